What follows belongs to an exercise in optimizing a design on an open flow for small area; a production flow would make more cautious choices.
Function was checked by simulation only, so behaviour that the tests miss may differ from the original.
Runs are listed by start time; runs that overlapped did not see each other's results, and the first one shown may already differ from the original design.
Some runs may be left out. An edit can pass the tests and still lose a function that they never use.
No driver is modelled on the clock port, so clocking that relies on it looks cheaper here than on a real chip.
Power figures rest on the tool's default switching activity, not on a simulated workload.

==> design.v <==
module telem_core #(
    parameter NUM_IDLE_BITS = 4
) (
    input  wire        clk,
    input  wire        rst,
    input  wire        tick,
    input  wire        asm_req,
    input  wire        clr_ready,
    input  wire [47:0] time_field,
    input  wire [63:0] lat_field,
    input  wire [71:0] lon_field,
    input  wire [39:0] alt_field,
    input  wire [2:0]  alt_length,
    input  wire [15:0] sat_field,
    input  wire [15:0] batt_mv,
    input  wire [15:0] temp_c,
    output reg         line,
    output reg         carrier_on,
    output reg         carrier_off,
    output reg         carrier,
    output reg         blip,
    output wire        busy
);
    localparam FRAME_MAX = 68;
    localparam [2:0] S_IDLE     = 3'd0;
    localparam [2:0] S_PREAMBLE = 3'd2;
    localparam [2:0] S_START    = 3'd3;
    localparam [2:0] S_DATA     = 3'd4;
    localparam [2:0] S_STOP1    = 3'd5;
    localparam [2:0] S_STOP2    = 3'd6;
    localparam [4:0] R_SYNC  = 5'd0;
    localparam [4:0] R_SOF   = 5'd1;
    localparam [4:0] R_NAME  = 5'd2;
    localparam [4:0] R_C0    = 5'd3;
    localparam [4:0] R_ID    = 5'd4;
    localparam [4:0] R_C1    = 5'd5;
    localparam [4:0] R_TIME  = 5'd6;
    localparam [4:0] R_C2    = 5'd7;
    localparam [4:0] R_LAT   = 5'd8;
    localparam [4:0] R_C3    = 5'd9;
    localparam [4:0] R_LON   = 5'd10;
    localparam [4:0] R_C4    = 5'd11;
    localparam [4:0] R_ALT   = 5'd12;
    localparam [4:0] R_C5    = 5'd13;
    localparam [4:0] R_SAT   = 5'd14;
    localparam [4:0] R_C6    = 5'd15;
    localparam [4:0] R_VOLT  = 5'd16;
    localparam [4:0] R_C7    = 5'd17;
    localparam [4:0] R_TEMP  = 5'd18;
    localparam [4:0] R_STAR  = 5'd19;
    localparam [4:0] R_CKSUM = 5'd20;
    localparam [4:0] R_POST  = 5'd21;
    localparam [4:0] R_DONE  = 5'd22;
    reg  [2:0]  state;
    reg         ready;
    reg         phase;
    reg  [5:0]  blip_cnt;
    reg  [15:0] seq;
    reg  [6:0]  cursor;
    reg  [6:0]  frame_len;
    reg  [2:0]  n;
    reg  [7:0]  shift;
    reg  [7:0]  idle_cnt;
    reg  [7:0]  frame [0:FRAME_MAX-1];
    reg         assembling;
    reg  [4:0]  region;
    reg  [3:0]  k;
    reg  [6:0]  wr_ptr;
    reg  [15:0] crc;
    reg  [47:0] r_time;
    reg  [63:0] r_lat;
    reg  [71:0] r_lon;
    reg  [39:0] r_alt;
    reg  [2:0]  r_alt_len;
    reg  [15:0] r_sat;
    reg  [15:0] r_batt;
    reg  [15:0] r_temp;
    assign busy = ready | (state != S_IDLE) | assembling;
    function [7:0] dec_digit;
        input [15:0] v;
        dec_digit = 8'h30 + {4'd0, v[3:0]};
    endfunction
    function [7:0] hex_digit;
        input [3:0] h;
        hex_digit = (h < 4'd10) ? (8'h30 + {4'd0, h}) : (8'h41 + {4'd0, h} - 8'd10);
    endfunction
    wire [15:0] seq_d0 = seq % 16'd10;
    wire [15:0] seq_d1 = (seq / 16'd10) % 16'd10;
    wire [15:0] seq_d2 = (seq / 16'd100) % 16'd10;
    wire [15:0] seq_d3 = (seq / 16'd1000) % 16'd10;
    wire [15:0] seq_d4 = (seq / 16'd10000) % 16'd10;
    wire [2:0]  id_len = (seq >= 16'd10000) ? 3'd5 :
                         (seq >= 16'd1000)  ? 3'd4 :
                         (seq >= 16'd100)   ? 3'd3 :
                         (seq >= 16'd10)    ? 3'd2 : 3'd1;
    wire [15:0] volt_d0 = r_batt % 16'd10;
    wire [15:0] volt_d1 = (r_batt / 16'd10) % 16'd10;
    wire [15:0] volt_d2 = (r_batt / 16'd100) % 16'd10;
    wire [15:0] volt_d3 = (r_batt / 16'd1000) % 16'd10;
    wire        temp_neg = r_temp[15];
    wire [15:0] temp_mag = temp_neg ? (16'd0 - r_temp) : r_temp;
    wire [15:0] temp_d0  = temp_mag % 16'd10;
    wire [15:0] temp_d1  = (temp_mag / 16'd10) % 16'd10;
    reg [3:0] region_len;
    always @(*) begin
        case (region)
            R_SYNC:  region_len = 4'd5;
            R_SOF:   region_len = 4'd2;
            R_NAME:  region_len = 4'd4;
            R_ID:    region_len = {1'b0, id_len};
            R_TIME:  region_len = 4'd6;
            R_LAT:   region_len = 4'd8;
            R_LON:   region_len = 4'd9;
            R_ALT:   region_len = {1'b0, r_alt_len};
            R_SAT:   region_len = 4'd2;
            R_VOLT:  region_len = 4'd4;
            R_TEMP:  region_len = 4'd3;
            R_CKSUM: region_len = 4'd4;
            R_POST:  region_len = 4'd2;
            default: region_len = 4'd1;
        endcase
    end
    reg [7:0] asm_byte;
    reg [2:0] id_idx;
    always @(*) begin
        id_idx = id_len - 3'd1 - k[2:0];
        case (region)
            R_SYNC:  asm_byte = (k < 4'd3) ? 8'h20 : 8'h24;
            R_SOF:   asm_byte = 8'h24;
            R_NAME:  case (k[1:0])
                         2'd0: asm_byte = 8'h30;
                         2'd1: asm_byte = 8'h78;
                         2'd2: asm_byte = 8'h30;
                         default: asm_byte = 8'h37;
                     endcase
            R_ID:    case (id_idx)
                         3'd0: asm_byte = dec_digit(seq_d0);
                         3'd1: asm_byte = dec_digit(seq_d1);
                         3'd2: asm_byte = dec_digit(seq_d2);
                         3'd3: asm_byte = dec_digit(seq_d3);
                         default: asm_byte = dec_digit(seq_d4);
                     endcase
            R_TIME:  asm_byte = r_time[k*8 +: 8];
            R_LAT:   asm_byte = r_lat[k*8 +: 8];
            R_LON:   asm_byte = r_lon[k*8 +: 8];
            R_ALT:   asm_byte = r_alt[k*8 +: 8];
            R_SAT:   asm_byte = r_sat[k*8 +: 8];
            R_VOLT:  case (k[1:0])
                         2'd0: asm_byte = dec_digit(volt_d3);
                         2'd1: asm_byte = dec_digit(volt_d2);
                         2'd2: asm_byte = dec_digit(volt_d1);
                         default: asm_byte = dec_digit(volt_d0);
                     endcase
            R_TEMP:  case (k[1:0])
                         2'd0: asm_byte = temp_neg ? 8'h2D : 8'h2B;
                         2'd1: asm_byte = dec_digit(temp_d1);
                         default: asm_byte = dec_digit(temp_d0);
                     endcase
            R_STAR:  asm_byte = 8'h2A;
            R_CKSUM: case (k[1:0])
                         2'd0: asm_byte = hex_digit(crc[15:12]);
                         2'd1: asm_byte = hex_digit(crc[11:8]);
                         2'd2: asm_byte = hex_digit(crc[7:4]);
                         default: asm_byte = hex_digit(crc[3:0]);
                     endcase
            R_POST:  asm_byte = 8'h0A;
            default: asm_byte = 8'h2C;    
        endcase
    end
    function [15:0] crc_byte;
        input [15:0] c_in;
        input [7:0]  b;
        integer i;
        reg [15:0] c;
        begin
            c = c_in ^ {b, 8'h00};
            for (i = 0; i < 8; i = i + 1)
                c = c[15] ? ((c << 1) ^ 16'h1021) : (c << 1);
            crc_byte = c;
        end
    endfunction
    wire in_crc_range = (region >= R_SOF) && (region <= R_TEMP);
    wire asm_accept = asm_req && !busy;
    wire asm_write  = assembling && (region != R_DONE) && (region_len != 4'd0);
    always @(posedge clk) begin
        if (asm_accept) begin
            r_time    <= time_field;
            r_lat     <= lat_field;
            r_lon     <= lon_field;
            r_alt     <= alt_field;
            r_alt_len <= alt_length;
            r_sat     <= sat_field;
            r_batt    <= batt_mv;
            r_temp    <= temp_c;
        end
        if (asm_write)
            frame[wr_ptr] <= asm_byte;
    end
    always @(posedge clk) begin
        if (rst) begin
            assembling <= 1'b0;
            seq        <= 16'd0;
        end else if (asm_accept) begin
            assembling <= 1'b1;
            seq        <= seq + 16'd1;
            region     <= R_SYNC;
            k          <= 4'd0;
            wr_ptr     <= 7'd0;
            crc        <= 16'hFFFF;
        end else if (assembling) begin
            if (region == R_DONE) begin
                assembling <= 1'b0;
                frame_len  <= wr_ptr;
            end else if (region_len == 4'd0) begin
                region <= region + 5'd1;
                k      <= 4'd0;
            end else begin
                wr_ptr <= wr_ptr + 7'd1;
                if (in_crc_range)
                    crc <= crc_byte(crc, asm_byte);
                if (k == region_len - 4'd1) begin
                    region <= region + 5'd1;
                    k      <= 4'd0;
                end else begin
                    k <= k + 4'd1;
                end
            end
        end
    end
    wire       sats_nonzero = (sat_field != 16'h3030);
    wire [5:0] blip_next    = blip_cnt + 6'd1;
    always @(posedge clk) begin
        if (rst) begin
            state       <= S_IDLE;
            ready       <= 1'b0;
            phase       <= 1'b0;
            line        <= 1'b1;
            carrier     <= 1'b0;
            carrier_on  <= 1'b0;
            carrier_off <= 1'b0;
            blip        <= 1'b0;
            blip_cnt    <= 6'd0;
            cursor      <= 7'd0;
        end else begin
            carrier_on  <= 1'b0;
            carrier_off <= 1'b0;
            if (assembling && region == R_DONE)
                ready <= 1'b1;
            if (clr_ready)
                ready <= 1'b0;
            if (tick) begin
                blip <= (blip_next >= 6'd1) && (blip_next <= 6'd4);
                if ((blip_next == 6'd30 && sats_nonzero) || blip_next == 6'd60)
                    blip_cnt <= 6'd0;
                else
                    blip_cnt <= blip_next;
                phase <= ~phase;
                if (phase) begin
                    if (state == S_IDLE) begin
                        if (ready) begin                        
                            carrier    <= 1'b1;
                            carrier_on <= 1'b1;
                            cursor     <= 7'd0;
                            idle_cnt   <= 8'd0;
                            state      <= S_PREAMBLE;
                        end
                    end else if (!ready) begin                  
                        carrier     <= 1'b0;
                        carrier_off <= 1'b1;
                        state       <= S_IDLE;
                    end else begin
                        case (state)
                            S_PREAMBLE: begin                   
                                line     <= 1'b1;
                                idle_cnt <= idle_cnt + 8'd1;
                                if (idle_cnt + 8'd1 == NUM_IDLE_BITS)
                                    state <= S_START;
                            end
                            S_START: begin                      
                                line  <= 1'b0;
                                shift <= frame[cursor];
                                n     <= 3'd0;
                                state <= S_DATA;
                            end
                            S_DATA: begin                       
                                line  <= shift[0];
                                shift <= shift >> 1;
                                if (n == 3'd6)
                                    state <= S_STOP1;
                                else
                                    n <= n + 3'd1;
                            end
                            S_STOP1: begin                      
                                line  <= 1'b1;
                                state <= S_STOP2;
                            end
                            S_STOP2: begin                      
                                line   <= 1'b1;
                                cursor <= cursor + 7'd1;
                                if (cursor + 7'd1 == frame_len) begin
                                    ready       <= 1'b0;
                                    carrier     <= 1'b0;
                                    carrier_off <= 1'b1;
                                    state       <= S_IDLE;
                                end else begin
                                    state <= S_START;
                                end
                            end
                            default: ;                          
                        endcase
                    end
                end
            end
        end
    end
endmodule
==> run.sh <==
#!/bin/bash
# synth_recipe.tcl (not shown) runs the flow's synth.tcl, then flattens the netlist and writes it again
# the make line also repeats each setting of config.mk as NAME=value (left out here)
make -C /OpenROAD-flow-scripts/flow DESIGN_CONFIG=/design/flow/config.mk WORK_HOME=/design/flow/orfs CLKGATE_MAP_FILE= SYNTH_SCRIPT=/design/flow/synth_recipe.tcl finish
==> config.mk <==
export PLATFORM = sky130hd
export DESIGN_NAME = telem_core
export DESIGN_NICKNAME = telem_core
export VERILOG_FILES = /design/flow/design.v
export SDC_FILE = /design/flow/constraint.sdc
export NUM_CORES = 4
export LEC_CHECK = 0
export CAP_MARGIN = 20
export CORE_MARGIN = 2
export CORE_UTILIZATION = 40
export SLEW_MARGIN = 20
==> constraint.sdc <==
create_clock -name core_clock -period 50.0 [get_ports {clk}]
set_input_delay 10.0000 -clock core_clock [delete_from_list [all_inputs] [get_ports {clk}]]
set_output_delay 10.0000 -clock core_clock [all_outputs]
set_load 0.01 [all_outputs]
==> summary.md, run 1 <==
| Metric | Value |
|---|---|
| Status | `complete, no violations` |
| Final worst-path cycle share | `73.5%` |
| Synthesized area | `0.0514 mm²` |
| Post-synth EDFFs | `877` |
| Max Clk Rate | `0.0272 GHz` |
| H-tree depth | `3` |
| Final Util | `46.5%` |
| IO Port Bufs | `285` |
| Async SR Flop Fraction | `0%` |
| Clock latency on the worst-skew pair | `0.72 ns` |
| Post-layout min period | `36.76 ns` |
| Cells after Synth | `4251` |
| Sum of negative setup slack | `0 ns` |
| Max-slew headroom | `16.6%` |
| Reg clk slew, reported paths | `0.06 ns` |
| Global-route wire length before repair | `214000 µm` |
| Setup WS pre-CTS | `13.92 ns` |
| Post-route ant nets | `0` |
| Nets | `4998` |
| Top_reg_cell synth | `edfxtp_1` |
| Ys Warns | `1` |
| Clk sinks | `924` |
| Initial DRT Pass Iterations | `6` |
| Slowest cell on crit path | `a2111oi_0` |
| Crit end category | `register` |
| Avg Cell Area, Syn | `12.1 µm²` |
| CTS tree | `built` |
| Die extent in x | `363 µm` |
| Postcts setup bufs | `0` |
| DRC Markers | `0` |
| Remaining Overflow, GRT | `0` |
| Antenna violations before repair | `11` |
| Drt wl/cell | `22.7 µm` |
| Routed via count | `36700` |
| Skew final | `0.0447 ns` |
| Seq cells post-synth | `924` |
| GR met1 Demand/Resource | `29.1%` |
| DP HPWL | `98400 µm` |
| CP Data Required Time | `50.13 ns` |
| Unrepaired setup endpoints after global routing | `false` |
| Most Frequent Cell on Critical Path | `o21a_1` |
| Number of global-route vias before repair | `35200` |
| Worst Max-Slew Pin Slew | `1.22 ns` |
| Min-Delay Path Class | `register to register` |
| Largest net degree at the start of global routing | `96` |
| Initial core utilization | `40.3%` |
| Final Hold Viols | `0` |
| Global Route met3 Usage | `2.85%` |
| Setup WS post-layout | `13.24 ns` |
| Initial DRC Count | `3372` |
| Routed WL | `142000 µm` |
| Slowest Stage Delay on Critical Path | `1.04 ns` |
| Post-CTS Resized | `0` |
| Worst setup SP type | `register` |
| Count leader, synth | `edfxtp_1` |
| Post-synth top cells | `edfxtp_1 (877), nor2_1 (389), nand2_1 (314)` |
| Vias per inst | `5.88` |
| Max FO, Critical Path | `68` |
| Share of cells above drive strength 1 | `11.2%` |
| Post-synthesis net count | `4762` |
| Total track usage | `21.2%` |
| Max Root-Sink Buffers | `3` |
| Met2 Resource Use GR | `35.2%` |
| Post-synth top area cell | `edfxtp_1` |
| Gr busiest metal | `met2` |
| Crit path kind | `register to register` |
| Max Cap Violations | `0` |
| Yosys cell types | `114` |
| Largest cells by area after synthesis | `edfxtp_1 (51%), mux4_2 (7.8%), ha_1 (5.6%), nor2_1 (2.8%), nand2_1 (2.3%)` |
| Core area | `0.128 mm²` |
| Die H | `363 µm` |
| Total CTS buffers | `98` |
| Crit path DAT | `36.89 ns` |
| Synth top area share | `51.2%` |
| GP Congestion | `0.902` |
| Slew Limit Fails | `0` |
| CTS Root Cell | `clkbuf_16` |
| Num ports | `286` |
| # setup viols final | `0` |
| Hold buffers post-CTS | `0` |
| Rows | `131` |
| Seq/Total Area, Yosys | `53.0%` |
| Layout area overhead | `15.3%` |
| DIE AREA | `0.131 mm²` |
## final cells by class
cell class,count,area (µm²)
Antenna cell,10,25.0
Clock buffer,139,2740
Clock inverter,45,440
Fill cell,11400,68200
Inverter,111,427
Multi-Input combinational cell,3016,23000
Sequential cell,924,27300
Tap cell,1662,2080
Timing Repair Buffer,336,3240
## cells by family after synthesis
logic type,share of synthesized area (%)
AND/OR/NAND/NOR,11.8
adder cells (fa/ha/maj),5.67
multiplexers,10.2
buffers and inverters,2.30
flip-flops,53.0
AO/OA/AOI/OAI,13.8
XOR/XNOR,3.12
## flip-flops by register name (all words and copies together) (netlist names), 4 cells and up, named ones only
register	count
r_alt	40
blip_cnt	6
region	5
frame	544
r_lon	72
idle_cnt	8
r_temp	16
k	4
r_batt	16
r_time	48
shift	8
crc	16
r_sat	16
r_lat	64
wr_ptr	7
seq	16
cursor	7
frame_len	7
## layout by cell type (no fill, tap or decap), drive strengths merged, types with 48 or more instances in the layout
cell type / Yosys / final
edfxtp: 877 / 877
nor2: 390 / 390
nand2: 315 / 315
clkdlybuf4s50: 0 / 284
ha: 230 / 230
a21oi: 223 / 223
o21ai: 213 / 213
mux4: 178 / 178
nor3: 147 / 147
clkbuf: 162 / 139
o21a: 125 / 125
xnor2: 113 / 113
inv: 107 / 110
nand3: 97 / 97
mux2: 69 / 69
xor2: 65 / 65
a22oi: 56 / 56
nand2b: 52 / 52
buf: 38 / 52
nand4: 48 / 48
## path summary, 6_finish.rpt
path	end	slack, ns	start	cells after the start
setup / recovery	frame[37][3]$_DFFE_PP_	13.24	seq[11]$_SDFFE_PP0P_	165
hold / removal	blip$_SDFFE_PP0P_	0.47	blip$_SDFFE_PP0P_	2
setup reg to reg	frame[37][3]$_DFFE_PP_	13.24	seq[11]$_SDFFE_PP0P_	165
hold reg to reg	blip$_SDFFE_PP0P_	0.47	blip$_SDFFE_PP0P_	2
## worst max-delay path, delay by kind of cell (launching register included)
kind                       cells  cell delay, ns
xor gates and xnor gates       1            0.23
DFF                            1            0.40
buffers and inverters          5            1.56
and+or+nand+nor               33            6.14
adders and majority gates     15            4.86
AOI/OAI and AO/OA            107           21.59
muxes                          4            1.30
## stage by stage
| stage | instances | hold slack, ns | cell area (µm²) |
|---|---|---|---|
| 2_1_floorplan | 4251 | 0.424 | 51400 |
| 3_3_place_gp | 6049 | 0.449 | 56100 |
| 3_5_place_dp | 6049 | 0.466 | 56100 |
| 4_1_cts | 6233 | 0.474 | 59200 |
| 5_1_grt | 6243 | 0.506 | 59300 |
| 6_report | 6243 | 0.475 | 59300 |
## routing by layer
layer	wire, µm	vias up	share of wire (%)
li1	-	17100	-
met1	61700	18200	43
met4	3340	0	2.4
met5	0	-	0
met3	8960	206	6.3
met2	67900	1210	48
Power of run 1 is not shown: default switching activity piles up to over one toggle a cycle in this logic, so the estimate is an artifact.
==> run 2: changes to the inputs <==
==> design.v (replaced) <==
module telem_core #(
    parameter NUM_IDLE_BITS = 4
) (
    input  wire        clk,
    input  wire        rst,
    input  wire        tick,
    input  wire        asm_req,
    input  wire        clr_ready,
    input  wire [47:0] time_field,
    input  wire [63:0] lat_field,
    input  wire [71:0] lon_field,
    input  wire [39:0] alt_field,
    input  wire [2:0]  alt_length,
    input  wire [15:0] sat_field,
    input  wire [15:0] batt_mv,
    input  wire [15:0] temp_c,
    output reg         line,
    output reg         carrier_on,
    output reg         carrier_off,
    output reg         carrier,
    output reg         blip,
    output wire        busy
);
    localparam [3:0] R_HDR  = 4'd0;    
    localparam [3:0] R_ID   = 4'd1;
    localparam [3:0] R_TIME = 4'd2;
    localparam [3:0] R_LAT  = 4'd3;
    localparam [3:0] R_LON  = 4'd4;
    localparam [3:0] R_ALT  = 4'd5;
    localparam [3:0] R_SAT  = 4'd6;
    localparam [3:0] R_VOLT = 4'd7;
    localparam [3:0] R_TEMP = 4'd8;
    localparam [3:0] R_TAIL = 4'd9;    
    localparam [3:0] B_PRE   = 4'd15 - NUM_IDLE_BITS;
    localparam [3:0] B_START = 4'd15;
    localparam [3:0] B_STOP2 = 4'd8;
    reg         ready;
    reg         phase;
    reg  [5:0]  blip_cnt;
    reg  [3:0]  b;
    reg  [3:0]  r;
    reg  [3:0]  c;
    reg  [15:0] crc;
    reg  [223:0] chain;                
    reg  [15:0]  sat_r;
    reg  [2:0]   alen;
    reg  [3:0]  sd0, sd1, sd2, sd3;    
    reg  [2:0]  sd4;
    reg  [15:0] bbin, bacc;            
    reg  [15:0] tbin;                  
    reg  [7:0]  tacc;                  
    reg         tneg;
    assign busy = ready | carrier;
    wire qt         = tick & phase;
    wire asm_accept = asm_req & ~busy;
    wire conv       = ~carrier & (b != 4'd15);
    function [3:0] dab;
        input [3:0] d;
        dab = (d >= 4'd5) ? d + 4'd3 : d;
    endfunction
    wire [15:0] bdab = {dab(bacc[15:12]), dab(bacc[11:8]), dab(bacc[7:4]), dab(bacc[3:0])};
    wire [7:0]  tdab = {dab(tacc[7:4]), dab(tacc[3:0])};
    wire        tmag_in  = temp_c[15] & ~(|temp_c[14:0]);
    wire        tmag_bit = tbin[15] ^ (tneg & (|tbin[14:0]));
    always @(posedge clk) begin
        if (asm_accept) begin
            bbin <= {batt_mv[14:0], 1'b0};
            tbin <= {temp_c[14:0], 1'b0};
        end else begin
            bbin <= {bbin[14:0], 1'b0};
            tbin <= {tbin[14:0], 1'b0};
        end
        if (asm_accept) begin
            bacc <= {15'd0, batt_mv[15]};
            tacc <= {7'd0, tmag_in};
            tneg <= temp_c[15];
            sat_r <= sat_field;
            alen  <= alt_length;
        end else if (conv) begin
            bacc <= {bdab[14:0], bbin[15]};
            tacc <= {tdab[6:0], tmag_bit};
        end
    end
    wire c0 = (sd0 == 4'd9);
    wire c1 = c0 & (sd1 == 4'd9);
    wire c2 = c1 & (sd2 == 4'd9);
    wire c3 = c2 & (sd3 == 4'd9);
    wire seq_max = (sd4 == 3'd6) & (sd3 == 4'd5) & (sd2 == 4'd5) & (sd1 == 4'd3) & (sd0 == 4'd5);
    always @(posedge clk) begin
        if (rst || (asm_accept && seq_max)) begin
            sd0 <= 4'd0; sd1 <= 4'd0; sd2 <= 4'd0; sd3 <= 4'd0; sd4 <= 3'd0;
        end else if (asm_accept) begin
            sd0 <= c0 ? 4'd0 : sd0 + 4'd1;
            if (c0) sd1 <= c1 ? 4'd0 : sd1 + 4'd1;
            if (c1) sd2 <= c2 ? 4'd0 : sd2 + 4'd1;
            if (c2) sd3 <= c3 ? 4'd0 : sd3 + 4'd1;
            if (c3) sd4 <= sd4 + 3'd1;
        end
    end
    wire [3:0] id_top = (sd4 != 3'd0) ? 4'd5 :
                        (sd3 != 4'd0) ? 4'd4 :
                        (sd2 != 4'd0) ? 4'd3 :
                        (sd1 != 4'd0) ? 4'd2 : 4'd1;
    function [7:0] hex_digit;
        input [3:0] h;
        hex_digit = (h < 4'd10) ? (8'h30 + {4'd0, h}) : (8'h37 + {4'd0, h});
    endfunction
    reg [7:0] cur;
    always @(*) begin
        cur = 8'h2C;
        case (r)
            R_HDR:  case (c)
                        4'd11, 4'd10, 4'd9:          cur = 8'h20;
                        4'd8, 4'd7, 4'd6, 4'd5:      cur = 8'h24;
                        4'd4, 4'd2:                  cur = 8'h30;
                        4'd3:                        cur = 8'h78;
                        4'd1:                        cur = 8'h37;
                        default:                     cur = 8'h2C;
                    endcase
            R_ID:   case (c)
                        4'd5:    cur = {5'b00110, sd4};
                        4'd4:    cur = {4'h3, sd3};
                        4'd3:    cur = {4'h3, sd2};
                        4'd2:    cur = {4'h3, sd1};
                        4'd1:    cur = {4'h3, sd0};
                        default: cur = 8'h2C;
                    endcase
            R_TIME, R_LAT, R_LON, R_ALT:
                    cur = (c == 4'd0) ? 8'h2C : chain[7:0];
            R_SAT:  case (c)
                        4'd2:    cur = sat_r[7:0];
                        4'd1:    cur = sat_r[15:8];
                        default: cur = 8'h2C;
                    endcase
            R_VOLT: case (c)
                        4'd4:    cur = {4'h3, bacc[15:12]};
                        4'd3:    cur = {4'h3, bacc[11:8]};
                        4'd2:    cur = {4'h3, bacc[7:4]};
                        4'd1:    cur = {4'h3, bacc[3:0]};
                        default: cur = 8'h2C;
                    endcase
            R_TEMP: case (c)
                        4'd2:    cur = tneg ? 8'h2D : 8'h2B;
                        4'd1:    cur = {4'h3, tacc[7:4]};
                        default: cur = {4'h3, tacc[3:0]};
                    endcase
            default: case (c)
                        4'd6:    cur = 8'h2A;
                        4'd5:    cur = hex_digit(crc[15:12]);
                        4'd4:    cur = hex_digit(crc[11:8]);
                        4'd3:    cur = hex_digit(crc[7:4]);
                        4'd2:    cur = hex_digit(crc[3:0]);
                        default: cur = 8'h0A;
                    endcase
        endcase
    end
    wire cur_bit  = cur[b[2:0]];
    wire [2:0] crc_idx = 3'd6 - b[2:0];   
    wire crc_bit  = cur[crc_idx];
    wire in_crc   = (r <= R_TEMP) && !((r == R_HDR) && (c > 4'd6));
    wire last     = (r == R_TAIL) && (c == 4'd0);
    wire chain_rg = (r >= R_TIME) && (r <= R_ALT) && (c != 4'd0);
    reg [3:0] next_c;
    always @(*) begin
        case (r)
            R_HDR:   next_c = id_top;           
            R_ID:    next_c = 4'd6;             
            R_TIME:  next_c = 4'd8;             
            R_LAT:   next_c = 4'd9;             
            R_LON:   next_c = {1'b0, alen};     
            R_ALT:   next_c = 4'd2;             
            R_SAT:   next_c = 4'd4;             
            R_VOLT:  next_c = 4'd2;             
            default: next_c = 4'd6;             
        endcase
    end
    wire run       = qt & carrier & ready;
    wire ch_ld     = asm_accept;
    wire ch_sh     = run & (b == B_STOP2) & chain_rg;
    wire ch_hd     = ~(ch_ld | ch_sh);
    wire [223:0] ch_in = {alt_field, lon_field, lat_field, time_field};
    wire [223:0] ch_nb = {8'h00, chain[223:8]};
    always @(posedge clk)
        chain <= ({224{ch_ld}} & ch_in) | ({224{ch_sh}} & ch_nb) | ({224{ch_hd}} & chain);
    wire crc_init = qt & ~carrier & ready;
    wire crc_step = run & in_crc & ((b == B_START) | (~b[3] & (b[2:0] != 3'd7)));
    wire [15:0] crc_sh = {crc[14:0], 1'b0} ^ ((crc[15] ^ crc_bit) ? 16'h1021 : 16'h0000);
    always @(posedge clk) begin
        if (crc_init)
            crc <= 16'hFFFF;
        else if (crc_step)
            crc <= crc_sh;
    end
    wire       sats_nonzero = (sat_field != 16'h3030);
    wire [5:0] blip_next    = blip_cnt + 6'd1;
    always @(posedge clk) begin
        if (asm_accept)
            b <= 4'd0;
        else if (conv)
            b <= b + 4'd1;
        else if (qt & ~carrier & ready)
            b <= B_PRE;
        else if (run)
            b <= (b == B_STOP2) ? B_START : b + 4'd1;
        if (run && b == B_STOP2) begin
            if (c == 4'd0) begin
                r <= r + 4'd1;
                c <= next_c;
            end else begin
                c <= c - 4'd1;
            end
        end else if (qt & ~carrier & ready) begin
            r <= R_HDR;
            c <= 4'd11;
        end
    end
    always @(posedge clk) begin
        carrier_on  <= 1'b0;
        carrier_off <= 1'b0;
        if (rst) begin
            ready    <= 1'b0;
            phase    <= 1'b0;
            line     <= 1'b1;
            carrier  <= 1'b0;
            blip     <= 1'b0;
            blip_cnt <= 6'd0;
        end else begin
            if (asm_accept)
                ready <= 1'b1;
            if (clr_ready)
                ready <= 1'b0;
            if (tick) begin
                blip <= (blip_next >= 6'd1) && (blip_next <= 6'd4);
                if ((blip_next == 6'd30 && sats_nonzero) || blip_next == 6'd60)
                    blip_cnt <= 6'd0;
                else
                    blip_cnt <= blip_next;
                phase <= ~phase;
                if (phase) begin
                    if (!carrier) begin
                        if (ready) begin
                            carrier    <= 1'b1;
                            carrier_on <= 1'b1;
                        end
                    end else if (!ready) begin
                        carrier     <= 1'b0;
                        carrier_off <= 1'b1;
                    end else begin
                        if (b == B_START)
                            line <= 1'b0;
                        else if (b[3] == 1'b0 && b[2:0] != 3'd7)
                            line <= cur_bit;
                        else
                            line <= 1'b1;
                        if (b == B_STOP2 && last) begin
                            ready       <= 1'b0;
                            carrier     <= 1'b0;
                            carrier_off <= 1'b1;
                        end
                    end
                end
            end
        end
    end
endmodule
==> summary.md, run 2 <==
| Metric | Value |
|---|---|
| Cells after Synth | `1954` |
| Avg Cell Area, Syn | `8.31 µm²` |
| CTS Root Cell | `clkbuf_16` |
| Routed via count | `14500` |
| Final worst-path cycle share | `25.8%` |
| Worst setup SP type | `input pin` |
| Post-layout min period | `12.88 ns` |
| Post-route ant nets | `0` |
| Worst Max-Slew Pin Slew | `1.06 ns` |
| DP HPWL | `32900 µm` |
| Slew Limit Fails | `0` |
| # setup viols final | `0` |
| Number of global-route vias before repair | `13600` |
| Ys Warns | `1` |
| Hold buffers post-CTS | `0` |
| Die H | `205 µm` |
| IO Port Bufs | `285` |
| Max Clk Rate | `0.0777 GHz` |
| Routed WL | `46600 µm` |
| Seq/Total Area, Yosys | `46.6%` |
| Async SR Flop Fraction | `0%` |
| Num ports | `286` |
| Share of cells above drive strength 1 | `4.99%` |
| Core area | `0.0399 mm²` |
| GP Congestion | `0.975` |
| Final Hold Viols | `0` |
| Seq cells post-synth | `363` |
| Max FFs per register | `224` |
| DIE AREA | `0.0422 mm²` |
| Largest net degree at the start of global routing | `225` |
| Post-synthesis net count | `2281` |
| Remaining Overflow, GRT | `0` |
| Setup slack, reg-to-reg | `46.13 ns` |
| Crit path DAT | `13.38 ns` |
| Commonest cells after routing, fill and taps aside | `nand2_1 (644), dfxtp_1 (333), clkdlybuf4s50_1 (285)` |
| Post-synth top area cell | `dfxtp_1` |
| Total CTS buffers | `42` |
| Clk sinks | `363` |
| Drt wl/cell | `17.0 µm` |
| Min-Delay Path Class | `register to register` |
| Initial DRC Count | `1202` |
| Initial core utilization | `40.7%` |
| Post-synth top cells | `nand2_1 (644), dfxtp_1 (333), a22oi_1 (227)` |
| Count leader, synth | `nand2_1` |
| Synth top area share | `41.1%` |
| Max Cap Violations | `0` |
| CP Data Required Time | `50.50 ns` |
| Skew final | `0.0222 ns` |
| Top reg by flops | `chain` |
| Largest cells by area after synthesis | `dfxtp_1 (41%), nand2_1 (15%), a22oi_1 (10%), edfxtp_1 (5.5%), ha_1 (3.6%)` |
| Nets | `2499` |
| Sum of negative setup slack | `0 ns` |
| Reg clk slew, reported paths | `0.06 ns` |
| Layout area overhead | `28.6%` |
| Postcts setup bufs | `0` |
| Rows | `73` |
| Antenna violations before repair | `21` |
| Global-route wire length before repair | `72800 µm` |
| Commonest non-fill, non-tap cell in the layout | `nand2_1` |
| Pwr Total | `0.786 mW` |
| Crit end category | `register` |
| Total track usage | `21.7%` |
| Status | `complete, no violations` |
| Pwr/cell area | `37.7 mW/mm²` |
| Vias per inst | `5.29` |
| Max Root-Sink Buffers | `3` |
| Top_reg_cell synth | `dfxtp_1` |
| Max FO, Critical Path | `104` |
| Synthesized area | `0.0162 mm²` |
| Crit path kind | `input pin to register` |
| VDD IR-drop max | `0.0000263 V` |
| Clock latency on the worst-skew pair | `0.57 ns` |
| H-tree depth | `2` |
| Post-synth EDFFs | `30` |
| Leak | `8.77 nW` |
| Yosys cell types | `83` |
| Initial DRT Pass Iterations | `6` |
| Max-slew headroom | `29.4%` |
| CTS tree | `built` |
| DRC Markers | `0` |
| Unrepaired setup endpoints after global routing | `false` |
| Die extent in x | `205 µm` |
| Post-CTS Resized | `0` |
-- run 2: layout make-up --
type,count,area (µm²)
fillers,3709,19000
inverters,51,199
clock buffers,63,1330
well taps,525,657
flip-flops and latches,363,7570
clock inverters,14,146
multi-input cells,1418,7990
repair buffers,296,2960
diodes,9,22.5
-- run 2: metrics by stage --
stage / cells / worst slack [ns] / hold WS, ns / area [µm²] / utilization, %
global route: 2738 / 36.75 / 0.428 / 20900 / 52.3
CTS: 2730 / 37.14 / 0.423 / 20800 / 52.2
global placement: 2653 / 36.61 / 0.403 / 19400 / 48.5
floorplan: 1954 / 37.98 / 0.399 / 16200 / -
detailed placement: 2653 / 36.54 / 0.406 / 19400 / 48.5
finish: 2739 / 37.12 / 0.423 / 20900 / 52.3
-- run 2: final timing paths --
kind | start | end | depth (start not counted)
hold reg to reg | bbin[6]$_DFF_P_ | bbin[7]$_DFF_P_ | 2
setup reg to reg | b[0]$_SDFFE_PP0P_ | chain[123]$_DFF_P_ | 10
hold / removal | bbin[6]$_DFF_P_ | bbin[7]$_DFF_P_ | 2
setup / recovery | tick | chain[123]$_DFF_P_ | 9
-- run 2: cell families (layout without fill, tap and decap cells) --
group / count (synthesis) / count (layout) / share of synthesized area, %
mux: 14 / 14 / 0.964
fa+ha+maj: 47 / 47 / 3.62
simple gates: 860 / 860 / 22.7
buf+inv: 173 / 424 / 4.30
flops: 363 / 363 / 46.6
other cells: 0 / 9 / 0
compound gates: 468 / 468 / 20.1
xor+xnor: 29 / 29 / 1.73
-- run 2: routing by layer --
metal | global-route usage (%) | wire, µm
met5 | 0 | 154
met1 | 27.8 | 19800
met2 | 33.4 | 21200
met3 | 7.59 | 3840
met4 | 8.99 | 1550
-- run 2: report_power, final --
part           internal [mW]  total (mW)  switching, mW
sequential             0.330       0.358         0.0284
clock                  0.194       0.319          0.124
combinational         0.0575       0.109         0.0517
-- run 2: worst max-delay path, stage by stage --
cell and delay [ns]:
clkdlybuf4s50_1 0.59, nand3_1 0.21, nor2_1 0.13, nand2_1 0.28, nor4_4 0.11, nor2_4 0.78
buf_4 0.93, nand2_1 0.15, nand2_1 0.10
==> run 3: changes to the inputs <==
--- a/design.v
+++ b/design.v
@@ -41,13 +41,14 @@
     reg  [3:0]  r;
     reg  [3:0]  c;
     reg  [15:0] crc;
-    reg  [223:0] chain;                
-    reg  [15:0]  sat_r;
-    reg  [2:0]   alen;
+    reg  [239:0] chain;                
+    reg  [2:0]   alen;                 
+    reg          run_d;
     reg  [3:0]  sd0, sd1, sd2, sd3;    
     reg  [2:0]  sd4;
-    reg  [15:0] bbin, bacc;            
-    reg  [15:0] tbin;                  
+    reg  [12:0] bbin;                  
+    reg  [15:0] bacc;                  
+    reg  [12:0] tbin;                  
     reg  [7:0]  tacc;                  
     reg         tneg;
     assign busy = ready | carrier;
@@ -56,28 +57,35 @@
     wire conv       = ~carrier & (b != 4'd15);
     function [3:0] dab;
         input [3:0] d;
-        dab = (d >= 4'd5) ? d + 4'd3 : d;
+        case (d)
+            4'd5:    dab = 4'd8;
+            4'd6:    dab = 4'd9;
+            4'd7:    dab = 4'd10;
+            4'd8:    dab = 4'd11;
+            4'd9:    dab = 4'd12;
+            default: dab = d;
+        endcase
     endfunction
     wire [15:0] bdab = {dab(bacc[15:12]), dab(bacc[11:8]), dab(bacc[7:4]), dab(bacc[3:0])};
     wire [7:0]  tdab = {dab(tacc[7:4]), dab(tacc[3:0])};
-    wire        tmag_in  = temp_c[15] & ~(|temp_c[14:0]);
-    wire        tmag_bit = tbin[15] ^ (tneg & (|tbin[14:0]));
+    wire        t_or12   = |temp_c[12:0];
+    wire [2:0]  tmag_top = temp_c[15:13] ^ ({3{temp_c[15]}} &
+                           {t_or12 | temp_c[13] | temp_c[14], t_or12 | temp_c[13], t_or12});
+    wire        tmag_bit = tbin[12] ^ (tneg & (|tbin[11:0]));
     always @(posedge clk) begin
         if (asm_accept) begin
-            bbin <= {batt_mv[14:0], 1'b0};
-            tbin <= {temp_c[14:0], 1'b0};
+            bbin <= batt_mv[12:0];
+            tbin <= temp_c[12:0];
         end else begin
-            bbin <= {bbin[14:0], 1'b0};
-            tbin <= {tbin[14:0], 1'b0};
+            bbin <= {bbin[11:0], 1'b0};
+            tbin <= {tbin[11:0], 1'b0};
         end
         if (asm_accept) begin
-            bacc <= {15'd0, batt_mv[15]};
-            tacc <= {7'd0, tmag_in};
+            bacc <= {13'd0, batt_mv[15:13]};
+            tacc <= {5'd0, tmag_top};
             tneg <= temp_c[15];
-            sat_r <= sat_field;
-            alen  <= alt_length;
         end else if (conv) begin
-            bacc <= {bdab[14:0], bbin[15]};
+            bacc <= {bdab[14:0], bbin[12]};
             tacc <= {tdab[6:0], tmag_bit};
         end
     end
@@ -125,13 +133,8 @@
                         4'd1:    cur = {4'h3, sd0};
                         default: cur = 8'h2C;
                     endcase
-            R_TIME, R_LAT, R_LON, R_ALT:
+            R_TIME, R_LAT, R_LON, R_ALT, R_SAT:
                     cur = (c == 4'd0) ? 8'h2C : chain[7:0];
-            R_SAT:  case (c)
-                        4'd2:    cur = sat_r[7:0];
-                        4'd1:    cur = sat_r[15:8];
-                        default: cur = 8'h2C;
-                    endcase
             R_VOLT: case (c)
                         4'd4:    cur = {4'h3, bacc[15:12]};
                         4'd3:    cur = {4'h3, bacc[11:8]};
@@ -154,12 +157,12 @@
                     endcase
         endcase
     end
-    wire cur_bit  = cur[b[2:0]];
-    wire [2:0] crc_idx = 3'd6 - b[2:0];   
-    wire crc_bit  = cur[crc_idx];
+    wire [2:0] sel_idx = run_d ? ~b[2:0] : b[2:0];
+    wire sel_bit  = cur[sel_idx];
     wire in_crc   = (r <= R_TEMP) && !((r == R_HDR) && (c > 4'd6));
     wire last     = (r == R_TAIL) && (c == 4'd0);
-    wire chain_rg = (r >= R_TIME) && (r <= R_ALT) && (c != 4'd0);
+    wire chain_rg = (r >= R_TIME) && (r <= R_SAT) && (c != 4'd0);
+    wire skip     = (r == R_ALT) && (c == 4'd0) && (alen != 3'd5);
     reg [3:0] next_c;
     always @(*) begin
         case (r)
@@ -176,15 +179,21 @@
     end
     wire run       = qt & carrier & ready;
     wire ch_ld     = asm_accept;
-    wire ch_sh     = run & (b == B_STOP2) & chain_rg;
+    wire ch_sh     = (run & (b == B_STOP2) & chain_rg) | skip;
     wire ch_hd     = ~(ch_ld | ch_sh);
-    wire [223:0] ch_in = {alt_field, lon_field, lat_field, time_field};
-    wire [223:0] ch_nb = {8'h00, chain[223:8]};
+    wire [239:0] ch_in = {sat_field, alt_field, lon_field, lat_field, time_field};
+    wire [239:0] ch_nb = {8'h00, chain[239:8]};
     always @(posedge clk)
-        chain <= ({224{ch_ld}} & ch_in) | ({224{ch_sh}} & ch_nb) | ({224{ch_hd}} & chain);
+        chain <= ({240{ch_ld}} & ch_in) | ({240{ch_sh}} & ch_nb) | ({240{ch_hd}} & chain);
+    always @(posedge clk) begin
+        if (asm_accept)
+            alen <= alt_length;
+        else if (skip)
+            alen <= alen + 3'd1;
+    end
     wire crc_init = qt & ~carrier & ready;
-    wire crc_step = run & in_crc & ((b == B_START) | (~b[3] & (b[2:0] != 3'd7)));
-    wire [15:0] crc_sh = {crc[14:0], 1'b0} ^ ((crc[15] ^ crc_bit) ? 16'h1021 : 16'h0000);
+    wire crc_step = run_d & in_crc & ~b[3];
+    wire [15:0] crc_sh = {crc[14:0], 1'b0} ^ ((crc[15] ^ sel_bit) ? 16'h1021 : 16'h0000);
     always @(posedge clk) begin
         if (crc_init)
             crc <= 16'hFFFF;
@@ -194,8 +203,9 @@
     wire       sats_nonzero = (sat_field != 16'h3030);
     wire [5:0] blip_next    = blip_cnt + 6'd1;
     always @(posedge clk) begin
+        run_d <= run & (b == B_START || b[3] == 1'b0);
         if (asm_accept)
-            b <= 4'd0;
+            b <= 4'd2;                  
         else if (conv)
             b <= b + 4'd1;
         else if (qt & ~carrier & ready)
@@ -230,8 +240,8 @@
             if (clr_ready)
                 ready <= 1'b0;
             if (tick) begin
-                blip <= (blip_next >= 6'd1) && (blip_next <= 6'd4);
-                if ((blip_next == 6'd30 && sats_nonzero) || blip_next == 6'd60)
+                blip <= (blip_cnt[5:2] == 4'd0);
+                if ((blip_cnt == 6'd29 && sats_nonzero) || (blip_cnt[5:3] == 3'd7 && blip_cnt[1:0] == 2'd3))
                     blip_cnt <= 6'd0;
                 else
                     blip_cnt <= blip_next;
@@ -249,7 +259,7 @@
                         if (b == B_START)
                             line <= 1'b0;
                         else if (b[3] == 1'b0 && b[2:0] != 3'd7)
-                            line <= cur_bit;
+                            line <= sel_bit;
                         else
                             line <= 1'b1;
                         if (b == B_STOP2 && last) begin
==> flow/run.sh (new file) <==
#!/bin/bash
# Own layout flow: the standard synthesis, its logic re-mapped for area
# (registers untouched, proven equivalent), then the standard layout
# with single-strength port buffers and a clock tree of small buffers.
set -euo pipefail
R=orfs/results/${FLOW_PLATFORM}/telem_core/base
export REMAP_LIB=${FLOW_HOME}/platforms/${FLOW_PLATFORM}/lib/sky130_fd_sc_hd__tt_025C_1v80.lib
export REMAP_TOP=${FLOW_TOP}
export REMAP_DONT_USE="sky130_fd_sc_hd__probe_p_8 sky130_fd_sc_hd__probec_p_8 sky130_fd_sc_hd__lpflow_*"
export REMAP_ABC=$PWD/flow/area.abc
export REMAP_IN=$PWD/$R/1_2_yosys_standard.v
export REMAP_OUT=$PWD/$R/1_2_yosys.v
export REMAP_STAT_IN=$PWD/remap_stat_in.txt
export REMAP_STAT_OUT=$PWD/remap_stat_out.txt

bash standard.sh synth > flow_synth.log 2>&1
cp $R/1_2_yosys.v $REMAP_IN
yosys -c flow/remap.tcl > flow_remap.log 2>&1
yosys -c flow/equiv.tcl > flow_equiv.log 2>&1
rm -f $R/1_synth.odb $R/1_synth.sdc
touch $R/1_2_yosys.v
bash standard.sh \
  "BUFFER_PORTS_ARGS=-buffer_cell sky130_fd_sc_hd__buf_1" \
  "CTS_ARGS=-sink_clustering_enable -repair_clock_nets -buf_list sky130_fd_sc_hd__clkbuf_4 -dont_use_dummy_load" \
  finish > flow_layout.log 2>&1
==> flow/area.abc (new file) <==
strash
dch -f
amap
==> flow/equiv.tcl (new file) <==
# Prove the re-mapped netlist equivalent to the standard one, with the
# registers (same names in both) paired.
set lib $::env(REMAP_LIB)
yosys read_liberty -ignore_miss_func $lib
yosys blackbox =sky130_fd_sc_hd__*df* =sky130_fd_sc_hd__*dl*
yosys read_verilog $::env(REMAP_IN)
yosys rename $::env(REMAP_TOP) gold
yosys read_verilog $::env(REMAP_OUT)
yosys rename $::env(REMAP_TOP) gate
yosys hierarchy -check
yosys flatten gold gate
yosys opt_clean
yosys equiv_make gold gate eq
yosys equiv_simple
yosys equiv_induct
yosys equiv_status -assert
==> flow/remap.tcl (new file) <==
# Re-map the combinational logic of the standard synthesis netlist for
# area with ABC's area mapper. Every register instance keeps its name and
# cell type: register cells are read as black boxes, the other cells are
# flattened into their logic functions and mapped again.
set lib $::env(REMAP_LIB)
yosys read_liberty -ignore_miss_func $lib
yosys blackbox =sky130_fd_sc_hd__*df* =sky130_fd_sc_hd__*dl* =sky130_fd_sc_hd__conb_1
yosys read_verilog $::env(REMAP_IN)
yosys hierarchy -top $::env(REMAP_TOP)
yosys flatten
yosys read_liberty -lib -overwrite $lib
yosys check -assert
yosys opt_clean -purge
yosys tee -o $::env(REMAP_STAT_IN) stat -liberty $lib
set du {}
foreach c $::env(REMAP_DONT_USE) { lappend du -dont_use $c }
yosys abc -liberty $lib {*}$du -script $::env(REMAP_ABC)
yosys opt_clean -purge
yosys splitnets
yosys hilomap -singleton -hicell sky130_fd_sc_hd__conb_1 HI -locell sky130_fd_sc_hd__conb_1 LO
yosys insbuf -buf sky130_fd_sc_hd__buf_4 A X
yosys opt_clean -purge
yosys check -assert -mapped
yosys tee -o $::env(REMAP_STAT_OUT) stat -liberty $lib
yosys write_verilog -noattr -nohex -nodec $::env(REMAP_OUT)
==> standard.sh (new file) <==
#!/bin/bash
# synth_recipe.tcl (not shown) runs the flow's synth.tcl, then flattens the netlist and writes it again
# the make line also repeats each setting of config.mk as NAME=value (left out here)
make -C /OpenROAD-flow-scripts/flow DESIGN_CONFIG=/design/flow/config.mk WORK_HOME=/design/flow/orfs CLKGATE_MAP_FILE= SYNTH_SCRIPT=/design/flow/synth_recipe.tcl "${@:-finish}"
removed: run.sh
==> summary.md, run 3 <==
| Metric | Value |
|---|---|
| Status | `complete, no violations` |
| Skew final | `0.0881 ns` |
| Initial DRC Count | `1747` |
| Clk sinks | `360` |
| Core area | `0.0353 mm²` |
| Crit path DAT | `14.41 ns` |
| Synthesized area | `0.0142 mm²` |
| CP Data Required Time | `50.59 ns` |
| DIE AREA | `0.0371 mm²` |
| Hold buffers post-CTS | `0` |
| Number of global-route vias before repair | `12900` |
| Post-synthesis net count | `1793` |
| Ys Warns | `1` |
| Antenna violations before repair | `8` |
| Rows | `69` |
| Initial core utilization | `40.3%` |
| Crit path kind | `input pin to register` |
| Unrepaired setup endpoints after global routing | `false` |
| Routed via count | `13800` |
| Remaining Overflow, GRT | `0` |
| Largest net degree at the start of global routing | `234` |
| Crit end category | `register` |
| Clock latency on the worst-skew pair | `0.77 ns` |
| Share of cells above drive strength 1 | `5.93%` |
| Leak | `5.96 nW` |
| Largest registers | `chain (240), bacc (16), crc (16)` |
| GP Congestion | `0.941` |
| Cell Chain, Critical Path | `buf_1, nand2_1, clkinv_1, nand2_1, nor2_1, clkinv_1, nor2_1, clkinv_1, o21bai_4, buf_12, nor2_4, buf_4, buf_16, buf_4, a222oi_1, clkinv_1` |
| Max-slew headroom | `22.7%` |
| Setup WS post-layout | `36.18 ns` |
| Post-route ant nets | `0` |
| Max Root-Sink Buffers | `3` |
| DP HPWL | `29500 µm` |
| DRC Markers | `0` |
| Setup WS pre-CTS | `35.11 ns` |
| Max Cap Violations | `0` |
| Slowest cell on crit path | `buf_12` |
| Global-route wire length before repair | `66900 µm` |
| Sum of negative setup slack | `0 ns` |
| Post-layout min period | `13.82 ns` |
| Slowest Stage Delay on Critical Path | `0.56 ns` |
| Top reg by flops | `chain` |
| Reg clk slew, reported paths | `0.06 ns` |
| Die extent in x | `193 µm` |
| Die H | `193 µm` |
| Vias per inst | `5.82` |
| Worst setup SP type | `input pin` |
| Cells after Synth | `1513` |
| # setup viols final | `0` |
| Most Frequent Cell on Critical Path | `clkinv_1` |
| Num ports | `286` |
| Commonest non-fill, non-tap cell in the layout | `clkinv_1` |
| Max Clk Rate | `0.0724 GHz` |
| Postcts setup bufs | `0` |
| Avg Cell Area, Syn | `9.41 µm²` |
| CTS tree | `built` |
| IO Port Bufs | `285` |
| CTS Root Cell | `clkbuf_4` |
| Commonest cells after routing, fill and taps aside | `clkinv_1 (348), dfxtp_1 (342), buf_1 (285)` |
| Worst Max-Slew Pin Slew | `1.16 ns` |
| Layout area overhead | `17.9%` |
| Routed WL | `42900 µm` |
| Final Util | `47.6%` |
| VDD IR-drop max | `0.0000235 V` |
| Initial DRT Pass Iterations | `9` |
| Pwr/cell area | `37.2 mW/mm²` |
| Post-CTS Resized | `0` |
| Drt wl/cell | `18.1 µm` |
| Nets | `2187` |
| H-tree depth | `3` |
| Total track usage | `22.6%` |
| Slew Limit Fails | `0` |
| Final Hold Viols | `0` |
| Final worst-path cycle share | `27.6%` |
| Number of fill cells | `3521` |
| Min-Delay Path Class | `register to register` |
| Max FO, Critical Path | `233` |
| Total CTS buffers | `95` |
| Max FFs per register | `240` |
run 3: cell types whose count changed in the layout (fill, tap and decap cells not counted), moves of 46 or more:
cell,change
clkbuf_4,+95
clkbuf_16,-46
nand2_1,-591
a22oi_1,-220
nor2_1,+90
ha_1,-47
inv_1,-50
a222oi_1,+227
clkdlybuf4s50_1,-285
clkinv_1,+346
buf_1,+285
run 3: metrics by stage:
step | instance area [µm²] | instances | total power [mW] | hold WS (ns)
finish | 16800 | 2372 | 0.624 | 0.431
global route | 16800 | 2369 | 0.662 | 0.457
CTS | 16700 | 2364 | 0.632 | 0.429
detailed placement | 16000 | 2269 | 0.439 | 0.445
global placement | 16000 | 2269 | 0.436 | 0.442
floorplan | 14200 | 1513 | 0.413 | 0.427
run 3: path summary, 6_finish.rpt:
check	startpoint	to	slack, ns	cells after the start
worst max-delay path	tick	chain[115]$_DFF_P_	36.18	16
worst min-delay path	chain[226]$_DFF_P_	chain[218]$_DFF_P_	0.43	2
worst max register to register	c[2]$_DFFE_PN_	chain[115]$_DFF_P_	44.62	13
worst min register to register	chain[226]$_DFF_P_	chain[218]$_DFF_P_	0.43	2
run 3: per-layer routing:
layer / vias up / track usage [%] / wire length [µm]
met5: - / 0 / 38
met4: 6 / 8.22 / 885
met3: 65 / 9.91 / 4460
met2: 523 / 35.5 / 19800
met1: 6550 / 27.4 / 17800
li1: 6671 / - / -
run 3: cell type report:
type                    instances  area [µm²]  area share, %
flip-flops and latches        360        7390           44.0
multi-input cells             804        5580           33.2
inverters                     349        1320           7.84
repair buffers                297        1200           7.17
clock buffers                  95         713           4.25
well taps                     461         577           3.43
diodes                          6        15.0         0.0894
run 3: power by group:
group	total [mW]	switching (mW)	leakage, nW	internal [mW]
clock	0.189	0.103	0.437	0.0857
combinational	0.0868	0.0476	2.48	0.0392
sequential	0.348	0.0240	3.04	0.324
total	0.624	0.175	5.96	0.449
run 3: worst max-delay path, delay by kind of cell:
family / cells / cell delay [ns]
buffers and inverters: 9 / 2.47
and+or+nand+nor: 5 / 1.02
AOI/OAI and AO/OA: 2 / 0.65
==> run 4: changes to the inputs <==
--- a/design.v
+++ b/design.v
@@ -46,15 +46,18 @@
     reg          run_d;
     reg  [3:0]  sd0, sd1, sd2, sd3;    
     reg  [2:0]  sd4;
-    reg  [12:0] bbin;                  
-    reg  [15:0] bacc;                  
-    reg  [12:0] tbin;                  
-    reg  [7:0]  tacc;                  
+    reg  [18:0] bconv;                 
+    reg  [16:0] tconv;                 
     reg         tneg;
     assign busy = ready | carrier;
     wire qt         = tick & phase;
     wire asm_accept = asm_req & ~busy;
     wire conv       = ~carrier & (b != 4'd15);
+    function [3:0] bcd_inc;
+        input [3:0] d;
+        bcd_inc = {d[3] ^ (d[2] & d[1] & d[0]), d[2] ^ (d[1] & d[0]), d[1] ^ d[0], ~d[0]}
+                  & {4{~(d[3] & d[0])}};
+    endfunction
     function [3:0] dab;
         input [3:0] d;
         case (d)
@@ -66,44 +69,52 @@
             default: dab = d;
         endcase
     endfunction
-    wire [15:0] bdab = {dab(bacc[15:12]), dab(bacc[11:8]), dab(bacc[7:4]), dab(bacc[3:0])};
-    wire [7:0]  tdab = {dab(tacc[7:4]), dab(tacc[3:0])};
-    wire        t_or12   = |temp_c[12:0];
-    wire [2:0]  tmag_top = temp_c[15:13] ^ ({3{temp_c[15]}} &
-                           {t_or12 | temp_c[13] | temp_c[14], t_or12 | temp_c[13], t_or12});
-    wire        tmag_bit = tbin[12] ^ (tneg & (|tbin[11:0]));
-    always @(posedge clk) begin
-        if (asm_accept) begin
-            bbin <= batt_mv[12:0];
-            tbin <= temp_c[12:0];
-        end else begin
-            bbin <= {bbin[11:0], 1'b0};
-            tbin <= {tbin[11:0], 1'b0};
-        end
-        if (asm_accept) begin
-            bacc <= {13'd0, batt_mv[15:13]};
-            tacc <= {5'd0, tmag_top};
+    wire b_ge4  = b[3] | b[2];
+    wire b_ge5  = b[3] | (b[2] & (b[1] | b[0]));
+    wire b_ge6  = b[3] | (b[2] & b[1]);
+    wire b_ge8  = b[3];
+    wire b_ge12 = b[3] & b[2];
+    wire [3:0]  bd0 = ~carrier           ? dab(bconv[3:0])   : bconv[3:0];
+    wire [3:0]  bd1 = (~carrier & b_ge4)  ? dab(bconv[7:4])   : bconv[7:4];
+    wire [3:0]  bd2 = (~carrier & b_ge8)  ? dab(bconv[11:8])  : bconv[11:8];
+    wire [3:0]  bd3 = (~carrier & b_ge12) ? dab(bconv[15:12]) : bconv[15:12];
+    wire [18:0] bpre = {bconv[18:16], bd3, bd2, bd1, bd0};
+    wire [3:0]  td0 = dab(tconv[3:0]);
+    wire [3:0]  td1 = b_ge5 ? dab({tconv[7] & b_ge6, tconv[6:4]}) : tconv[7:4];
+    wire [16:0] tpre = {tconv[16:7], td1[2:0], td0};
+    wire [15:0] tones = temp_c ^ {16{temp_c[15]}};
+    wire cv_ld = asm_accept;
+    wire cv_st = conv & ~asm_accept;
+    wire cv_hd = ~(cv_ld | cv_st);
+    wire bv_st = (conv | volt_rot) & ~asm_accept;
+    wire bv_hd = ~(cv_ld | bv_st);
+    always @(posedge clk) begin
+        bconv <= ({19{cv_ld}} & {batt_mv[12:0], 3'd0, batt_mv[15:13]})
+               | ({19{bv_st}} & {bpre[17:0], bpre[18]})
+               | ({19{bv_hd}} & bconv);
+        tconv <= ({17{cv_ld}} & {tones[12:0], 1'b0, tones[15:13]})
+               | ({17{cv_st}} & {tpre[15:0], tpre[16]})
+               | ({17{cv_hd}} & tconv);
+        if (asm_accept)
             tneg <= temp_c[15];
-        end else if (conv) begin
-            bacc <= {bdab[14:0], bbin[12]};
-            tacc <= {tdab[6:0], tmag_bit};
-        end
-    end
-    wire c0 = (sd0 == 4'd9);
-    wire c1 = c0 & (sd1 == 4'd9);
-    wire c2 = c1 & (sd2 == 4'd9);
-    wire c3 = c2 & (sd3 == 4'd9);
+    end
+    wire [3:0]  tu0 = tconv[3:0];
+    wire [3:0]  tu1 = tconv[7:4];
+    wire [3:0]  tt0 = tneg ? bcd_inc(tu0) : tu0;
+    wire [3:0]  tt1 = (tneg & tu0[3] & tu0[0]) ? bcd_inc(tu1) : tu1;
+    wire i0 = asm_accept;
+    wire i1 = i0 & sd0[3] & sd0[0];
+    wire i2 = i1 & sd1[3] & sd1[0];
+    wire i3 = i2 & sd2[3] & sd2[0];
+    wire i4 = i3 & sd3[3] & sd3[0];
     wire seq_max = (sd4 == 3'd6) & (sd3 == 4'd5) & (sd2 == 4'd5) & (sd1 == 4'd3) & (sd0 == 4'd5);
-    always @(posedge clk) begin
-        if (rst || (asm_accept && seq_max)) begin
-            sd0 <= 4'd0; sd1 <= 4'd0; sd2 <= 4'd0; sd3 <= 4'd0; sd4 <= 3'd0;
-        end else if (asm_accept) begin
-            sd0 <= c0 ? 4'd0 : sd0 + 4'd1;
-            if (c0) sd1 <= c1 ? 4'd0 : sd1 + 4'd1;
-            if (c1) sd2 <= c2 ? 4'd0 : sd2 + 4'd1;
-            if (c2) sd3 <= c3 ? 4'd0 : sd3 + 4'd1;
-            if (c3) sd4 <= sd4 + 3'd1;
-        end
+    wire seq_clr = rst | (asm_accept & seq_max);
+    always @(posedge clk) begin
+        sd0 <= seq_clr ? 4'd0 : i0 ? bcd_inc(sd0) : sd0;
+        sd1 <= seq_clr ? 4'd0 : i1 ? bcd_inc(sd1) : sd1;
+        sd2 <= seq_clr ? 4'd0 : i2 ? bcd_inc(sd2) : sd2;
+        sd3 <= seq_clr ? 4'd0 : i3 ? bcd_inc(sd3) : sd3;
+        sd4 <= seq_clr ? 3'd0 : i4 ? sd4 + 3'd1 : sd4;
     end
     wire [3:0] id_top = (sd4 != 3'd0) ? 4'd5 :
                         (sd3 != 4'd0) ? 4'd4 :
@@ -136,33 +147,29 @@
             R_TIME, R_LAT, R_LON, R_ALT, R_SAT:
                     cur = (c == 4'd0) ? 8'h2C : chain[7:0];
             R_VOLT: case (c)
-                        4'd4:    cur = {4'h3, bacc[15:12]};
-                        4'd3:    cur = {4'h3, bacc[11:8]};
-                        4'd2:    cur = {4'h3, bacc[7:4]};
-                        4'd1:    cur = {4'h3, bacc[3:0]};
+                        4'd4, 4'd3, 4'd2, 4'd1:
+                                 cur = {4'h3, bconv[15:12]};
                         default: cur = 8'h2C;
                     endcase
             R_TEMP: case (c)
                         4'd2:    cur = tneg ? 8'h2D : 8'h2B;
-                        4'd1:    cur = {4'h3, tacc[7:4]};
-                        default: cur = {4'h3, tacc[3:0]};
+                        4'd1:    cur = {4'h3, tt1};
+                        default: cur = {4'h3, tt0};
                     endcase
             default: case (c)
                         4'd6:    cur = 8'h2A;
-                        4'd5:    cur = hex_digit(crc[15:12]);
-                        4'd4:    cur = hex_digit(crc[11:8]);
-                        4'd3:    cur = hex_digit(crc[7:4]);
-                        4'd2:    cur = hex_digit(crc[3:0]);
+                        4'd5, 4'd4, 4'd3, 4'd2:
+                                 cur = hex_digit(crc[15:12]);
                         default: cur = 8'h0A;
                     endcase
         endcase
     end
     wire [2:0] sel_idx = run_d ? ~b[2:0] : b[2:0];
     wire sel_bit  = cur[sel_idx];
-    wire in_crc   = (r <= R_TEMP) && !((r == R_HDR) && (c > 4'd6));
+    wire in_crc   = (r != R_HDR) && (r <= R_TEMP);
     wire last     = (r == R_TAIL) && (c == 4'd0);
     wire chain_rg = (r >= R_TIME) && (r <= R_SAT) && (c != 4'd0);
-    wire skip     = (r == R_ALT) && (c == 4'd0) && (alen != 3'd5);
+    wire skip     = carrier && (r == R_ALT) && (c == 4'd0) && (alen != 3'd5);
     reg [3:0] next_c;
     always @(*) begin
         case (r)
@@ -178,6 +185,11 @@
         endcase
     end
     wire run       = qt & carrier & ready;
+    wire ev_stop   = run & ((b == 4'd7) | (b == B_STOP2));
+    wire ev_start  = run & (b == B_START);
+    wire volt_rot  = (r == R_VOLT) & (ev_stop | ((ev_start | (run_d & (b == 4'd0))) & (c != 4'd4)));
+    wire crc_rot   = (r == R_TAIL) & ((((run_d & (b == 4'd7)) | ev_stop) & (c != 4'd6)) |
+                                      (ev_start & ~c[3] & (c[2:0] <= 3'd4)));
     wire ch_ld     = asm_accept;
     wire ch_sh     = (run & (b == B_STOP2) & chain_rg) | skip;
     wire ch_hd     = ~(ch_ld | ch_sh);
@@ -193,11 +205,12 @@
     end
     wire crc_init = qt & ~carrier & ready;
     wire crc_step = run_d & in_crc & ~b[3];
-    wire [15:0] crc_sh = {crc[14:0], 1'b0} ^ ((crc[15] ^ sel_bit) ? 16'h1021 : 16'h0000);
+    wire crc_fb   = crc_step & (crc[15] ^ sel_bit);
+    wire [15:0] crc_sh = {crc[14:0], 1'b0} ^ (crc_fb ? 16'h1021 : 16'h0000);
     always @(posedge clk) begin
         if (crc_init)
-            crc <= 16'hFFFF;
-        else if (crc_step)
+            crc <= 16'h1A46;
+        else if (crc_step | crc_rot)
             crc <= crc_sh;
     end
     wire       sats_nonzero = (sat_field != 16'h3030);
==> flow/run.sh (replaced) <==
#!/bin/bash
# Own layout flow: the standard synthesis, its logic re-mapped for area
# (registers untouched, proven equivalent), then the standard layout
# with single-strength port buffers and a clock tree of fewer, smaller
# buffers (falling back to a denser tree if its clock slew comes out high).
set -euo pipefail
R=orfs/results/${FLOW_PLATFORM}/telem_core/base
export REMAP_LIB=${FLOW_HOME}/platforms/${FLOW_PLATFORM}/lib/sky130_fd_sc_hd__tt_025C_1v80.lib
export REMAP_TOP=${FLOW_TOP}
export REMAP_DONT_USE="sky130_fd_sc_hd__probe_p_8 sky130_fd_sc_hd__probec_p_8 sky130_fd_sc_hd__lpflow_*"
export REMAP_ABC=$PWD/flow/area.abc
export REMAP_IN=$PWD/$R/1_2_yosys_standard.v
export REMAP_OUT=$PWD/$R/1_2_yosys.v
export REMAP_STAT_IN=$PWD/remap_stat_in.txt
export REMAP_STAT_OUT=$PWD/remap_stat_out.txt
export CTS_ODB=$PWD/$R/4_cts.odb
export CTS_SDC=$PWD/$R/4_cts.sdc

PORTS="BUFFER_PORTS_ARGS=-buffer_cell sky130_fd_sc_hd__buf_1"
CTS_BASE="-sink_clustering_enable -repair_clock_nets -dont_use_dummy_load"
CTS_SMALL="CTS_ARGS=$CTS_BASE -buf_list sky130_fd_sc_hd__clkbuf_8 -sink_clustering_size 15 -sink_clustering_max_diameter 60"
CTS_SAFE="CTS_ARGS=$CTS_BASE -buf_list sky130_fd_sc_hd__clkbuf_4"

bash standard.sh synth > flow_synth.log 2>&1
cp $R/1_2_yosys.v $REMAP_IN
yosys -c flow/remap.tcl > flow_remap.log 2>&1
yosys -c flow/equiv.tcl > flow_equiv.log 2>&1
rm -f $R/1_synth.odb $R/1_synth.sdc
touch $R/1_2_yosys.v

CTS="$CTS_SMALL"
bash standard.sh "$PORTS" "$CTS" cts > flow_cts.log 2>&1
openroad -no_init -exit flow/clkslew.tcl > flow_clkslew.log 2>&1
slew=$(awk '/^CLKSLEW/ {print $2}' flow_clkslew.log)
if ! awk -v s="$slew" 'BEGIN { exit !(s != "" && s + 0 < 0.105) }'; then
  rm -f $R/4_*
  CTS="$CTS_SAFE"
  bash standard.sh "$PORTS" "$CTS" cts > flow_cts_safe.log 2>&1
fi
bash standard.sh "$PORTS" "$CTS" finish > flow_layout.log 2>&1
==> flow/clkslew.tcl (new file) <==
# Largest clock-pin slew of the registers after clock tree synthesis,
# with placement-estimated parasitics.
read_liberty $::env(REMAP_LIB)
read_db $::env(CTS_ODB)
read_sdc $::env(CTS_SDC)
source $::env(FLOW_HOME)/platforms/$::env(FLOW_PLATFORM)/setRC.tcl
estimate_parasitics -placement
set worst 0
foreach pin [get_pins -hierarchical */CLK] {
  set s [get_property $pin slew_max]
  if {$s > $worst} { set worst $s }
}
puts "CLKSLEW $worst"
==> summary.md, run 4 <==
| Metric | Value |
|---|---|
| Final Hold Viols | `0` |
| Skew final | `0.0670 ns` |
| GP Congestion | `0.918` |
| Post-layout min period | `13.50 ns` |
| Routed via count | `13200` |
| Max FFs per register | `240` |
| Unrepaired setup endpoints after global routing | `false` |
| H-tree depth | `2` |
| Nets | `2141` |
| Final std cells w/o fill | `2321` |
| Min-Delay Path Class | `register to register` |
| Initial DRT Pass Iterations | `10` |
| Critical path buffers and inverters | `7` |
| Max FO, Critical Path | `119` |
| Share of cells above drive strength 1 | `2.64%` |
| Initial DRC Count | `1744` |
| Remaining Overflow, GRT | `0` |
| Crit path DAT | `13.94 ns` |
| Worst setup SP type | `input pin` |
| Leak | `5.64 nW` |
| Slew Limit Fails | `0` |
| Switching portion of total power | `28.7%` |
| Commonest non-fill, non-tap cell in the layout | `clkinv_1` |
| Cell Chain, Critical Path | `buf_1, nand2_1, nor2_1, clkinv_1, nor2_1, clkinv_1, nor2_1, clkinv_1, o21bai_4, nor2_4, buf_4, buf_6, a222oi_1, clkinv_1` |
| Num ports | `286` |
| Max Clk Rate | `0.0741 GHz` |
| Routed WL | `40200 µm` |
| Psw | `0.170 mW` |
| FF-to-FF Start | `c[1]$_DFFE_PN_` |
| DIE AREA | `0.0364 mm²` |
| Pwr/cell area | `36.5 mW/mm²` |
| Max Root-Sink Buffers | `3` |
| Antenna violations before repair | `13` |
| Total CTS buffers | `35` |
| Core area | `0.0345 mm²` |
| Most Frequent Cell on Critical Path | `clkinv_1` |
| Layout area overhead | `16.4%` |
| CTS Root Cell | `clkbuf_8` |
| Sum of negative setup slack | `0 ns` |
| Die H | `191 µm` |
| Clock share of power | `25.9%` |
| Status | `complete, no violations` |
| Seq pwr share | `56.9%` |
| Crit end category | `register` |
| VDD IR-drop max | `0.0000242 V` |
| Clk sinks | `346` |
| Slowest Stage Delay on Critical Path | `0.49 ns` |
| Largest net degree at the start of global routing | `233` |
| Cell internal pwr | `0.422 mW` |
| Reg clk slew, reported paths | `0.10 ns` |
| Clock latency on the worst-skew pair | `0.56 ns` |
| CTS tree | `built` |
| IO Port Bufs | `285` |
| Initial core utilization | `40.5%` |
| Slowest cell on crit path | `a222oi_1` |
| Vias per inst | `5.70` |
| Min-delay src | `chain[132]$_DFF_P_` |
| Ys Warns | `1` |
| Worst Max-Slew Pin Slew | `1.17 ns` |
| Postcts setup bufs | `0` |
| Inst Count DP | `2279` |
| Post-CTS Resized | `0` |
| CP Data Required Time | `50.44 ns` |
| Avg Cell Area, Syn | `9.12 µm²` |
| Global-route wire length before repair | `62700 µm` |
| Crit path from | `tick` |
| Final worst-path cycle share | `27.0%` |
| Drt wl/cell | `17.3 µm` |
| Max-slew headroom | `22.0%` |
| Commonest cells after routing, fill and taps aside | `clkinv_1 (345), dfxtp_1 (334), buf_1 (285)` |
| Number of fill cells | `3449` |
| Cells after Synth | `1529` |
| Comb pwr share | `17.1%` |
| Rows | `68` |
| DP HPWL | `28300 µm` |
| Setup WS pre-CTS | `35.90 ns` |
| Number of global-route vias before repair | `12200` |
| Die extent in x | `191 µm` |
| Crit path kind | `input pin to register` |
| # setup viols final | `0` |
| Max Cap Violations | `0` |
| Setup WS post-layout | `36.50 ns` |
| Top reg by flops | `chain` |
| DRC Markers | `0` |
| Crit path max-delay family | `buffers and inverters` |
| Total track usage | `21.1%` |
| Post-synthesis net count | `1809` |
| Post-route ant nets | `0` |
| Hold buffers post-CTS | `0` |
| Largest registers | `chain (240), bconv (19), tconv (17)` |
| Synthesized area | `0.0139 mm²` |
==> run 4: metrics by stage <==
stage	cell area, µm²	power [mW]	hold slack (ns)	utilization, %
floorplan	13900	0.414	0.422	-
global placement	15700	0.439	0.435	45.5
detailed placement	15700	0.444	0.444	45.6
CTS	16200	0.597	0.392	47.0
global route	16200	0.627	0.414	47.0
finish	16200	0.592	0.396	47.1
==> run 4: worst paths after layout <==
kind / end / slack [ns] / cells after the start
max: chain[90]$_DFF_P_ / 36.50 / 14
max reg2reg: crc[9]$_SDFFE_PP1P_ / 45.66 / 10
min reg2reg: chain[124]$_DFF_P_ / 0.40 / 2
min: chain[124]$_DFF_P_ / 0.40 / 2
==> run 4: final cells by class <==
class                           count  area [µm²]  share of cell area (%)
Clock buffer                       35         482                    2.97
Tap cell                          455         569                    3.51
Sequential cell                   346        7050                    43.4
Multi-Input combinational cell    837        5620                    34.6
Antenna cell                        7        17.5                   0.108
Timing Repair Buffer              295        1180                    7.28
Inverter                          346        1310                    8.05
==> run 4: power groups by stage <==
stage                     clock network [mW]  registers, mW  logic, mW
after floorplan                            0          0.335     0.0791
after global placement                     0          0.342     0.0979
after detailed placement                   0          0.342      0.101
after CTS                              0.159          0.336      0.101
after global routing                   0.170          0.341      0.115
final                                  0.153          0.337      0.101
==> run 4: layer usage <==
| metal | wire, µm | GRT usage [%] | up-vias |
|---|---|---|---|
| met5 | 89 | 0 | - |
| met4 | 868 | 6.11 | 14 |
| met3 | 3860 | 8.10 | 77 |
| met2 | 18600 | 34.5 | 408 |
| met1 | 16800 | 25.9 | 6213 |
| li1 | - | - | 6523 |
==> run 4: worst reg2reg max path, delay by kind of cell (launching register included) <==
family	cells	cell delay, ns
and+or+nand+nor	3	1.63
buffers and inverters	4	1.20
AOI/OAI and AO/OA	3	0.95
DFF	1	0.44

port drivers added, routing unchanged:
The flow's constraints put no driver on any port. The routed layouts listed below were extracted and timed again, unchanged, in two steps. Step 1 assumes that a clkbuf_16 drives the clock port and a buf_2 every other input. Step 2 adds t to the input delays and takes it off the output delays; t is the mean of the earliest and latest rising clock arrival at the registers after step 1. Input paths then give back, and output paths get back, about the clock's delay inside the block. Slacks: no drivers / after step 1 / after step 2; pairs: no drivers / after step 1.
| run | t, ns | setup WS [ns] | worst setup path at the end | pins driven straight from the clock port |
|---|---|---|---|---|
| run 1 | 0.766 | 13.244 / 13.244 / 13.244 | register to register | 1 |
| run 2 | 0.615 | 37.124 / 37.160 / 36.544 | input to register | 1 |
| run 3 | 0.772 | 36.181 / 36.179 / 35.406 | input to register | 1 |
| run 4 | 0.567 | 36.502 / 36.526 / 35.960 | input to register | 1 |
After both steps every run listed still meets setup and hold. For run 3, which loses most, drivers alone change the setup slack by -0.002 ns; drivers and shift together by -0.775 ns.
